Source: an optimization exercise on an open RTL-to-GDS flow (aim: small area, a short achievable clock period and few clock cycles). Production flows keep margins and buffers that such runs may drop. At most, simulation tests tie the RTL to the original design; equivalence was not proved. Order is by start time. A run may have started before the one above it ended, and the first run may already hold edits. Some runs may be left out. An edit can pass the tests and still lose a function that they never use. Only the layout flow was run in run 2; the RTL was not checked for function there. Power is estimated from default activity; no workload was simulated.

==> design.v <==
module st7036_charrom (
    input  wire [7:0] code,
    input  wire [2:0] row,
    output wire [4:0] bits
);
    reg [4:0] rom [0:2047];
    initial $readmemh("charrom.hex", rom);
    assign bits = rom[{code, row}];
endmodule
module st7036_core (
    input  wire       clk,
    input  wire       rst,           
    input  wire       cmd_valid,
    output wire       cmd_ready,
    input  wire [1:0] cmd_kind,      
    input  wire       cmd_rs,
    input  wire       cmd_rw,
    input  wire [7:0] cmd_data,
    output reg        rsp_valid,
    output reg  [7:0] rsp_data,
    output reg  [3:0] rsp_err,
    output reg        evt_valid,
    input  wire       evt_ready,
    output reg  [1:0] evt_kind,      
    output reg  [6:0] evt_x,
    output reg  [4:0] evt_y,
    output reg  [5:0] evt_val        
);
    localparam COLUMNS = 16;
    localparam H = 24;
    localparam W = 80;
    localparam [1:0] K_XFER = 2'd0, K_BLINK = 2'd1, K_REFRESH = 2'd2, K_RESET = 2'd3;
    localparam [1:0] SEL_NONE = 2'd0, SEL_DDRAM = 2'd1, SEL_CGRAM = 2'd2, SEL_ICON = 2'd3;
    localparam [3:0] ERR_NONE         = 4'd0,
                     ERR_UNRECOGNIZED = 4'd1,
                     ERR_RESERVED_IS  = 4'd2,
                     ERR_RES_TABLE    = 4'd3,
                     ERR_RES_INSTR    = 4'd4,
                     ERR_LAYOUT       = 4'd5,
                     ERR_BIAS         = 4'd6,
                     ERR_NO_MEM       = 4'd7,
                     ERR_DDRAM_RANGE  = 4'd8;
    localparam [1:0] EV_PIXEL = 2'd0, EV_ON = 2'd1, EV_OFF = 2'd2, EV_CONTRAST = 2'd3;
    localparam [1:0] SPAN_111 = 2'd0, SPAN_12 = 2'd1, SPAN_21 = 2'd2;
    localparam [5:0] RESET_CONTRAST = 6'd0;
    localparam [2:0] RESET_RAB      = 3'd0;
    localparam [7:0] BLANK_CODE     = 8'h20;
    localparam [1:0] ST_IDLE = 2'd0, ST_EVT = 2'd1, ST_SCAN = 2'd2, ST_DRAIN = 2'd3;
    reg [7:0] ddram [0:79];
    reg [7:0] cgram [0:63];
    reg [7:0] icon  [0:15];
    reg [W-1:0] prev_fb [0:H-1];
    reg [6:0] ac;
    reg [1:0] sel;
    reg       id, s;
    reg       d, c_on, b_on, blink;
    reg [3:0] doff;
    reg       dl, n, dh, ud;
    reg [1:0] is;
    reg [1:0] span;
    reg       bs, bon, fon, ion;
    reg [5:0] contrast;
    reg [2:0] rab;
    reg       dirty;
    reg [1:0] state;
    reg [4:0] scan_y;
    reg [3:0] scan_c;
    reg [2:0] scan_j;
    assign cmd_ready = (state == ST_IDLE);
    wire accept = cmd_valid && cmd_ready;
    reg [6:0] mem_last;      
    always @(*) begin
        case (sel)
            SEL_CGRAM: mem_last = 7'd63;
            SEL_ICON:  mem_last = 7'd15;
            default:   mem_last = 7'd79;
        endcase
    end
    wire [6:0] ac_inc = (ac == mem_last) ? 7'd0 : ac + 7'd1;
    wire [6:0] ac_dec = (ac == 7'd0) ? mem_last : ac - 7'd1;
    reg [7:0] mem_rdata;
    always @(*) begin
        case (sel)
            SEL_DDRAM: mem_rdata = ddram[ac];
            SEL_CGRAM: mem_rdata = cgram[ac[5:0]];
            SEL_ICON:  mem_rdata = icon[ac[3:0]];
            default:   mem_rdata = 8'h00;
        endcase
    end
    localparam [4:0] OP_NONE = 5'd0, OP_CLEAR = 5'd1, OP_HOME = 5'd2, OP_ENTRY = 5'd3,
                     OP_DISPLAY = 5'd4, OP_SHIFT = 5'd5, OP_FUNCTION = 5'd6,
                     OP_SET_DDRAM = 5'd7, OP_SET_CGRAM = 5'd8, OP_BIAS = 5'd9,
                     OP_SET_ICON = 5'd10, OP_POWER = 5'd11, OP_FOLLOWER = 5'd12,
                     OP_CONTRAST = 5'd13, OP_DH_POS = 5'd14, OP_WRITE = 5'd15,
                     OP_READ = 5'd16, OP_READ_AC = 5'd17;
    wire [7:0] bt = cmd_data;
    reg  [4:0] op;
    reg  [3:0] err;
    reg  [1:0] new_span;     
    function [2:0] row_span;     
        input fn, fdh, fud;
        begin
            if (!fn)       row_span = {1'b1, SPAN_111};
            else if (!fdh) row_span = {1'b0, SPAN_111};
            else if (!fud) row_span = {1'b0, SPAN_12};
            else           row_span = {1'b0, SPAN_21};
        end
    endfunction
    reg [2:0] rs_calc;
    always @(*) begin
        op = OP_NONE;
        err = ERR_NONE;
        new_span = span;
        rs_calc = 3'd0;
        if (cmd_rs && !cmd_rw) begin
            op = OP_WRITE;
            if (sel == SEL_NONE) err = ERR_NO_MEM;
        end else if (cmd_rs && cmd_rw) begin
            op = OP_READ;
            if (sel == SEL_NONE) err = ERR_NO_MEM;
        end else if (cmd_rw) begin
            op = OP_READ_AC;
        end else if (bt[7]) begin
            op = OP_SET_DDRAM;
            if (bt[6:0] >= 7'd80) err = ERR_DDRAM_RANGE;
        end else if (bt[6]) begin
            case (is)
                2'd0: op = OP_SET_CGRAM;
                2'd1: begin
                    case (bt[5:4])
                        2'b00: op = OP_SET_ICON;
                        2'b01: op = OP_POWER;
                        2'b10: op = OP_FOLLOWER;
                        default: op = OP_CONTRAST;
                    endcase
                end
                2'd2: err = ERR_RES_INSTR;
                default: err = ERR_RES_TABLE;
            endcase
        end else if (bt[5]) begin
            op = OP_FUNCTION;
            rs_calc = row_span(bt[3], bt[2], ud);
            new_span = rs_calc[1:0];
            if (bt[1:0] == 2'd3) err = ERR_RESERVED_IS;
            else if (rs_calc[2]) err = ERR_LAYOUT;
        end else if (bt[4]) begin
            case (is)
                2'd0: op = OP_SHIFT;
                2'd1: begin
                    if (bt[2] && !bt[1]) begin
                        op = OP_BIAS;
                        if (!bt[0]) err = ERR_BIAS;      
                    end else begin
                        err = ERR_UNRECOGNIZED;
                    end
                end
                2'd2: begin
                    op = OP_DH_POS;
                    rs_calc = row_span(n, dh, bt[3]);
                    new_span = rs_calc[1:0];
                    if (rs_calc[2]) err = ERR_LAYOUT;
                end
                default: err = ERR_RES_TABLE;
            endcase
        end else if (bt[3]) begin
            op = OP_DISPLAY;
        end else if (bt[2]) begin
            op = OP_ENTRY;
        end else if (bt[1]) begin
            op = OP_HOME;
        end else if (bt[0]) begin
            op = OP_CLEAR;
        end else begin
            err = ERR_UNRECOGNIZED;
        end
    end
    wire [1:0] line_p = scan_y[4:3];
    wire [2:0] line_r = scan_y[2:0];
    reg  [1:0] row_k;        
    reg  [2:0] glyph_r;      
    reg  [3:0] tall_t;       
    always @(*) begin
        row_k = line_p;
        glyph_r = line_r;
        tall_t = 4'd0;
        case (span)
            SPAN_12: begin
                if (line_p != 2'd0) begin
                    row_k = 2'd1;
                    tall_t = {line_p == 2'd2, line_r};
                    glyph_r = tall_t[3:1];
                end
            end
            SPAN_21: begin
                if (line_p != 2'd2) begin
                    row_k = 2'd0;
                    tall_t = {line_p == 2'd1, line_r};
                    glyph_r = tall_t[3:1];
                end else begin
                    row_k = 2'd1;
                end
            end
            default: ;
        endcase
    end
    wire [3:0] col_a    = doff + scan_c;             
    wire [6:0] cell_a   = {1'b0, row_k, col_a};
    wire [7:0] cell_code = ddram[cell_a];
    wire [4:0] rom_bits;
    st7036_charrom u_rom (.code(cell_code), .row(glyph_r), .bits(rom_bits));
    wire [7:0] cg_row   = cgram[{cell_code[2:0], glyph_r}];
    wire [4:0] glyph_bits = (cell_code < 8'd8) ? cg_row[4:0] : rom_bits;
    wire       cursor_px  = c_on && (ac == cell_a) && (!b_on || blink || glyph_r == 3'd7);
    wire       new_px     = glyph_bits[3'd4 - scan_j] | cursor_px;
    wire [6:0] scan_x   = {scan_c, 2'b00} + {3'b000, scan_c} + {4'b0000, scan_j};
    wire       old_px   = prev_fb[scan_y][scan_x];
    wire       scan_last = (scan_y == H - 1) && (scan_c == COLUMNS - 1) && (scan_j == 3'd4);
    wire       evt_free = !evt_valid || evt_ready;
    integer i;
    task reset_modes;
        begin
            for (i = 0; i < 80; i = i + 1) ddram[i] <= BLANK_CODE;
            ac <= 7'd0;  sel <= SEL_NONE;
            id <= 1'b1;  s <= 1'b0;
            d <= 1'b0;   c_on <= 1'b0;  b_on <= 1'b0;  blink <= 1'b0;
            doff <= 4'd0;
            dl <= 1'b1;  n <= 1'b0;  dh <= 1'b0;  ud <= 1'b0;  is <= 2'd0;
            span <= SPAN_111;
            bs <= 1'b0;  bon <= 1'b0;  fon <= 1'b0;  ion <= 1'b0;
            contrast <= RESET_CONTRAST;  rab <= RESET_RAB;
            dirty <= 1'b1;
        end
    endtask
    always @(posedge clk) begin
        if (rst) begin
            reset_modes;
            for (i = 0; i < H; i = i + 1) prev_fb[i] <= {W{1'b0}};
            state <= ST_IDLE;
            scan_y <= 5'd0;  scan_c <= 4'd0;  scan_j <= 3'd0;
            rsp_valid <= 1'b0;  rsp_data <= 8'h00;  rsp_err <= ERR_NONE;
            evt_valid <= 1'b0;  evt_kind <= EV_PIXEL;
            evt_x <= 7'd0;  evt_y <= 5'd0;  evt_val <= 6'd0;
        end else begin
            rsp_valid <= 1'b0;
            case (state)
            ST_IDLE: begin
                if (accept) begin
                    rsp_data <= 8'h00;
                    rsp_err <= ERR_NONE;
                    rsp_valid <= 1'b1;
                    case (cmd_kind)
                    K_BLINK: begin
                        blink <= !blink;
                        dirty <= 1'b1;
                    end
                    K_RESET: begin
                        reset_modes;
                    end
                    K_REFRESH: begin
                        if (dirty) begin
                            rsp_valid <= 1'b0;
                            state <= ST_SCAN;
                            scan_y <= 5'd0;  scan_c <= 4'd0;  scan_j <= 3'd0;
                        end
                    end
                    default: begin       
                        rsp_err <= err;
                        if (err == ERR_NONE) begin
                            if (op != OP_READ_AC) dirty <= 1'b1;
                            case (op)
                            OP_CLEAR: begin
                                for (i = 0; i < 80; i = i + 1) ddram[i] <= BLANK_CODE;
                                ac <= 7'd0;
                                id <= 1'b1;
                            end
                            OP_HOME: begin
                                ac <= 7'd0;
                                doff <= 4'd0;
                            end
                            OP_ENTRY: begin
                                id <= bt[1];
                                s <= bt[0];
                            end
                            OP_DISPLAY: begin
                                d <= bt[2];
                                c_on <= bt[1];
                                b_on <= bt[0];
                                if (bt[2] != d) begin
                                    evt_valid <= 1'b1;
                                    evt_kind <= bt[2] ? EV_ON : EV_OFF;
                                    evt_x <= 7'd0;  evt_y <= 5'd0;  evt_val <= 6'd0;
                                    rsp_valid <= 1'b0;
                                    state <= ST_EVT;
                                end
                            end
                            OP_SHIFT: begin
                                if (!bt[3]) ac <= bt[2] ? ac_inc : ac_dec;
                                else        doff <= bt[2] ? doff + 4'd1 : doff - 4'd1;
                            end
                            OP_FUNCTION: begin
                                dl <= bt[4];
                                n <= bt[3];
                                dh <= bt[2];
                                is <= bt[1:0];
                                span <= new_span;
                            end
                            OP_SET_DDRAM: begin
                                ac <= bt[6:0];
                                sel <= SEL_DDRAM;
                            end
                            OP_SET_CGRAM: begin
                                ac <= {1'b0, bt[5:0]};
                                sel <= SEL_CGRAM;
                            end
                            OP_SET_ICON: begin
                                ac <= {3'b000, bt[3:0]};
                                sel <= SEL_ICON;
                            end
                            OP_BIAS: begin
                                bs <= bt[3];
                            end
                            OP_POWER, OP_CONTRAST: begin
                                if (op == OP_POWER) begin
                                    ion <= bt[3];
                                    bon <= bt[2];
                                    contrast[5:4] <= bt[1:0];
                                    evt_val <= {bt[1:0], contrast[3:0]};
                                end else begin
                                    contrast[3:0] <= bt[3:0];
                                    evt_val <= {contrast[5:4], bt[3:0]};
                                end
                                evt_valid <= 1'b1;
                                evt_kind <= EV_CONTRAST;
                                evt_x <= 7'd0;  evt_y <= 5'd0;
                                rsp_valid <= 1'b0;
                                state <= ST_EVT;
                            end
                            OP_FOLLOWER: begin
                                fon <= bt[3];
                                rab <= bt[2:0];
                            end
                            OP_DH_POS: begin
                                ud <= bt[3];
                                span <= new_span;
                            end
                            OP_WRITE: begin
                                case (sel)
                                    SEL_DDRAM: ddram[ac] <= bt;
                                    SEL_CGRAM: cgram[ac[5:0]] <= bt;
                                    default:   icon[ac[3:0]] <= bt;
                                endcase
                                ac <= id ? ac_inc : ac_dec;
                                if (s) doff <= id ? doff + 4'd1 : doff - 4'd1;
                            end
                            OP_READ: begin
                                rsp_data <= mem_rdata;
                                ac <= id ? ac_inc : ac_dec;
                            end
                            OP_READ_AC: begin
                                rsp_data <= {1'b0, ac};
                            end
                            default: ;
                            endcase
                        end
                    end
                    endcase
                end
            end
            ST_EVT: begin
                if (evt_ready) begin
                    evt_valid <= 1'b0;
                    rsp_valid <= 1'b1;
                    state <= ST_IDLE;
                end
            end
            ST_SCAN: begin
                if (evt_free) begin
                    if (new_px != old_px) begin
                        prev_fb[scan_y][scan_x] <= new_px;
                        evt_valid <= 1'b1;
                        evt_kind <= EV_PIXEL;
                        evt_x <= scan_x;
                        evt_y <= scan_y;
                        evt_val <= {5'd0, new_px};
                    end else begin
                        evt_valid <= 1'b0;
                    end
                    if (scan_j == 3'd4) begin
                        scan_j <= 3'd0;
                        if (scan_c == COLUMNS - 1) begin
                            scan_c <= 4'd0;
                            scan_y <= scan_y + 5'd1;
                        end else begin
                            scan_c <= scan_c + 4'd1;
                        end
                    end else begin
                        scan_j <= scan_j + 3'd1;
                    end
                    if (scan_last) state <= ST_DRAIN;
                end
            end
            default: begin       
                if (evt_free) begin
                    evt_valid <= 1'b0;
                    dirty <= 1'b0;
                    rsp_valid <= 1'b1;
                    state <= ST_IDLE;
                end
            end
            endcase
        end
    end
endmodule
==> charrom.hex <==
07
0b
05
12
03
1d
06
04
0e
07
07
1e
0a
00
11
12
1a
1b
0d
01
1f
04
14
1f
02
10
02
04
19
0c
01
01
06
18
1e
1e
17
18
12
10
0e
09
00
13
14
0e
02
0b
0d
1b
13
01
12
11
17
12
08
14
19
1f
0c
0e
0e
10
14
18
05
17
08
0e
11
1b
02
11
09
1e
05
19
07
02
1f
19
13
1d
16
09
0f
08
03
0a
18
03
03
15
08
15
14
05
0c
15
10
0f
04
1a
13
0f
10
1d
1b
0f
0d
0b
19
01
1b
03
1d
12
04
06
01
16
14
1e
0b
0b
0a
0e
15
1f
0a
12
12
06
1c
15
17
02
03
14
0a
0f
02
04
0e
0d
07
1a
19
08
14
08
1f
16
01
0b
18
1d
01
19
09
09
13
1f
1a
1c
12
07
05
0f
1f
1f
0c
01
0e
06
0e
04
02
10
1f
05
1b
04
16
14
16
0b
1b
1c
0e
04
1d
11
09
08
04
05
1e
19
05
1f
0a
1e
13
1e
1b
07
0a
1b
09
0d
16
17
03
05
0e
14
05
10
14
08
05
17
05
0f
13
1e
14
06
1c
1b
17
0e
1b
0c
07
04
1a
04
0f
16
1c
06
1b
0d
11
1e
04
03
1c
04
1f
18
1c
07
00
00
00
00
00
00
00
00
13
18
10
1a
1a
08
1b
00
09
0a
11
10
09
0f
06
00
06
00
1b
0e
1e
10
15
00
1e
17
09
12
0a
01
0c
00
1a
0d
12
1c
0a
10
15
00
1f
11
1f
0c
18
0e
0c
00
01
1b
1b
1d
02
1f
07
00
11
19
12
04
0c
01
12
00
16
0e
11
0f
03
19
15
00
0b
07
00
17
0c
06
19
00
04
19
09
01
13
0f
0c
00
03
05
1e
14
05
1d
15
00
00
01
12
1a
16
0c
03
00
12
03
0a
07
02
15
18
00
14
1c
08
1f
01
01
0d
00
00
15
19
13
0e
16
07
00
05
1f
1b
1f
09
0b
1c
00
09
0e
1a
18
1c
0e
02
00
0d
07
10
18
0c
1d
02
00
06
08
09
1f
1c
02
0f
00
12
08
1d
18
15
02
08
00
14
0c
07
1f
1a
1a
13
00
11
15
07
1c
03
15
1e
00
08
1c
17
0f
16
16
07
00
04
1b
1f
14
0a
1e
03
00
1b
0a
0b
19
0c
1b
01
00
06
17
19
08
0b
08
09
00
1c
0e
1a
1c
1d
06
13
00
01
1c
01
1a
0a
07
1a
00
08
16
17
0b
05
1e
02
00
01
16
13
1e
0d
07
16
00
10
13
1a
02
0f
0b
12
00
05
00
18
09
10
11
15
00
1c
03
18
1f
16
0d
0a
00
1a
13
04
10
03
0a
03
00
1d
13
07
1c
0d
15
12
00
10
11
1c
17
16
17
1c
00
18
19
1a
11
1c
05
16
00
14
0d
0e
04
12
10
1f
00
1a
06
13
02
01
1e
1e
00
19
18
13
09
14
01
1d
00
01
0a
0b
07
0d
17
0e
00
0d
13
1b
10
14
1d
04
00
1b
18
17
0c
1c
18
04
00
12
0a
14
0c
1a
1e
18
00
04
0e
01
06
02
1e
1a
00
11
15
0f
1d
13
19
1c
00
00
0b
03
1e
1f
0b
03
00
1e
17
1a
13
04
11
03
00
01
06
17
1f
08
17
06
00
1d
15
0d
01
07
04
04
00
03
03
05
09
15
03
06
00
1a
0a
17
1a
14
05
17
00
0e
13
09
17
00
13
01
00
10
15
1a
1f
01
09
0c
00
0c
17
0c
1b
19
02
16
00
18
1b
0c
05
05
0e
1b
00
06
0e
14
02
10
12
04
00
01
00
03
03
0e
09
0b
00
0a
05
0c
00
11
1d
1a
00
17
1d
18
03
03
14
08
00
16
01
06
19
1f
04
0f
00
1c
16
0d
0d
00
1c
1f
00
06
06
06
13
12
00
1e
00
0d
1f
17
09
11
0a
0f
00
04
04
19
03
01
17
1c
00
19
19
00
13
18
0f
1a
00
1f
06
0a
0b
0b
0d
0f
00
09
14
00
1d
06
03
0e
00
0b
02
1c
05
1d
02
0a
00
00
0f
0e
16
16
04
1f
00
1c
13
0a
1e
0f
1e
03
00
1b
00
1f
1d
17
15
15
00
17
11
0f
1a
18
1f
0e
00
1a
01
19
04
09
11
00
00
0f
0d
0e
18
13
08
15
00
05
1a
0f
0c
08
03
0d
00
05
0f
09
1e
10
18
15
00
08
1d
01
15
08
11
14
00
07
05
18
1e
19
17
1e
00
0c
18
0c
0c
03
04
13
00
05
1c
09
11
1a
0f
0b
00
05
1b
06
17
00
09
01
00
0e
1c
1d
00
12
13
15
00
19
19
05
13
0a
06
0e
00
02
14
0c
0d
1e
1e
13
00
1a
01
1c
05
1b
02
16
00
18
13
07
15
0d
1f
06
00
0b
1f
08
07
07
11
0a
00
0b
0e
1d
1c
1a
0a
15
00
00
1a
1d
05
1c
01
10
00
03
09
1c
0d
0c
12
06
00
14
05
1c
14
10
18
07
00
1c
15
08
03
15
19
15
00
0a
09
1d
19
16
18
04
00
12
1e
1c
05
0c
03
10
00
07
03
0d
03
05
11
15
00
1d
0b
09
0d
1a
16
1b
00
1c
09
1c
1a
0d
14
1d
00
04
0f
0a
1c
1e
0b
1c
00
08
14
02
1e
12
08
01
00
0d
08
1b
0e
08
10
09
00
07
09
05
07
06
0f
10
00
1a
1d
1e
1d
1f
16
05
00
10
0c
13
15
12
18
11
00
00
04
18
09
1b
11
0b
00
10
0c
0e
15
10
0a
04
00
1a
1b
12
00
09
09
0b
00
0a
1d
11
10
08
0e
1c
00
00
0e
1d
0d
1a
10
1a
00
08
13
04
19
02
00
0d
00
02
17
1f
03
17
18
00
00
1a
1b
0b
01
03
0a
0c
00
0b
13
19
1f
00
0e
16
00
04
01
16
11
1e
19
02
00
0c
08
0d
0c
14
07
15
00
1f
04
17
1f
0c
17
0e
00
0d
1d
1c
1c
0a
09
15
00
06
14
06
07
1a
09
08
00
05
1e
14
04
1d
0f
08
00
0b
1e
15
1d
07
07
15
00
1e
1a
1c
11
07
0b
08
00
01
18
10
13
1b
02
15
00
16
0e
09
0f
13
02
14
00
0c
0a
0c
18
0b
0d
05
00
0d
1d
0a
1c
16
0a
0c
00
0a
01
0a
09
06
19
08
00
09
1f
01
02
0d
17
07
00
07
07
1f
0b
1a
09
14
00
1d
0e
05
1f
0b
1f
09
00
1d
09
0c
18
0d
0d
19
00
15
01
03
1f
0d
11
15
00
1d
0d
08
10
0e
16
01
00
19
11
03
03
00
08
07
00
10
0c
0d
14
1e
17
0a
00
04
06
00
16
0e
1c
0f
00
06
01
1e
14
0e
1d
0b
00
0c
0e
04
10
10
0b
0d
00
12
0b
1c
17
08
16
10
00
03
12
1e
13
04
1a
03
00
10
0a
18
09
02
11
01
00
15
15
05
17
17
0e
07
00
1f
14
0b
1f
19
06
1d
00
0d
1a
08
1b
0e
09
10
00
14
03
03
09
08
0d
04
00
17
03
00
0e
06
0c
04
00
15
17
11
03
1a
00
02
00
15
09
07
0f
13
1a
14
00
17
0b
1f
1f
06
01
0a
00
06
01
18
15
12
09
11
00
0f
01
10
00
02
0d
15
00
0d
02
0f
0b
13
04
1f
00
1c
03
1c
1e
1e
1c
18
00
01
02
06
16
19
12
09
00
03
0d
13
05
11
18
12
00
0e
1f
1a
0f
13
09
15
00
07
04
07
04
0d
04
09
00
01
12
1b
17
16
1b
1c
00
05
09
03
02
1a
13
01
00
11
03
17
00
00
01
01
00
18
06
0e
06
03
04
00
00
0b
16
04
0d
0b
08
01
00
0c
18
1a
0d
1f
1d
08
00
03
05
0a
14
0d
1b
04
00
14
0a
08
02
02
02
11
00
1f
15
18
04
15
12
18
00
19
1a
06
1c
03
17
1e
00
0d
14
03
17
08
00
11
00
1a
09
04
15
1d
19
06
00
04
05
11
18
13
1f
14
00
1e
05
1f
06
1e
0b
03
00
1e
19
1d
1f
1a
05
12
00
1c
0a
06
14
0e
06
0a
00
0a
01
0d
09
00
15
14
00
0c
13
11
12
10
1a
09
00
15
05
04
16
00
17
03
00
0f
00
1a
1a
04
1a
17
00
18
0c
09
03
16
1a
1b
00
01
1b
17
1c
1a
18
15
00
08
13
0b
18
14
00
13
00
0f
0c
1b
02
03
08
0a
00
12
15
15
1b
17
1b
1b
00
03
11
1a
1c
0b
07
0f
00
1a
06
07
03
09
02
0d
00
07
1f
06
1a
0b
0b
00
00
11
0c
02
17
08
03
11
00
1d
05
1a
01
0c
04
1b
00
15
0e
17
09
1f
0b
03
00
1e
0d
18
17
0e
1d
0c
00
0a
02
18
06
15
07
1d
00
0f
06
12
06
1a
14
0b
00
19
0c
09
00
16
14
1c
00
1f
0f
06
01
07
14
04
00
0e
02
07
0c
03
14
13
00
08
1d
0b
14
0c
18
1e
00
17
0c
1a
19
18
14
08
00
17
03
0e
0e
0a
14
1c
00
1e
0f
11
02
01
1b
1e
00
10
0c
11
14
06
07
1b
00
12
16
01
14
18
0b
16
00
0c
0b
12
03
05
06
14
00
06
14
19
07
0c
1e
15
00
07
1f
08
1b
07
09
1a
00
10
18
0d
1d
18
1c
02
00
05
10
17
09
0b
0a
0b
00
0d
03
06
10
1b
0e
13
00
17
10
08
00
1c
17
18
00
10
06
02
10
1b
05
13
00
06
1c
07
16
16
11
1f
00
18
06
0a
06
0b
0f
10
00
1a
0b
09
00
1a
14
04
00
0f
16
15
07
11
03
17
00
00
1b
03
1e
12
0a
01
00
08
00
0f
16
16
06
1f
00
19
1b
1e
06
11
08
15
00
05
12
04
1c
00
12
10
00
08
1e
15
1b
07
1b
1b
00
02
13
1f
0a
1c
12
0a
00
0d
1a
09
1b
14
0b
14
00
18
0c
08
02
0c
02
1d
00
07
18
13
1c
15
13
03
00
05
18
03
19
15
0c
0b
00
02
13
06
0a
16
0b
0f
00
==> run.sh <==
#!/bin/bash
# synth_recipe.tcl (not shown) runs the flow's synth.tcl, then flattens the netlist and writes it again
# the make line also repeats each setting of config.mk as NAME=value (left out here)
make -C /OpenROAD-flow-scripts/flow DESIGN_CONFIG=/design/flow/config.mk WORK_HOME=/design/flow/orfs CLKGATE_MAP_FILE= SYNTH_SCRIPT=/design/flow/synth_recipe.tcl finish
==> config.mk <==
export PLATFORM = sky130hd
export DESIGN_NAME = st7036_core
export DESIGN_NICKNAME = st7036_core
export VERILOG_FILES = /design/flow/design.v
export SDC_FILE = /design/flow/constraint.sdc
export NUM_CORES = 4
export LEC_CHECK = 0
export CAP_MARGIN = 20
export CORE_MARGIN = 2
export CORE_UTILIZATION = 25
export PLACE_DENSITY = 0.35
export SLEW_MARGIN = 20
export SYNTH_MEMORY_MAX_BITS = 16384
==> constraint.sdc <==
create_clock -name core_clock -period 12.0 [get_ports {clk}]
set_input_delay 2.4000 -clock core_clock [delete_from_list [all_inputs] [get_ports {clk}]]
set_output_delay 2.4000 -clock core_clock [all_outputs]
set_load 0.01 [all_outputs]
==> impl_results.md, run 1 <==
* Area share of the largest cell type after synthesis at 57.1%
* Worst slew margin at 4.25%
* GR Overflow Total at 0
* Tmin final at 10,440 ps
* Insertion delay to the later sink of the worst-skew pair at 1140 ps
* First-pass GRT wire length at 1350 mm
* Clk slew on worst S/H paths at 50 ps
* Area contributors post-synth: edfxtp_1, mux4_2, nor2_1
* DP Wirelength at 624 mm
* Cells after Synth at 17,103
* GRT Util Overall at 21.2%
* Crit path largest cell delay at 1290 ps
* Clock Tree Root: clkbuf_16
* Sequential element share of the synthesized area at 58.0%
* VDD IR max at 310 uV
* Fillers at 90,185
* Yosys cell types at 97
* # setup viols final at 0
* CTS tree: built
* DRT Pass-1 Iters at 9
* Dominant cell by count in the synthesized netlist: edfxtp_1
* I/O pins at 51
* CTS Buf Count at 556
* Largest net degree at the start of global routing at 188
* Layout cell share with drive strength beyond 1 at 20.7%
* Vias/cell at 5.30
* Worst-path cell with the longest stage delay: fa_4
* DRC at 0
* Nets at 16,694
* Die height at 947 um
* Site row count at 346
* Leakage at 0.0804 uW
* Yosys top cell by area: edfxtp_1
* DRT Wirelength at 982 mm
* EDFF count, synth at 4,224
* P&R area growth vs syn at 15.2%
* Ys Warns at 2
* Core area at 887,000 sq um
* Syn Nets at 17,188
* WP buf/inv at 5
* CTS Sinks at 4,317
* Family with the most delay on the worst path: compound AO/OA/AOI/OAI gates
* Starting DRT DRC Count at 17,432
* Critical path peak fanout at 64
* Vias in the first global route at 152,963
* Die ar. at 896,000 sq um
* Outcome: finished clean
* Fin cells at 28,913
* Post_cts resized at 0
* Post-synth top cells: edfxtp_1, nor2_1, mux4_2
* Final Cycle Share at 87.0%
* Worst hold slack at 494 ps
* Worst path arrival time at 11,160 ps
* GP Congestion at 1.03
* Clock skew at 147 ps
* Synthesized cell area at 222,000 sq um
* # H-tree levels at 6
* Post-CTS Setup Bufs at 0
* CP dominant cell by count: buf_12
* Setup TNS at 0 ps
* Worst Max-Slew Pin Slew at 1430 ps
* IO buf count at 50
* Setup CP Type: flop to flop
* Ys flop type: edfxtp_1
* Starting Density at 25.0%
* CP Launch Type: flop
* Fmax at 0.0958 GHz
* Req. time, crit path at 12,720 ps
* Max-slew violations at 0
* Placed Cells at 27,881
* CTS Hold Bufs at 0
* Max_cap viols at 0
* Max Root-Sink Buffers at 4
* Mean routed wirelength per cell at 34.0 um
* Final ANT Viol Nets at 0
* Final core utilization at 28.9%
* Unrepaired setup endpoints after global routing: false
* Syn Area/Cell at 13.0 sq um
* Synth Register Bits at 4,317
* Hold crit path type: flop to flop
* Final Hold Viols at 0
* Synth async-reset ratio at 0%
* Initial antenna violation count at 99
* Worst-path cell chain: ha_4 -> fa_4 -> buf_4 -> mux4_2 -> mux2_2 -> nor4_1 -> a311o_1 -> o22ai_4 -> buf_12 -> buf_12 -> nand2_1 -> o21ai_0 -> a31oi_1 -> o21ai_0 -> a32oi_1 -> nand4_1 -> o221ai_1 -> a221oi_4 -> xnor2_2 -> buf_12 -> or3_2 -> buf_12 -> o21bai_1
* Vias at 153,316
* Worst setup EP type: flop
* PD cells at 157 nW/um^2
* Die W at 947 um
==> area by class of cell <==
type                       count  area (sq um)  area share (%)
clock buffer                 737         14900            5.83
sequential                  4317        129000            50.3
tap                        11832         14800            5.79
inverter                      63           248          0.0968
antenna                       42           105          0.0411
timing repair buffer         973          8560            3.35
multi-input combinational  10698         86100            33.7
clock inverter               251          2330           0.910
==> placed cells by master (no fill, tap or decap), types with 79 or more instances in the layout <==
cell / instances
edfxtp_1: 4224
nand2_1: 848
mux4_2: 1491
mux2i_1: 152
nor3_1: 933
nand3_1: 295
buf_12: 83
and2_1: 502
clkbuf_16: 568
a31oi_1: 89
nand2_2: 84
o21bai_1: 1036
dfxtp_1: 82
a21oi_1: 210
nor4_1: 79
nor2_1: 2577
o21ai_0: 272
clkinv_1: 108
a211oi_1: 95
clkbuf_1: 161
a21o_1: 902
buf_4: 836
==> flip-flops by register name, indices dropped and copies added, names as in the netlist, 2 cells and up, named ones only <==
| name | cells |
|---|---|
| ac | 7 |
| cgram | 512 |
| contrast | 6 |
| ddram | 1024 |
| doff | 4 |
| evt_kind | 2 |
| evt_val | 6 |
| evt_x | 7 |
| evt_y | 5 |
| icon | 128 |
| is | 2 |
| prev_fb | 2560 |
| rsp_data | 8 |
| rsp_err | 4 |
| scan_c | 4 |
| scan_j | 3 |
| scan_y | 5 |
| sel | 2 |
| span | 2 |
| state | 2 |
==> worst min-delay path, cell delays in order (launching register included) <==
cell and delay (ps):
dfxtp_1 310, nand2b_1 70, o2bb2ai_1 60
==> cell families after synthesis <==
logic type	Yosys count	synth area share, %
AO/OA/AOI/OAI	3118	10.1
XOR/XNOR	33	0.134
adder cells (fa/ha/maj)	69	0.399
buffers and inverters	2088	3.77
flip-flops	4317	58.0
multiplexers	1674	16.0
AND/OR/NAND/NOR	5804	11.7
==> report_power, final <==
part	internal [uW]	switching [uW]
logic	1880	4970
registers	17000	194
clock network	9160	7040
==> final timing paths <==
path	slack, ps	from	end	cells past startpoint
setup / recovery	1560	scan_c[0]	prev_fb[1][27]	23
hold / removal	490	evt_x[0]	evt_x[0]	2
setup reg to reg	1560	scan_c[0]	prev_fb[1][27]	23
hold reg to reg	490	evt_x[0]	evt_x[0]	2
==> per-layer routing <==
metal  GRT usage (%)  vias to the layer above  share of wire [%]
met5               0                        -              0.020
met4            6.64                       30                3.7
met3            3.32                     1471                5.9
met2            33.0                     5654                 45
met1            30.2                    82099                 45
li1                -                    64062                  -
==> per-stage QoR <==
stage / instance area (sq um) / power (uW) / worst slack [ps]
after floorplan: 222000 / 20900 / 4380
after global placement: 238000 / 24300 / 1730
after detailed placement: 238000 / 24300 / 1800
after CTS: 256000 / 40600 / 1770
after global routing: 256000 / 41400 / 1510
final: 256000 / 40300 / 1560
Testbench counts, summed over its fixed seeds: cycles 1,914,164.
==> inputs of run 2 (changes only) <==
--- a/design.v
+++ b/design.v
@@ -1,10 +1,14 @@
 module st7036_charrom (
-    input  wire [7:0] code,
-    input  wire [2:0] row,
-    output wire [4:0] bits
+    input  wire [7:0]  code,
+    output wire [39:0] bits
 );
     reg [4:0] rom [0:2047];
     initial $readmemh("charrom.hex", rom);
-    assign bits = rom[{code, row}];
+    genvar r;
+    generate
+        for (r = 0; r < 8; r = r + 1) begin : g_row
+            assign bits[5*r +: 5] = rom[{code, r[2:0]}];
+        end
+    endgenerate
 endmodule
 module st7036_core (
@@ -27,7 +31,4 @@
     output reg  [5:0] evt_val        
 );
-    localparam COLUMNS = 16;
-    localparam H = 24;
-    localparam W = 80;
     localparam [1:0] K_XFER = 2'd0, K_BLINK = 2'd1, K_REFRESH = 2'd2, K_RESET = 2'd3;
     localparam [1:0] SEL_NONE = 2'd0, SEL_DDRAM = 2'd1, SEL_CGRAM = 2'd2, SEL_ICON = 2'd3;
@@ -46,9 +47,8 @@
     localparam [2:0] RESET_RAB      = 3'd0;
     localparam [7:0] BLANK_CODE     = 8'h20;
-    localparam [1:0] ST_IDLE = 2'd0, ST_EVT = 2'd1, ST_SCAN = 2'd2, ST_DRAIN = 2'd3;
-    reg [7:0] ddram [0:79];
-    reg [7:0] cgram [0:63];
-    reg [7:0] icon  [0:15];
-    reg [W-1:0] prev_fb [0:H-1];
+    localparam [1:0] ST_IDLE = 2'd0, ST_EVT = 2'd1, ST_SCAN = 2'd2;
+    reg [639:0] ddram;           
+    reg [511:0] cgram;
+    reg [127:0] icon;
     reg [6:0] ac;
     reg [1:0] sel;
@@ -63,10 +63,14 @@
     reg [2:0] rab;
     reg       dirty;
+    reg [383:0] sh_dd;           
+    reg [319:0] sh_cg;           
+    reg [3:0]   sh_doff;
+    reg [1:0]   sh_span;
+    reg [6:0]   sh_ac;
+    reg         sh_c, sh_blk;
+    reg         prev_zero;       
+    reg [47:0]  dd_chg;          
+    reg         all_chg;         
     reg [1:0] state;
-    reg [4:0] scan_y;
-    reg [3:0] scan_c;
-    reg [2:0] scan_j;
-    assign cmd_ready = (state == ST_IDLE);
-    wire accept = cmd_valid && cmd_ready;
     reg [6:0] mem_last;      
     always @(*) begin
@@ -82,7 +86,7 @@
     always @(*) begin
         case (sel)
-            SEL_DDRAM: mem_rdata = ddram[ac];
-            SEL_CGRAM: mem_rdata = cgram[ac[5:0]];
-            SEL_ICON:  mem_rdata = icon[ac[3:0]];
+            SEL_DDRAM: mem_rdata = ddram[ac*8 +: 8];
+            SEL_CGRAM: mem_rdata = cgram[ac[5:0]*8 +: 8];
+            SEL_ICON:  mem_rdata = icon[ac[3:0]*8 +: 8];
             default:   mem_rdata = 8'h00;
         endcase
@@ -175,50 +179,161 @@
         end
     end
-    wire [1:0] line_p = scan_y[4:3];
-    wire [2:0] line_r = scan_y[2:0];
-    reg  [1:0] row_k;        
-    reg  [2:0] glyph_r;      
-    reg  [3:0] tall_t;       
+    function [3:0] line_map;
+        input [1:0] fspan;
+        input [1:0] fp;
+        begin
+            case (fspan)
+                SPAN_12: line_map = (fp == 2'd0) ? {2'd0, 2'd0} :
+                                    (fp == 2'd1) ? {2'd1, 2'd1} : {2'd1, 2'd2};
+                SPAN_21: line_map = (fp == 2'd0) ? {2'd0, 2'd1} :
+                                    (fp == 2'd1) ? {2'd0, 2'd2} : {2'd1, 2'd0};
+                default: line_map = {fp, 2'd0};
+            endcase
+        end
+    endfunction
+    function [39:0] slot_pixels;
+        input [39:0] glyph;      
+        input [1:0]  half;
+        integer fi, fj;
+        reg [4:0] r_full, r_top, r_bot, r_sel;
+        begin
+            for (fi = 0; fi < 8; fi = fi + 1) begin
+                r_full = glyph[5*fi +: 5];
+                r_top  = glyph[5*(fi/2) +: 5];
+                r_bot  = glyph[5*(4+fi/2) +: 5];
+                r_sel  = (half == 2'd1) ? r_top : (half == 2'd2) ? r_bot : r_full;
+                for (fj = 0; fj < 5; fj = fj + 1)
+                    slot_pixels[5*fi + fj] = r_sel[4 - fj];
+            end
+        end
+    endfunction
+    reg        w_all;            
+    reg [5:0]  w_slot;           
+    reg [47:0] w_todo;           
+    reg        w_half;           
+    reg        w_more;           
+    reg [5:0] t_a;
+    integer ti;
+    always @(*) begin
+        t_a = 6'd0;
+        for (ti = 47; ti >= 0; ti = ti - 1)
+            if (w_todo[ti]) t_a = ti[5:0];
+    end
+    wire [1:0] t_k = t_a[5:4];
+    reg  [1:0] t_line;
+    reg        t_dbl;
     always @(*) begin
-        row_k = line_p;
-        glyph_r = line_r;
-        tall_t = 4'd0;
         case (span)
-            SPAN_12: begin
-                if (line_p != 2'd0) begin
-                    row_k = 2'd1;
-                    tall_t = {line_p == 2'd2, line_r};
-                    glyph_r = tall_t[3:1];
-                end
-            end
-            SPAN_21: begin
-                if (line_p != 2'd2) begin
-                    row_k = 2'd0;
-                    tall_t = {line_p == 2'd1, line_r};
-                    glyph_r = tall_t[3:1];
-                end else begin
-                    row_k = 2'd1;
-                end
-            end
-            default: ;
+            SPAN_12: begin t_line = t_k; t_dbl = (t_k == 2'd1); end
+            SPAN_21: begin t_line = (t_k == 2'd0) ? 2'd0 : 2'd2; t_dbl = (t_k == 2'd0); end
+            default: begin t_line = t_k; t_dbl = 1'b0; end
         endcase
     end
-    wire [3:0] col_a    = doff + scan_c;             
-    wire [6:0] cell_a   = {1'b0, row_k, col_a};
-    wire [7:0] cell_code = ddram[cell_a];
-    wire [4:0] rom_bits;
-    st7036_charrom u_rom (.code(cell_code), .row(glyph_r), .bits(rom_bits));
-    wire [7:0] cg_row   = cgram[{cell_code[2:0], glyph_r}];
-    wire [4:0] glyph_bits = (cell_code < 8'd8) ? cg_row[4:0] : rom_bits;
-    wire       cursor_px  = c_on && (ac == cell_a) && (!b_on || blink || glyph_r == 3'd7);
-    wire       new_px     = glyph_bits[3'd4 - scan_j] | cursor_px;
-    wire [6:0] scan_x   = {scan_c, 2'b00} + {3'b000, scan_c} + {4'b0000, scan_j};
-    wire       old_px   = prev_fb[scan_y][scan_x];
-    wire       scan_last = (scan_y == H - 1) && (scan_c == COLUMNS - 1) && (scan_j == 3'd4);
-    wire       evt_free = !evt_valid || evt_ready;
+    wire [1:0] u_p = w_all ? w_slot[5:4] : t_line + {1'b0, w_half};
+    wire [3:0] u_c = w_all ? w_slot[3:0] : t_a[3:0] - doff;
+    wire [3:0] n_map = line_map(span, u_p);
+    wire [3:0] o_map = line_map(sh_span, u_p);
+    wire [5:0] n_a = w_all ? {n_map[3:2], u_c + doff} : t_a;
+    wire [5:0] o_a = w_all ? {o_map[3:2], u_c + sh_doff} : t_a;
+    wire [7:0] n_code = ddram[n_a*8 +: 8];
+    wire [7:0] o_code = sh_dd[o_a*8 +: 8];
+    wire [39:0] n_rom, o_rom;
+    st7036_charrom u_rom_n (.code(n_code), .bits(n_rom));
+    st7036_charrom u_rom_o (.code(o_code), .bits(o_rom));
+    reg [39:0] n_cg, o_cg;
+    integer gi;
+    always @(*) begin
+        for (gi = 0; gi < 8; gi = gi + 1) begin
+            n_cg[5*gi +: 5] = cgram[({n_code[2:0], gi[2:0]})*8 +: 5];
+            o_cg[5*gi +: 5] = sh_cg[({o_code[2:0], gi[2:0]})*5 +: 5];
+        end
+    end
+    wire n_user = (n_code[7:3] == 5'd0);
+    wire o_user = (o_code[7:3] == 5'd0);
+    wire n_cur  = c_on && (ac == {1'b0, n_a});
+    wire o_cur  = sh_c && (sh_ac == {1'b0, o_a});
+    wire n_blk  = !b_on || blink;
+    wire [39:0] n_glyph = n_cur ? (n_blk ? {40{1'b1}} : {5'h1f, (n_user ? n_cg[34:0] : n_rom[34:0])})
+                                : (n_user ? n_cg : n_rom);
+    wire [39:0] o_glyph = o_cur ? (sh_blk ? {40{1'b1}} : {5'h1f, (o_user ? o_cg[34:0] : o_rom[34:0])})
+                                : (o_user ? o_cg : o_rom);
+    wire [39:0] n_pix = slot_pixels(n_glyph, n_map[1:0]);
+    wire [39:0] o_pix = prev_zero ? 40'd0 : slot_pixels(o_glyph, o_map[1:0]);
+    wire [39:0] u_diff = n_pix ^ o_pix;
+    reg        p_valid;
+    reg [39:0] p_diff, p_new;
+    reg [1:0]  p_line;
+    reg [3:0]  p_col;
+    wire       p_busy = p_valid && (p_diff != 40'd0);
+    reg [39:0] e_diff, e_new;
+    reg [1:0]  e_line;
+    reg [6:0]  e_x5;
+    reg [2:0] e_i;
+    reg [2:0] e_j;
+    reg [7:0] e_rownz;
+    integer ei;
+    always @(*) begin
+        for (ei = 0; ei < 8; ei = ei + 1) e_rownz[ei] = |e_diff[5*ei +: 5];
+        e_i = 3'd0;
+        for (ei = 7; ei >= 0; ei = ei - 1)
+            if (e_rownz[ei]) e_i = ei[2:0];
+    end
+    wire [4:0] e_row = e_diff[5*e_i +: 5];
+    wire [4:0] e_nrow = e_new[5*e_i +: 5];
+    always @(*) begin
+        e_j = 3'd0;
+        for (ei = 4; ei >= 0; ei = ei - 1)
+            if (e_row[ei]) e_j = ei[2:0];
+    end
+    wire [39:0] e_pick = 40'd1 << (5*e_i + e_j);
+    wire        e_any  = (e_diff != 40'd0);
+    wire        e_last = ((e_diff & ~e_pick) == 40'd0);
+    wire        evt_free = !evt_valid || evt_ready;
+    wire        e_take = e_any && evt_free;
+    wire        e_load = !e_any || (e_take && e_last);
+    wire        p_adv  = !p_busy || e_load;      
+    wire scan_done = !w_more && !p_busy && !e_any;
+    wire cur_blk = !b_on || blink;
+    wire cur_chg = (c_on != sh_c) || (c_on && ((ac != sh_ac) || (cur_blk != sh_blk)));
+    wire start_all = all_chg || (doff != sh_doff) || (span != sh_span);
+    wire [47:0] cur_cells = ({48'd0, 1'b1} << sh_ac[5:0]) & {48{sh_c && sh_ac < 7'd48}}
+                          | ({48'd0, 1'b1} << ac[5:0]) & {48{c_on && ac < 7'd48}};
+    wire [47:0] shown = (span == SPAN_111) ? {48{1'b1}} : {16'd0, 32'hffffffff};
+    wire [47:0] start_todo = (dd_chg | (cur_chg ? cur_cells : 48'd0)) & shown;
+    assign cmd_ready = (state == ST_IDLE);
+    wire accept = cmd_valid && cmd_ready;
+    wire xfer_ok = accept && (cmd_kind == K_XFER) && (err == ERR_NONE);
+    wire blank_all = rst || (accept && (cmd_kind == K_RESET)) || (xfer_ok && op == OP_CLEAR);
+    wire mem_wr = xfer_ok && (op == OP_WRITE);
+    wire [7:0] dd_wdata = blank_all ? BLANK_CODE : bt;
+    wire refresh_end = (state == ST_SCAN) && scan_done && evt_free;
     integer i;
+    always @(posedge clk) begin
+        for (i = 0; i < 80; i = i + 1)
+            if (blank_all || (mem_wr && sel == SEL_DDRAM && ac == i))
+                ddram[8*i +: 8] <= dd_wdata;
+        for (i = 0; i < 64; i = i + 1)
+            if (mem_wr && sel == SEL_CGRAM && ac[5:0] == i)
+                cgram[8*i +: 8] <= bt;
+        for (i = 0; i < 16; i = i + 1)
+            if (mem_wr && sel == SEL_ICON && ac[3:0] == i)
+                icon[8*i +: 8] <= bt;
+        if (refresh_end) begin
+            sh_dd <= ddram[383:0];
+            for (i = 0; i < 64; i = i + 1) sh_cg[5*i +: 5] <= cgram[8*i +: 5];
+            sh_doff <= doff;
+            sh_span <= span;
+            sh_ac <= ac;
+            sh_c <= c_on;
+            sh_blk <= cur_blk;
+        end
+    end
+    always @(posedge clk) begin
+        for (i = 0; i < 48; i = i + 1)
+            if (mem_wr && sel == SEL_DDRAM && ac == i) dd_chg[i] <= 1'b1;
+            else if (refresh_end) dd_chg[i] <= 1'b0;
+    end
     task reset_modes;
         begin
-            for (i = 0; i < 80; i = i + 1) ddram[i] <= BLANK_CODE;
             ac <= 7'd0;  sel <= SEL_NONE;
             id <= 1'b1;  s <= 1'b0;
@@ -235,7 +350,10 @@
         if (rst) begin
             reset_modes;
-            for (i = 0; i < H; i = i + 1) prev_fb[i] <= {W{1'b0}};
+            prev_zero <= 1'b1;
+            all_chg <= 1'b1;
             state <= ST_IDLE;
-            scan_y <= 5'd0;  scan_c <= 4'd0;  scan_j <= 3'd0;
+            w_all <= 1'b0;  w_slot <= 6'd0;  w_todo <= 48'd0;  w_half <= 1'b0;  w_more <= 1'b0;
+            p_valid <= 1'b0;  p_diff <= 40'd0;
+            e_diff <= 40'd0;
             rsp_valid <= 1'b0;  rsp_data <= 8'h00;  rsp_err <= ERR_NONE;
             evt_valid <= 1'b0;  evt_kind <= EV_PIXEL;
@@ -256,4 +374,5 @@
                     K_RESET: begin
                         reset_modes;
+                        all_chg <= 1'b1;
                     end
                     K_REFRESH: begin
@@ -261,5 +380,10 @@
                             rsp_valid <= 1'b0;
                             state <= ST_SCAN;
-                            scan_y <= 5'd0;  scan_c <= 4'd0;  scan_j <= 3'd0;
+                            w_all <= start_all;
+                            w_slot <= 6'd0;
+                            w_todo <= start_todo;
+                            w_half <= 1'b0;
+                            w_more <= start_all || (start_todo != 48'd0);
+                            p_valid <= 1'b0;
                         end
                     end
@@ -270,7 +394,7 @@
                             case (op)
                             OP_CLEAR: begin
-                                for (i = 0; i < 80; i = i + 1) ddram[i] <= BLANK_CODE;
                                 ac <= 7'd0;
                                 id <= 1'b1;
+                                all_chg <= 1'b1;
                             end
                             OP_HOME: begin
@@ -345,9 +469,5 @@
                             end
                             OP_WRITE: begin
-                                case (sel)
-                                    SEL_DDRAM: ddram[ac] <= bt;
-                                    SEL_CGRAM: cgram[ac[5:0]] <= bt;
-                                    default:   icon[ac[3:0]] <= bt;
-                                endcase
+                                if (sel == SEL_CGRAM) all_chg <= 1'b1;
                                 ac <= id ? ac_inc : ac_dec;
                                 if (s) doff <= id ? doff + 4'd1 : doff - 4'd1;
@@ -374,34 +494,46 @@
                 end
             end
-            ST_SCAN: begin
-                if (evt_free) begin
-                    if (new_px != old_px) begin
-                        prev_fb[scan_y][scan_x] <= new_px;
-                        evt_valid <= 1'b1;
-                        evt_kind <= EV_PIXEL;
-                        evt_x <= scan_x;
-                        evt_y <= scan_y;
-                        evt_val <= {5'd0, new_px};
-                    end else begin
-                        evt_valid <= 1'b0;
-                    end
-                    if (scan_j == 3'd4) begin
-                        scan_j <= 3'd0;
-                        if (scan_c == COLUMNS - 1) begin
-                            scan_c <= 4'd0;
-                            scan_y <= scan_y + 5'd1;
+            default: begin       
+                if (p_adv) begin
+                    p_valid <= w_more;
+                    p_diff <= w_more ? u_diff : 40'd0;
+                    p_new <= n_pix;
+                    p_line <= u_p;
+                    p_col <= u_c;
+                    if (w_more) begin
+                        if (w_all) begin
+                            w_slot <= w_slot + 6'd1;
+                            if (w_slot == 6'd47) w_more <= 1'b0;
+                        end else if (t_dbl && !w_half) begin
+                            w_half <= 1'b1;
                         end else begin
-                            scan_c <= scan_c + 4'd1;
+                            w_half <= 1'b0;
+                            w_todo[t_a] <= 1'b0;
+                            if ((w_todo & ~({48'd0, 1'b1} << t_a)) == 48'd0) w_more <= 1'b0;
                         end
-                    end else begin
-                        scan_j <= scan_j + 3'd1;
                     end
-                    if (scan_last) state <= ST_DRAIN;
                 end
-            end
-            default: begin       
-                if (evt_free) begin
+                if (e_load) begin
+                    e_diff <= p_busy ? p_diff : 40'd0;
+                    e_new <= p_new;
+                    e_line <= p_line;
+                    e_x5 <= {1'b0, p_col, 2'b00} + {3'd0, p_col};
+                end else if (e_take) begin
+                    e_diff <= e_diff & ~e_pick;
+                end
+                if (e_take) begin
+                    evt_valid <= 1'b1;
+                    evt_kind <= EV_PIXEL;
+                    evt_x <= e_x5 + {4'd0, e_j};
+                    evt_y <= {e_line, e_i};
+                    evt_val <= {5'd0, e_nrow[e_j]};
+                end else if (evt_ready) begin
+                    evt_valid <= 1'b0;
+                end
+                if (refresh_end) begin
                     evt_valid <= 1'b0;
                     dirty <= 1'b0;
+                    all_chg <= 1'b0;
+                    prev_zero <= 1'b0;
                     rsp_valid <= 1'b1;
                     state <= ST_IDLE;
==> run 2 against run 1 <==
Net effect: now fails the layout checks on setup timing; die area down 40%; clock skew fell by 21 ps; total power is 31% lower; first-iteration DRC count up 23%; critical endpoint is now p_diff[9]; largest power group is now combinational cells.
==> impl_results.md, run 2 <==
* Outcome: failed layout checks
* Failing Checks: setup timing
* Worst slew margin at 16.7%
* DRC at 0
* Vias/cell at 6.30
* Layout cell share with drive strength beyond 1 at 29.0%
* Req. time, crit path at 12,830 ps
* Hold Path Depth at 0
* CTS Sinks at 2,351
* CP dominant cell by count: buf_4
* CTS tree: built
* Clk slew on worst S/H paths at 60 ps
* Crit path largest cell delay at 940 ps
* GP Congestion at 1.05
* Insertion delay to the later sink of the worst-skew pair at 1010 ps
* Fmax at 0.0817 GHz
* Pre-CTS setup slack at -301 ps
* P&R area growth vs syn at 30.4%
* # H-tree levels at 5
* Post-synth top cells: edfxtp_1, nand2_1, a21oi_1
* DP Wirelength at 858 mm
* Final ANT Viol Nets at 0
* Most common cell after layout, fill and taps aside: buf_4
* Largest net degree at the start of global routing at 181
* Yosys top cell by area: edfxtp_1
* Dominant cell by count in the synthesized netlist: edfxtp_1
* Critical path peak fanout at 33
* Levels on crit path at 35
* IO buf count at 50
* Tmin final at 12,230 ps
* Ys flop type: edfxtp_1
* Family with the most delay on the worst path: compound AO/OA/AOI/OAI gates
* Clock skew at 127 ps
* Max Root-Sink Buffers at 4
* Fillers at 53,442
* Area contributors post-synth: edfxtp_1, mux4_2, dfxtp_1
* CTS Buf Count at 288
* First-pass GRT wire length at 1400 mm
* Cells after Synth at 11,999
* Setup CP Type: flop to flop
* CTS Hold Bufs at 0
* VDD IR max at 194 uV
* WP buf/inv at 8
* Final instance area at 174,000 sq um
* Worst-path cell with the longest stage delay: o211ai_1
* Leakage at 0.0609 uW
* Synth async-reset ratio at 0%
* Starting DRT DRC Count at 21,448
* # setup viols final at 7
* Die ar. at 538,000 sq um
* Die height at 734 um
* Hold crit path type: flop to flop
* PD cells at 161 nW/um^2
* Vias at 133,976
* Site row count at 267
* Synthesized cell area at 133,000 sq um
* Mean routed wirelength per cell at 52.3 um
* GRT Util Overall at 39.8%
* DRT Wirelength at 1110 mm
* Die W at 734 um
* Worst path arrival time at 13,060 ps
* Vias in the first global route at 125,624
* Starting Density at 25.1%
* Max-slew violations at 0
* Syn Area/Cell at 11.1 sq um
* Area share of the largest cell type after synthesis at 47.3%
* GR Overflow Total at 0
* I/O pins at 51
* Max reg flops at 640
* Synth Register Bits at 2,351
* Nets at 14,114
* Worst setup EP type: flop
* Clock Tree Root: clkbuf_16
* Unrepaired setup endpoints after global routing: false
* Post-place instance area at 164,000 sq um
* Sequential element share of the synthesized area at 51.1%
* EDFF count, synth at 2,094
* Core area at 530,000 sq um
* Syn Nets at 12,116
* Final Cycle Share at 102%
* Initial antenna violation count at 178
* CP Launch Type: flop
* Worst setup margin at -233 ps
* Most frequent cells in the layout: buf_4, edfxtp_1, nand2_1
* Worst Max-Slew Pin Slew at 1240 ps
* Yosys cell types at 121
* Ys Warns at 2
* Largest Register: ddram
* R2r worst-path depth at 35
* Final Hold Viols at 0
* DRT Pass-1 Iters at 7
* Max_cap viols at 0
run 2: changes by cell type after synthesis, moves of 459 or more:
cell	change
nor2_1	-1995
mux4_2	-1053
clkbuf_1	-870
a21oi_1	+678
and2_1	-459
edfxtp_1	-2130
o21bai_1	-1028
nor3_1	-731
a21o_1	-834
run 2: cell type report:
cell class	count	area, sq um	area share (%)
diodes	54	135	0.0779
clock buffers	358	7550	4.35
clock inverters	161	1840	1.06
inverters	111	435	0.251
multi-input cells	8426	61500	35.4
flip-flops and latches	2351	68100	39.2
well taps	6994	8750	5.04
repair buffers	2819	25300	14.6
run 2: report_power, final:
part	leakage, uW	internal (uW)	switching (uW)
combinational	0.0347	3050	6570
clock	0.00454	4980	3900
sequential	0.0217	9240	195
total	0.0609	17300	10700
run 2: metal layers:
| layer | part of all wire, % | global-route usage [%] |
|---|---|---|
| met5 | 0.058 | 0 |
| met3 | 11 | 12.5 |
| met4 | 6.2 | 19.8 |
| met2 | 41 | 57.8 |
| met1 | 41 | 53.2 |
run 2: logic make-up after synthesis:
kind of cell	count (synthesis)	synth area share [%]
DFF	2351	51.1
and+or+nand+nor	3323	11.5
muxes	1007	11.8
AOI/OAI and AO/OA	3890	19.9
adders and majority gates	101	0.978
xor gates and xnor gates	105	0.691
buffers and inverters	1222	3.97
run 2: metrics by stage:
step / hold slack [ps] / total power [uW] / utilization, % / instances / setup TNS, ps
floorplan: 400 / 12300 / - / 11999 / -1476830
global placement: 402 / 18900 / 30.9 / 20687 / -7210
detailed placement: 407 / 18700 / 30.9 / 20698 / -1090
CTS: 393 / 27600 / 32.7 / 21219 / 0
global route: 413 / 28200 / 32.7 / 21223 / 0
finish: 391 / 27900 / 32.8 / 21274 / -559
run 2: timing repair:
item | in CTS | in global routing
gates resized for setup | 2 | 18
endpoints found under the setup margin | 4 | 50
pin swaps | 1 | 0
setup buffers | 2 | 0
endpoints found under the hold margin | 0 | 0
run 2: worst reg2reg max path, delay by kind of cell, from the launching register on:
kind	cells	cell delay, ps
fa+ha+maj	2	580
mux	2	750
buf+inv	8	2560
compound gates	15	4730
xor+xnor	1	130
flops	1	650
simple gates	7	2680
run 2: path summary, 6_finish.rpt:
| check | start | to | slack [ps] |
|---|---|---|---|
| setup / recovery | w_todo[15] | p_diff[9] | -230 |
| hold / removal | ddram[267] | sh_dd[267] | 390 |
| setup reg to reg | w_todo[15] | p_diff[9] | -230 |
| hold reg to reg | ddram[267] | sh_dd[267] | 390 |
==> inputs of run 3 (changes only) <==
==> design.v (replaced) <==
module st7036_charrom (
    input  wire [7:0]  code,
    output wire [39:0] bits
);
    reg [4:0] rom [0:2047];
    initial $readmemh("charrom.hex", rom);
    genvar r;
    generate
        for (r = 0; r < 8; r = r + 1) begin : g_row
            assign bits[5*r +: 5] = rom[{code, r[2:0]}];
        end
    endgenerate
endmodule
module st7036_core (
    input  wire       clk,
    input  wire       rst,           
    input  wire       cmd_valid,
    output wire       cmd_ready,
    input  wire [1:0] cmd_kind,      
    input  wire       cmd_rs,
    input  wire       cmd_rw,
    input  wire [7:0] cmd_data,
    output wire       rsp_valid,
    output reg  [7:0] rsp_data,
    output reg  [3:0] rsp_err,
    output reg        evt_valid,
    input  wire       evt_ready,
    output reg  [1:0] evt_kind,      
    output reg  [6:0] evt_x,
    output reg  [4:0] evt_y,
    output reg  [5:0] evt_val        
);
    localparam [1:0] K_XFER = 2'd0, K_BLINK = 2'd1, K_REFRESH = 2'd2, K_RESET = 2'd3;
    localparam [1:0] SEL_NONE = 2'd0, SEL_DDRAM = 2'd1, SEL_CGRAM = 2'd2, SEL_ICON = 2'd3;
    localparam [3:0] ERR_NONE         = 4'd0,
                     ERR_UNRECOGNIZED = 4'd1,
                     ERR_RESERVED_IS  = 4'd2,
                     ERR_RES_TABLE    = 4'd3,
                     ERR_RES_INSTR    = 4'd4,
                     ERR_LAYOUT       = 4'd5,
                     ERR_BIAS         = 4'd6,
                     ERR_NO_MEM       = 4'd7,
                     ERR_DDRAM_RANGE  = 4'd8;
    localparam [1:0] EV_PIXEL = 2'd0, EV_ON = 2'd1, EV_OFF = 2'd2, EV_CONTRAST = 2'd3;
    localparam [1:0] SPAN_111 = 2'd0, SPAN_12 = 2'd1, SPAN_21 = 2'd2;
    localparam [5:0] RESET_CONTRAST = 6'd0;
    localparam [2:0] RESET_RAB      = 3'd0;
    localparam [7:0] BLANK_CODE     = 8'h20;
    localparam [1:0] ST_IDLE = 2'd0, ST_EVT = 2'd1, ST_SCAN = 2'd2;
    reg [639:0] ddram;           
    reg [511:0] cgram;
    reg [127:0] icon;
    reg [6:0] ac;
    reg [1:0] sel;
    reg       id, s;
    reg       d, c_on, b_on, blink;
    reg [3:0] doff;
    reg       dl, n, dh, ud;
    reg [1:0] is;
    reg [1:0] span;
    reg       bs, bon, fon, ion;
    reg [5:0] contrast;
    reg [2:0] rab;
    reg       dirty;
    reg [383:0] sh_dd;           
    reg [319:0] sh_cg;           
    reg [3:0]   sh_doff;
    reg [1:0]   sh_span;
    reg [6:0]   sh_ac;
    reg         sh_c, sh_blk;
    reg         prev_zero;       
    reg [47:0]  dd_chg;          
    reg         all_chg;         
    reg         cg_chg;          
    reg [1:0] state;
    reg       q_v;
    reg [1:0] q_kind;
    reg       q_rs, q_rw;
    reg [7:0] q_data;
    reg [6:0] mem_last;      
    always @(*) begin
        case (sel)
            SEL_CGRAM: mem_last = 7'd63;
            SEL_ICON:  mem_last = 7'd15;
            default:   mem_last = 7'd79;
        endcase
    end
    wire [6:0] ac_inc = (ac == mem_last) ? 7'd0 : ac + 7'd1;
    wire [6:0] ac_dec = (ac == 7'd0) ? mem_last : ac - 7'd1;
    wire       scanning = (state == ST_SCAN);
    wire [6:0] dd_ra = scanning ? {1'b0, a_na} : ac;
    wire [7:0] dd_rd = ddram[dd_ra*8 +: 8];
    wire [2:0] cg_rc = scanning ? x_ncode[2:0] : ac[5:3];
    wire [63:0] cg_char = cgram[cg_rc*64 +: 64];
    reg [7:0] mem_rdata;
    always @(*) begin
        case (sel)
            SEL_DDRAM: mem_rdata = dd_rd;
            SEL_CGRAM: mem_rdata = cg_char[ac[2:0]*8 +: 8];
            SEL_ICON:  mem_rdata = icon[ac[3:0]*8 +: 8];
            default:   mem_rdata = 8'h00;
        endcase
    end
    localparam [4:0] OP_NONE = 5'd0, OP_CLEAR = 5'd1, OP_HOME = 5'd2, OP_ENTRY = 5'd3,
                     OP_DISPLAY = 5'd4, OP_SHIFT = 5'd5, OP_FUNCTION = 5'd6,
                     OP_SET_DDRAM = 5'd7, OP_SET_CGRAM = 5'd8, OP_BIAS = 5'd9,
                     OP_SET_ICON = 5'd10, OP_POWER = 5'd11, OP_FOLLOWER = 5'd12,
                     OP_CONTRAST = 5'd13, OP_DH_POS = 5'd14, OP_WRITE = 5'd15,
                     OP_READ = 5'd16, OP_READ_AC = 5'd17;
    wire [7:0] bt = q_data;
    reg  [4:0] op;
    reg  [3:0] err;
    reg  [1:0] new_span;     
    function [2:0] row_span;     
        input fn, fdh, fud;
        begin
            if (!fn)       row_span = {1'b1, SPAN_111};
            else if (!fdh) row_span = {1'b0, SPAN_111};
            else if (!fud) row_span = {1'b0, SPAN_12};
            else           row_span = {1'b0, SPAN_21};
        end
    endfunction
    reg [2:0] rs_calc;
    always @(*) begin
        op = OP_NONE;
        err = ERR_NONE;
        new_span = span;
        rs_calc = 3'd0;
        if (q_rs && !q_rw) begin
            op = OP_WRITE;
            if (sel == SEL_NONE) err = ERR_NO_MEM;
        end else if (q_rs && q_rw) begin
            op = OP_READ;
            if (sel == SEL_NONE) err = ERR_NO_MEM;
        end else if (q_rw) begin
            op = OP_READ_AC;
        end else if (bt[7]) begin
            op = OP_SET_DDRAM;
            if (bt[6:0] >= 7'd80) err = ERR_DDRAM_RANGE;
        end else if (bt[6]) begin
            case (is)
                2'd0: op = OP_SET_CGRAM;
                2'd1: begin
                    case (bt[5:4])
                        2'b00: op = OP_SET_ICON;
                        2'b01: op = OP_POWER;
                        2'b10: op = OP_FOLLOWER;
                        default: op = OP_CONTRAST;
                    endcase
                end
                2'd2: err = ERR_RES_INSTR;
                default: err = ERR_RES_TABLE;
            endcase
        end else if (bt[5]) begin
            op = OP_FUNCTION;
            rs_calc = row_span(bt[3], bt[2], ud);
            new_span = rs_calc[1:0];
            if (bt[1:0] == 2'd3) err = ERR_RESERVED_IS;
            else if (rs_calc[2]) err = ERR_LAYOUT;
        end else if (bt[4]) begin
            case (is)
                2'd0: op = OP_SHIFT;
                2'd1: begin
                    if (bt[2] && !bt[1]) begin
                        op = OP_BIAS;
                        if (!bt[0]) err = ERR_BIAS;      
                    end else begin
                        err = ERR_UNRECOGNIZED;
                    end
                end
                2'd2: begin
                    op = OP_DH_POS;
                    rs_calc = row_span(n, dh, bt[3]);
                    new_span = rs_calc[1:0];
                    if (rs_calc[2]) err = ERR_LAYOUT;
                end
                default: err = ERR_RES_TABLE;
            endcase
        end else if (bt[3]) begin
            op = OP_DISPLAY;
        end else if (bt[2]) begin
            op = OP_ENTRY;
        end else if (bt[1]) begin
            op = OP_HOME;
        end else if (bt[0]) begin
            op = OP_CLEAR;
        end else begin
            err = ERR_UNRECOGNIZED;
        end
    end
    function [3:0] line_map;
        input [1:0] fspan;
        input [1:0] fp;
        begin
            case (fspan)
                SPAN_12: line_map = (fp == 2'd0) ? {2'd0, 2'd0} :
                                    (fp == 2'd1) ? {2'd1, 2'd1} : {2'd1, 2'd2};
                SPAN_21: line_map = (fp == 2'd0) ? {2'd0, 2'd1} :
                                    (fp == 2'd1) ? {2'd0, 2'd2} : {2'd1, 2'd0};
                default: line_map = {fp, 2'd0};
            endcase
        end
    endfunction
    function [39:0] slot_pixels;
        input [39:0] glyph;      
        input [1:0]  half;
        integer fi, fj;
        reg [4:0] r_full, r_top, r_bot, r_sel;
        begin
            for (fi = 0; fi < 8; fi = fi + 1) begin
                r_full = glyph[5*fi +: 5];
                r_top  = glyph[5*(fi/2) +: 5];
                r_bot  = glyph[5*(4+fi/2) +: 5];
                r_sel  = (half == 2'd1) ? r_top : (half == 2'd2) ? r_bot : r_full;
                for (fj = 0; fj < 5; fj = fj + 1)
                    slot_pixels[5*fi + fj] = r_sel[4 - fj];
            end
        end
    endfunction
    reg        w_all;            
    reg [5:0]  w_slot;           
    reg        w_end;            
    reg [47:0] w_todo;           
    reg        w_half;           
    wire w_more = w_all ? !w_end : (w_todo != 48'd0);
    reg [11:0] t_nz;
    reg [3:0]  t_g;
    reg [1:0]  t_b;
    integer ti;
    always @(*) begin
        for (ti = 0; ti < 12; ti = ti + 1) t_nz[ti] = |w_todo[4*ti +: 4];
        t_g = 4'd0;
        for (ti = 11; ti >= 0; ti = ti - 1)
            if (t_nz[ti]) t_g = ti[3:0];
    end
    wire [3:0] t_nib = w_todo[4*t_g +: 4];
    always @(*) begin
        t_b = t_nib[0] ? 2'd0 : t_nib[1] ? 2'd1 : t_nib[2] ? 2'd2 : 2'd3;
    end
    wire [5:0] t_a = {t_g, t_b};
    wire [1:0] t_k = t_a[5:4];
    reg  [1:0] t_line;
    reg        t_dbl;
    always @(*) begin
        case (span)
            SPAN_12: begin t_line = t_k; t_dbl = (t_k == 2'd1); end
            SPAN_21: begin t_line = (t_k == 2'd0) ? 2'd0 : 2'd2; t_dbl = (t_k == 2'd0); end
            default: begin t_line = t_k; t_dbl = 1'b0; end
        endcase
    end
    wire [1:0] u_p = w_all ? w_slot[5:4] : t_line + {1'b0, w_half};
    wire [3:0] u_c = w_all ? w_slot[3:0] : t_a[3:0] - doff;
    wire [3:0] n_map = line_map(span, u_p);
    wire [3:0] o_map = line_map(sh_span, u_p);
    wire [5:0] n_a = w_all ? {n_map[3:2], w_slot[3:0] + doff} : t_a;
    wire [5:0] o_a = w_all ? {o_map[3:2], w_slot[3:0] + sh_doff} : t_a;
    reg        a_v;
    reg [5:0]  a_na, a_oa;
    reg [1:0]  a_nh, a_oh, a_p;
    reg [3:0]  a_c;
    wire [7:0] n_code = dd_rd;
    wire [7:0] o_code = sh_dd[a_oa*8 +: 8];
    reg        b_v;
    reg [7:0]  b_ncode, b_ocode;
    reg        b_ncur, b_ocur;
    reg [1:0]  b_nh, b_oh, b_p;
    reg [3:0]  b_c;
    reg        x_v;
    reg [7:0]  x_ncode, x_ocode;
    reg        x_ncur, x_ocur;
    reg [1:0]  x_nh, x_oh, x_p;
    reg [3:0]  x_c;
    wire [39:0] n_rom, o_rom;
    st7036_charrom u_rom_n (.code(x_ncode), .bits(n_rom));
    st7036_charrom u_rom_o (.code(x_ocode), .bits(o_rom));
    reg [39:0] n_cg, o_cg;
    integer gi;
    always @(*) begin
        for (gi = 0; gi < 8; gi = gi + 1) begin
            n_cg[5*gi +: 5] = cg_char[8*gi +: 5];
            o_cg[5*gi +: 5] = sh_cg[({x_ocode[2:0], gi[2:0]})*5 +: 5];
        end
    end
    wire n_user = (x_ncode[7:3] == 5'd0);
    wire o_user = (x_ocode[7:3] == 5'd0);
    wire n_blk  = !b_on || blink;
    wire [39:0] n_glyph = x_ncur ? (n_blk ? {40{1'b1}} : {5'h1f, (n_user ? n_cg[34:0] : n_rom[34:0])})
                                 : (n_user ? n_cg : n_rom);
    wire [39:0] o_glyph = x_ocur ? (sh_blk ? {40{1'b1}} : {5'h1f, (o_user ? o_cg[34:0] : o_rom[34:0])})
                                 : (o_user ? o_cg : o_rom);
    wire [39:0] n_pix = slot_pixels(n_glyph, x_nh);
    wire [39:0] o_pix = prev_zero ? 40'd0 : slot_pixels(o_glyph, x_oh);
    wire [39:0] u_diff = x_v ? (n_pix ^ o_pix) : 40'd0;
    reg        p_valid;
    reg [39:0] p_diff, p_new;
    reg [1:0]  p_line;
    reg [3:0]  p_col;
    wire       p_busy = p_valid;      
    reg [39:0] e_diff, e_new;
    reg [1:0]  e_line;
    reg [6:0]  e_x5;
    reg [7:0]  e_rownz, e_rowlow;
    reg [39:0] e_pick;
    reg [2:0]  e_i;
    reg [4:0]  e_jhot;
    reg [6:0]  e_x;
    integer ei, ej;
    always @(*) begin
        for (ei = 0; ei < 8; ei = ei + 1) e_rownz[ei] = |e_diff[5*ei +: 5];
        for (ei = 0; ei < 8; ei = ei + 1) e_rowlow[ei] = e_rownz[ei] && ((e_rownz & ((8'd1 << ei) - 8'd1)) == 8'd0);
        for (ei = 0; ei < 8; ei = ei + 1)
            for (ej = 0; ej < 5; ej = ej + 1)
                e_pick[5*ei + ej] = e_rowlow[ei] && e_diff[5*ei + ej] &&
                                    ((e_diff[5*ei +: 5] & ((5'd1 << ej) - 5'd1)) == 5'd0);
        e_i = 3'd0;
        for (ei = 0; ei < 8; ei = ei + 1) if (e_rowlow[ei]) e_i = e_i | ei[2:0];
        e_jhot = 5'd0;
        for (ej = 0; ej < 5; ej = ej + 1)
            for (ei = 0; ei < 8; ei = ei + 1)
                if (e_pick[5*ei + ej]) e_jhot[ej] = 1'b1;
        e_x = 7'd0;
        for (ej = 0; ej < 5; ej = ej + 1)
            if (e_jhot[ej]) e_x = e_x | (e_x5 + ej[6:0]);
    end
    wire [39:0] e_rest = e_diff & ~e_pick;
    wire        e_any  = (e_diff != 40'd0);
    wire        e_last = (e_rest == 40'd0);
    wire        e_val  = |(e_pick & e_new);
    wire        evt_free = !evt_valid || evt_ready;
    wire        e_take = e_any && evt_free;
    wire        e_load = !e_any || (e_take && e_last);
    wire        pipe_adv = !p_busy;
    wire        e_byp  = e_load && !p_busy;      
    wire scan_done = !w_more && !a_v && !b_v && !x_v && !p_busy && !e_any;
    wire fin = ((state == ST_SCAN) && scan_done && evt_free) || ((state == ST_EVT) && evt_ready);
    wire exec = q_v && (state == ST_IDLE);
    wire cur_blk = !b_on || blink;
    wire cur_chg = (c_on != sh_c) || (c_on && ((ac != sh_ac) || (cur_blk != sh_blk)));
    wire start_all = all_chg || (doff != sh_doff) || (span != sh_span);
    wire [47:0] cur_cells = ({48'd0, 1'b1} << sh_ac[5:0]) & {48{sh_c && sh_ac < 7'd48}}
                          | ({48'd0, 1'b1} << ac[5:0]) & {48{c_on && ac < 7'd48}};
    wire [47:0] shown = (span == SPAN_111) ? {48{1'b1}} : {16'd0, 32'hffffffff};
    reg  [47:0] user_cells;
    integer ui;
    always @(*)
        for (ui = 0; ui < 48; ui = ui + 1) user_cells[ui] = (ddram[8*ui+3 +: 5] == 5'd0);
    wire [47:0] start_todo = (dd_chg | (cur_chg ? cur_cells : 48'd0) |
                              (cg_chg ? user_cells : 48'd0)) & shown;
    reg rsp_q;
    assign rsp_valid = rsp_q;
    assign cmd_ready = !q_v || exec;
    wire accept = cmd_valid && cmd_ready;
    wire xfer_ok = exec && (q_kind == K_XFER) && (err == ERR_NONE);
    wire xfer_now = exec && (q_kind == K_XFER);
    wire mem_wr = xfer_now && q_rs && !q_rw && (sel != SEL_NONE);
    wire blank_all = rst || (exec && (q_kind == K_RESET)) ||
                     (xfer_now && !q_rs && !q_rw && (q_data == 8'h01));
    always @(posedge clk) begin
        if (rst) begin
            q_v <= 1'b0;
        end else if (accept) begin
            q_v <= 1'b1;
        end else if (exec) begin
            q_v <= 1'b0;
        end
        if (accept) begin
            q_kind <= cmd_kind;
            q_rs <= cmd_rs;
            q_rw <= cmd_rw;
            q_data <= cmd_data;
        end
    end
    wire [7:0] dd_wdata = blank_all ? BLANK_CODE : bt;
    reg refresh_end;
    always @(posedge clk) begin
        if (rst) refresh_end <= 1'b0;
        else refresh_end <= (state == ST_SCAN) && !w_more && !a_v && !b_v && !x_v;
    end
    integer i;
    always @(posedge clk) begin
        for (i = 0; i < 80; i = i + 1)
            if (blank_all || (mem_wr && sel == SEL_DDRAM && ac == i))
                ddram[8*i +: 8] <= dd_wdata;
        for (i = 0; i < 64; i = i + 1)
            if (mem_wr && sel == SEL_CGRAM && ac[5:0] == i)
                cgram[8*i +: 8] <= bt;
        for (i = 0; i < 16; i = i + 1)
            if (mem_wr && sel == SEL_ICON && ac[3:0] == i)
                icon[8*i +: 8] <= bt;
        if (refresh_end) begin
            sh_dd <= ddram[383:0];
            for (i = 0; i < 64; i = i + 1) sh_cg[5*i +: 5] <= cgram[8*i +: 5];
            sh_doff <= doff;
            sh_span <= span;
            sh_ac <= ac;
            sh_c <= c_on;
            sh_blk <= cur_blk;
        end
    end
    always @(posedge clk) begin
        for (i = 0; i < 48; i = i + 1)
            if (mem_wr && sel == SEL_DDRAM && ac == i) dd_chg[i] <= 1'b1;
            else if (refresh_end) dd_chg[i] <= 1'b0;
    end
    always @(posedge clk) begin
        if (pipe_adv) begin
            a_na <= n_a;  a_oa <= o_a;
            a_nh <= n_map[1:0];  a_oh <= o_map[1:0];
            a_p <= u_p;  a_c <= u_c;
            b_ncode <= n_code;  b_ocode <= o_code;
            b_ncur <= c_on && (ac == {1'b0, a_na});
            b_ocur <= sh_c && (sh_ac == {1'b0, a_oa});
            b_nh <= a_nh;  b_oh <= a_oh;  b_p <= a_p;  b_c <= a_c;
            x_ncode <= b_ncode;  x_ocode <= b_ocode;
            x_ncur <= b_ncur;  x_ocur <= b_ocur;
            x_nh <= b_nh;  x_oh <= b_oh;  x_p <= b_p;  x_c <= b_c;
            p_new <= n_pix;
            p_line <= x_p;
            p_col <= x_c;
        end
    end
    task reset_modes;
        begin
            ac <= 7'd0;  sel <= SEL_NONE;
            id <= 1'b1;  s <= 1'b0;
            d <= 1'b0;   c_on <= 1'b0;  b_on <= 1'b0;  blink <= 1'b0;
            doff <= 4'd0;
            dl <= 1'b1;  n <= 1'b0;  dh <= 1'b0;  ud <= 1'b0;  is <= 2'd0;
            span <= SPAN_111;
            bs <= 1'b0;  bon <= 1'b0;  fon <= 1'b0;  ion <= 1'b0;
            contrast <= RESET_CONTRAST;  rab <= RESET_RAB;
            dirty <= 1'b1;
        end
    endtask
    always @(posedge clk) begin
        if (rst) begin
            reset_modes;
            prev_zero <= 1'b1;
            cg_chg <= 1'b0;
            all_chg <= 1'b1;
            state <= ST_IDLE;
            w_all <= 1'b0;  w_slot <= 6'd0;  w_end <= 1'b1;  w_todo <= 48'd0;  w_half <= 1'b0;
            a_v <= 1'b0;  b_v <= 1'b0;  x_v <= 1'b0;
            p_valid <= 1'b0;  p_diff <= 40'd0;
            e_diff <= 40'd0;
            rsp_q <= 1'b0;  rsp_data <= 8'h00;  rsp_err <= ERR_NONE;
            evt_valid <= 1'b0;  evt_kind <= EV_PIXEL;
            evt_x <= 7'd0;  evt_y <= 5'd0;  evt_val <= 6'd0;
        end else begin
            rsp_q <= 1'b0;
            case (state)
            ST_EVT: begin
                if (evt_ready) begin
                    evt_valid <= 1'b0;
                    rsp_q <= 1'b1;
                    state <= ST_IDLE;
                end
            end
            ST_SCAN: begin
                if (pipe_adv) begin
                    a_v <= w_more;
                    b_v <= a_v;
                    x_v <= b_v;
                    p_valid <= !e_byp && (u_diff != 40'd0);
                    p_diff <= e_byp ? 40'd0 : u_diff;
                    if (w_more) begin
                        if (w_all) begin
                            w_slot <= w_slot + 6'd1;
                            if (w_slot == 6'd47) w_end <= 1'b1;
                        end else if (t_dbl && !w_half) begin
                            w_half <= 1'b1;
                        end else begin
                            w_half <= 1'b0;
                            w_todo[t_a] <= 1'b0;
                        end
                    end
                end else if (e_load) begin
                    p_valid <= 1'b0;       
                end
                if (e_load) begin
                    if (p_busy) begin
                        e_diff <= p_diff;
                        e_new <= p_new;
                        e_line <= p_line;
                        e_x5 <= {1'b0, p_col, 2'b00} + {3'd0, p_col};
                    end else begin
                        e_diff <= u_diff;
                        e_new <= n_pix;
                        e_line <= x_p;
                        e_x5 <= {1'b0, x_c, 2'b00} + {3'd0, x_c};
                    end
                end else if (e_take) begin
                    e_diff <= e_rest;
                end
                if (e_take) begin
                    evt_valid <= 1'b1;
                    evt_kind <= EV_PIXEL;
                    evt_x <= e_x;
                    evt_y <= {e_line, e_i};
                    evt_val <= {5'd0, e_val};
                end else if (evt_ready) begin
                    evt_valid <= 1'b0;
                end
                if (fin) begin
                    rsp_q <= 1'b1;
                    state <= ST_IDLE;
                end
            end
            default: ;
            endcase
            if (refresh_end) begin
                dirty <= 1'b0;
                all_chg <= 1'b0;
                cg_chg <= 1'b0;
                prev_zero <= 1'b0;
            end
            if (exec) begin
                rsp_data <= 8'h00;
                rsp_err <= ERR_NONE;
                rsp_q <= 1'b1;
                case (q_kind)
                K_BLINK: begin
                    blink <= !blink;
                    dirty <= 1'b1;
                end
                K_RESET: begin
                    reset_modes;
                    all_chg <= 1'b1;
                end
                K_REFRESH: begin
                    if (dirty && !refresh_end) begin
                        rsp_q <= 1'b0;
                        state <= ST_SCAN;
                        w_all <= start_all;
                        w_slot <= 6'd0;
                        w_todo <= start_todo;
                        w_half <= 1'b0;
                        w_end <= !start_all;
                        a_v <= 1'b0;
                        b_v <= 1'b0;
                        x_v <= 1'b0;
                        p_valid <= 1'b0;
                    end
                end
                default: begin       
                    rsp_err <= err;
                    if (err == ERR_NONE) begin
                        if (op != OP_READ_AC) dirty <= 1'b1;
                        case (op)
                        OP_CLEAR: begin
                            ac <= 7'd0;
                            id <= 1'b1;
                            all_chg <= 1'b1;
                        end
                        OP_HOME: begin
                            ac <= 7'd0;
                            doff <= 4'd0;
                        end
                        OP_ENTRY: begin
                            id <= bt[1];
                            s <= bt[0];
                        end
                        OP_DISPLAY: begin
                            d <= bt[2];
                            c_on <= bt[1];
                            b_on <= bt[0];
                            if (bt[2] != d) begin
                                evt_valid <= 1'b1;
                                evt_kind <= bt[2] ? EV_ON : EV_OFF;
                                evt_x <= 7'd0;  evt_y <= 5'd0;  evt_val <= 6'd0;
                                rsp_q <= 1'b0;
                                state <= ST_EVT;
                            end
                        end
                        OP_SHIFT: begin
                            if (!bt[3]) ac <= bt[2] ? ac_inc : ac_dec;
                            else        doff <= bt[2] ? doff + 4'd1 : doff - 4'd1;
                        end
                        OP_FUNCTION: begin
                            dl <= bt[4];
                            n <= bt[3];
                            dh <= bt[2];
                            is <= bt[1:0];
                            span <= new_span;
                        end
                        OP_SET_DDRAM: begin
                            ac <= bt[6:0];
                            sel <= SEL_DDRAM;
                        end
                        OP_SET_CGRAM: begin
                            ac <= {1'b0, bt[5:0]};
                            sel <= SEL_CGRAM;
                        end
                        OP_SET_ICON: begin
                            ac <= {3'b000, bt[3:0]};
                            sel <= SEL_ICON;
                        end
                        OP_BIAS: begin
                            bs <= bt[3];
                        end
                        OP_POWER, OP_CONTRAST: begin
                            if (op == OP_POWER) begin
                                ion <= bt[3];
                                bon <= bt[2];
                                contrast[5:4] <= bt[1:0];
                                evt_val <= {bt[1:0], contrast[3:0]};
                            end else begin
                                contrast[3:0] <= bt[3:0];
                                evt_val <= {contrast[5:4], bt[3:0]};
                            end
                            evt_valid <= 1'b1;
                            evt_kind <= EV_CONTRAST;
                            evt_x <= 7'd0;  evt_y <= 5'd0;
                            rsp_q <= 1'b0;
                            state <= ST_EVT;
                        end
                        OP_FOLLOWER: begin
                            fon <= bt[3];
                            rab <= bt[2:0];
                        end
                        OP_DH_POS: begin
                            ud <= bt[3];
                            span <= new_span;
                        end
                        OP_WRITE: begin
                            if (sel == SEL_CGRAM) cg_chg <= 1'b1;
                            ac <= id ? ac_inc : ac_dec;
                            if (s) doff <= id ? doff + 4'd1 : doff - 4'd1;
                        end
                        OP_READ: begin
                            rsp_data <= mem_rdata;
                            ac <= id ? ac_inc : ac_dec;
                        end
                        OP_READ_AC: begin
                            rsp_data <= {1'b0, ac};
                        end
                        default: ;
                        endcase
                    end
                end
                endcase
            end
        end
    end
endmodule
--- a/config.mk
+++ b/config.mk
@@ -8,6 +8,6 @@
 export CAP_MARGIN = 20
 export CORE_MARGIN = 2
-export CORE_UTILIZATION = 25
-export PLACE_DENSITY = 0.35
+export CORE_UTILIZATION = 50
+export PLACE_DENSITY = 0.6
 export SLEW_MARGIN = 20
 export SYNTH_MEMORY_MAX_BITS = 16384
==> run 3 against run 2 <==
Net effect: the run now finishes clean; setup slack gained 5500 ps; non-clock buffer count down 2329; final cell count down 33%; hold slack better by 14 ps; sequential share of layout area grew 12 points; register-to-register slack improved by 5500 ps; sequential power is 13% higher; area after synthesis decreased by 5.3%; largest cell class unchanged.
==> impl_results.md, run 3 <==
* EDFF count, synth at 2,142
* Syn Area/Cell at 11.7 sq um
* Max_cap viols at 0
* Worst path arrival time at 7570 ps
* Leakage at 0.0462 uW
* Family with the most delay on the worst path: buffers and inverters
* Die ar. at 256,000 sq um
* CP Launch Type: flop
* Yosys top cell by area: edfxtp_1
* Synth async-reset ratio at 0%
* Post-synth top cells: edfxtp_1, nor2_1, nand2_1
* Starting Density at 50.2%
* CTS Sinks at 2,527
* Net Sw Frac at 45.1%
* Final Hold Viols at 0
* I/O pins at 51
* IO buf count at 50
* Max reg flops at 640
* Vias at 111,227
* Vias/cell at 7.81
* Layout cell share with drive strength beyond 1 at 14.2%
* Crit path largest cell delay at 930 ps
* Dominant cell by count in the synthesized netlist: edfxtp_1
* Initial antenna violation count at 72
* Insertion delay to the later sink of the worst-skew pair at 1020 ps
* Largest net degree at the start of global routing at 169
* Critical path peak fanout at 46
* Cells after Synth at 10,800
* Clock Tree Root: clkbuf_16
* Post-CTS Setup Bufs at 0
* Die W at 506 um
* Yosys cell types at 91
* Tmin final at 6690 ps
* WP buf/inv at 5
* VDD IR max at 261 uV
* Vias in the first global route at 103,885
* Die height at 506 um
* Post_cts resized at 0
* PD cells at 236 nW/um^2
* Ys Warns at 2
* CTS tree: built
* Ys flop type: edfxtp_1
* DRC at 0
* CTS Hold Bufs at 0
* Unrepaired setup endpoints after global routing: false
* Clock skew at 144 ps
* # setup viols final at 0
* Hold crit path type: flop to flop
* Core area at 251,000 sq um
* Max-slew violations at 0
* Switching power at 14,900 uW
* # H-tree levels at 5
* P&R area growth vs syn at 11.3%
* Nets at 10,762
* CTS Buf Count at 278
* Area share of the largest cell type after synthesis at 51.1%
* Final Cycle Share at 55.8%
* Worst-path cell with the longest stage delay: nand2_1
* DRT Pass-1 Iters at 8
* GRT Util Overall at 49.2%
* Worst Max-Slew Pin Slew at 1390 ps
* CP dominant cell by count: buf_4
* Clk slew on worst S/H paths at 60 ps
* Worst slew margin at 7.00%
* Sequential element share of the synthesized area at 57.2%
* DRT Wirelength at 645 mm
* Synth Register Bits at 2,527
* First-pass GRT wire length at 876 mm
* GP Congestion at 1.15
* Outcome: finished clean
* Total chip power at 33,100 uW
* Most common cell after layout, fill and taps aside: edfxtp_1
* Most frequent cells in the layout: edfxtp_1, nor2_1, nand2_1
* Setup TNS at 0 ps
* Worst-path cell chain: buf_4 -> mux2i_4 -> buf_4 -> buf_4 -> buf_4 -> nand2_1 -> nor2_1 -> o221ai_1 -> a21oi_1 -> a21oi_1 -> o21ai_0 -> buf_4
* Max Root-Sink Buffers at 4
* Final ANT Viol Nets at 0
* DP Wirelength at 426 mm
* GR Overflow Total at 0
* Req. time, crit path at 12,880 ps
* Pint at 18,200 uW
* Fmax at 0.149 GHz
* Starting DRT DRC Count at 23,733
* Mean routed wirelength per cell at 45.3 um
* Setup CP Type: flop to flop
* Reg power frac at 32.2%
* Site row count at 184
* Area contributors post-synth: edfxtp_1, mux4_2, dfxtp_1
* Combinational Power Share at 42.5%
* Synthesized cell area at 126,000 sq um
* Worst setup EP type: flop
* Largest Register: ddram
* Share of total power in the clock network at 25.3%
* Syn Nets at 10,923
## run 3: changes by cell type in the layout (fill, tap and decap cells not counted), sizes merged, moves of 90 or more
cell    before   now
a211oi     247   157
nand3      554   290
nand2     1294  1010
nor2       648  1079
a21oi      896   664
dfxtp      257   385
mux2i      503   128
o22ai      159   262
a221oi     265   126
buf       2778   440
## run 3: power groups by stage
stage | logic (uW) | registers, uW | clock network, uW
floorplan | 6360 | 10400 | 0
global placement | 13000 | 10700 | 0
CTS | 12800 | 10600 | 8330
global route | 13800 | 10700 | 8640
detailed placement | 12700 | 10800 | 0
finish | 14100 | 10700 | 8370
## run 3: cells by family (layout without fill, tap and decap cells)
kind of cell	after synthesis	after routing	synth area share, %
other cells	0	56	0
flops	2527	2527	57.2
mux	644	644	9.84
fa+ha+maj	108	108	1.10
xor+xnor	92	92	0.640
simple gates	3065	3065	10.8
buf+inv	1040	1079	3.16
compound gates	3324	3324	17.3
## run 3: final timing paths
check	startpoint	endpoint	slack, ps	cells after the start
worst max-delay path	p_valid	n_rom[10]	5310	12
worst min-delay path	a_oh[0]	b_oh[0]	410	0
worst max register to register	p_valid	n_rom[10]	5310	12
worst min register to register	a_oh[0]	b_oh[0]	410	0
## run 3: cell type report
| class | count | area [sq um] |
|---|---|---|
| Clock inverter | 125 | 1060 |
| Clock buffer | 355 | 7470 |
| Fill cell | 19924 | 111000 |
| Timing Repair Buffer | 490 | 4110 |
| Multi-Input combinational cell | 7233 | 50700 |
| Sequential cell | 2527 | 72000 |
| Antenna cell | 56 | 140 |
| Tap cell | 3348 | 4190 |
| Inverter | 109 | 420 |
## run 3: per-layer routing
metal	GRT usage [%]	routed length (um)
met2	69.7	267000
met3	20.4	99000
met1	60.9	219000
met4	34.3	59700
met5	1.17	882
## run 3: through the flow
step                      setup WS, ps  area [sq um]  util, %  cells  hold slack [ps]
after floorplan                   1500        126000        -  10800              400
after global placement            5350        131000     52.3  13691              405
after detailed placement          5770        131000     52.3  13698              405
after CTS                         5800        140000     55.7  14178              410
after global routing              5370        140000     55.8  14190              429
final                             5310        140000     55.9  14243              406
Testbench counts for the RTL of run 3, summed over its fixed seeds: cycles 163,101.
==> inputs of run 4 (changes only) <==
--- a/design.v
+++ b/design.v
@@ -292,9 +292,8 @@
     wire [39:0] o_pix = prev_zero ? 40'd0 : slot_pixels(o_glyph, x_oh);
     wire [39:0] u_diff = x_v ? (n_pix ^ o_pix) : 40'd0;
-    reg        p_valid;
-    reg [39:0] p_diff, p_new;
-    reg [1:0]  p_line;
-    reg [3:0]  p_col;
-    wire       p_busy = p_valid;      
+    reg        p0_v, p1_v;
+    reg [39:0] p0_diff, p0_new, p1_diff, p1_new;
+    reg [1:0]  p0_line, p1_line;
+    reg [3:0]  p0_col, p1_col;
     reg [39:0] e_diff, e_new;
     reg [1:0]  e_line;
@@ -329,8 +328,13 @@
     wire        evt_free = !evt_valid || evt_ready;
     wire        e_take = e_any && evt_free;
-    wire        e_load = !e_any || (e_take && e_last);
-    wire        pipe_adv = !p_busy;
-    wire        e_byp  = e_load && !p_busy;      
-    wire scan_done = !w_more && !a_v && !b_v && !x_v && !p_busy && !e_any;
+    wire        e_free_q = !e_any || (e_last && !evt_valid);
+    wire        e_free_r = e_any && e_last;
+    wire        e_load = e_free_q || (e_free_r && evt_ready);
+    wire        pipe_adv = !p0_v || (!p1_v && !x_v);
+    wire        c_nz   = (u_diff != 40'd0);
+    wire        p_take = e_load && p0_v;           
+    wire        e_byp  = e_load && !p0_v;          
+    wire        p_ins  = c_nz && !e_byp;           
+    wire scan_done = !w_more && !a_v && !b_v && !x_v && !p0_v && !p1_v && !e_any;
     wire fin = ((state == ST_SCAN) && scan_done && evt_free) || ((state == ST_EVT) && evt_ready);
     wire exec = q_v && (state == ST_IDLE);
@@ -412,10 +416,29 @@
             b_ocur <= sh_c && (sh_ac == {1'b0, a_oa});
             b_nh <= a_nh;  b_oh <= a_oh;  b_p <= a_p;  b_c <= a_c;
-            x_ncode <= b_ncode;  x_ocode <= b_ocode;
-            x_ncur <= b_ncur;  x_ocur <= b_ocur;
-            x_nh <= b_nh;  x_oh <= b_oh;  x_p <= b_p;  x_c <= b_c;
-            p_new <= n_pix;
-            p_line <= x_p;
-            p_col <= x_c;
+        end
+        x_ncode <= b_ncode;  x_ocode <= b_ocode;
+        x_ncur <= b_ncur;  x_ocur <= b_ocur;
+        x_nh <= b_nh;  x_oh <= b_oh;  x_p <= b_p;  x_c <= b_c;
+    end
+    always @(posedge clk) begin
+        if (rst) begin
+            p0_v <= 1'b0;
+            p1_v <= 1'b0;
+        end else if (p_take) begin
+            if (p1_v) begin
+                p0_v <= 1'b1;
+                p0_diff <= p1_diff;  p0_new <= p1_new;  p0_line <= p1_line;  p0_col <= p1_col;
+                p1_v <= p_ins;
+                p1_diff <= u_diff;  p1_new <= n_pix;  p1_line <= x_p;  p1_col <= x_c;
+            end else begin
+                p0_v <= p_ins;
+                p0_diff <= u_diff;  p0_new <= n_pix;  p0_line <= x_p;  p0_col <= x_c;
+            end
+        end else if (!p0_v) begin
+            p0_v <= p_ins;
+            p0_diff <= u_diff;  p0_new <= n_pix;  p0_line <= x_p;  p0_col <= x_c;
+        end else if (!p1_v) begin
+            p1_v <= p_ins;
+            p1_diff <= u_diff;  p1_new <= n_pix;  p1_line <= x_p;  p1_col <= x_c;
         end
     end
@@ -442,5 +465,4 @@
             w_all <= 1'b0;  w_slot <= 6'd0;  w_end <= 1'b1;  w_todo <= 48'd0;  w_half <= 1'b0;
             a_v <= 1'b0;  b_v <= 1'b0;  x_v <= 1'b0;
-            p_valid <= 1'b0;  p_diff <= 40'd0;
             e_diff <= 40'd0;
             rsp_q <= 1'b0;  rsp_data <= 8'h00;  rsp_err <= ERR_NONE;
@@ -458,10 +480,8 @@
             end
             ST_SCAN: begin
+                x_v <= pipe_adv && b_v;
                 if (pipe_adv) begin
                     a_v <= w_more;
                     b_v <= a_v;
-                    x_v <= b_v;
-                    p_valid <= !e_byp && (u_diff != 40'd0);
-                    p_diff <= e_byp ? 40'd0 : u_diff;
                     if (w_more) begin
                         if (w_all) begin
@@ -475,13 +495,11 @@
                         end
                     end
-                end else if (e_load) begin
-                    p_valid <= 1'b0;       
                 end
                 if (e_load) begin
-                    if (p_busy) begin
-                        e_diff <= p_diff;
-                        e_new <= p_new;
-                        e_line <= p_line;
-                        e_x5 <= {1'b0, p_col, 2'b00} + {3'd0, p_col};
+                    if (p0_v) begin
+                        e_diff <= p0_diff;
+                        e_new <= p0_new;
+                        e_line <= p0_line;
+                        e_x5 <= {1'b0, p0_col, 2'b00} + {3'd0, p0_col};
                     end else begin
                         e_diff <= u_diff;
@@ -540,5 +558,4 @@
                         b_v <= 1'b0;
                         x_v <= 1'b0;
-                        p_valid <= 1'b0;
                     end
                 end
==> run 4 against run 3 <==
Net effect: count of clock-buffer cells in the layout increased by 4; global-route usage shrank 3.7 points; first-iteration DRC count fell by 10%; register-to-register slack worse by 220 ps; sequential cell count increased by 87; area after synthesis rose by 4.2%; largest power group unchanged.
==> impl_results.md, run 4 <==
* Final Hold Viols at 0
* Clock skew at 81.6 ps
* Max reg flops at 640
* Ys flop type: edfxtp_1
* Dominant cell by count in the synthesized netlist: edfxtp_1
* Setup TNS at 0 ps
* Clk slew on worst S/H paths at 60 ps
* Clock Tree Root: clkbuf_16
* First-pass GRT wire length at 848 mm
* CTS Hold Bufs at 0
* VDD IR max at 218 uV
* Pint at 18,700 uW
* Synth async-reset ratio at 0%
* Switching power at 14,600 uW
* I/O pins at 51
* Syn Area/Cell at 11.6 sq um
* CP Launch Type: flop
* PD cells at 229 nW/um^2
* Max-slew violations at 0
* GR Overflow Total at 0
* Site row count at 188
* CTS Sinks at 2,614
* Ys Warns at 2
* Syn Nets at 11,426
* Layout cell share with drive strength beyond 1 at 13.6%
* Final instance area at 145,000 sq um
* Share of total power in the clock network at 25.8%
* Final ANT Viol Nets at 0
* Mean routed wirelength per cell at 41.6 um
* Fmax at 0.145 GHz
* DRT Pass-1 Iters at 14
* Setup CP Type: flop to flop
* Die W at 516 um
* Starting Density at 50.2%
* EDFF count, synth at 2,282
* Multi-input gate area at 52,100 sq um
* Die ar. at 267,000 sq um
* Vias at 110,536
* Max_cap viols at 0
* Hold Path Depth at 0
* GRT busiest layer: met2
* Worst path arrival time at 7680 ps
* Post_cts resized at 0
* Post-CTS Setup Bufs at 0
* Most common cell after layout, fill and taps aside: edfxtp_1
* Worst slew margin at 12.3%
* Nets at 11,257
* Vias/cell at 7.41
* Synth Register Bits at 2,614
* Net Sw Frac at 43.8%
* Met1 usage at 58.1%
* GRT Util Overall at 45.6%
* Critical path peak fanout at 67
* Largest Register: ddram
* Area share of the largest cell type after synthesis at 52.2%
* CTS Buf Count at 275
* Unrepaired setup endpoints after global routing: false
* Worst Max-Slew Pin Slew at 1320 ps
* Post-place instance area at 136,000 sq um
* Leakage at 0.0482 uW
* Req. time, crit path at 12,770 ps
* Tmin final at 6910 ps
* Most frequent cells in the layout: edfxtp_1, nand2_1, nor2_1
* Worst hold slack at 351 ps
* Yosys cell types at 115
* Largest net degree at the start of global routing at 194
* # setup viols final at 0
* Sequential element share of the synthesized area at 57.3%
* Outcome: finished clean
* Placed Cells at 14,382
* Die height at 516 um
* Hold crit path type: flop to flop
* Combinational Power Share at 41.7%
* Core area at 262,000 sq um
* Global routing usage on met2 at 65.2%
* Reg power frac at 32.5%
* Register area at 75,200 sq um
* Cells after Synth at 11,315
* Synthesized cell area at 131,000 sq um
* GP Congestion at 1.09
* Worst setup margin at 5090 ps
* Fin cells at 14,914
* Worst setup EP type: flop
* DRT Wirelength at 620 mm
* Yosys top cell by area: edfxtp_1
* DP Wirelength at 424 mm
* CTS tree: built
* # H-tree levels at 5
* Final Cycle Share at 57.6%
* Fillers at 21,287
* Area contributors post-synth: edfxtp_1, mux4_2, dfxtp_1
* R2r worst-path depth at 17
* Insertion delay to the later sink of the worst-skew pair at 940 ps
* Vias in the first global route at 103,899
* Post-synth top cells: edfxtp_1, nand2_1, nor2_1
* DRC at 0
* Initial antenna violation count at 66
* IO buf count at 50
* Starting DRT DRC Count at 21,333
* Pre-CTS setup slack at 4600 ps
* Met3 global-route usage at 15.4%
* P&R area growth vs syn at 10.7%
* Max Root-Sink Buffers at 4
-- run 4: cell count changes after synthesis, moves of 53 or more --
| cell | delta |
|---|---|
| mux4_2 | -65 |
| edfxtp_1 | +140 |
| nand2_1 | +356 |
| a21oi_1 | +118 |
| o21ai_0 | +93 |
| o22ai_1 | -53 |
| mux2i_1 | +142 |
| clkbuf_1 | -57 |
| nor3_1 | -61 |
| dfxtp_1 | -53 |
| o211ai_1 | -83 |
| nor2_1 | -176 |
-- run 4: cells by family (layout without fill, tap and decap cells) --
logic type	count (synthesis)	count (layout)	share of synthesized area, %
compound gates	3419	3419	16.9
xor+xnor	83	83	0.554
fa+ha+maj	97	97	0.949
buf+inv	1074	1122	3.45
flops	2614	2614	57.3
mux	735	735	9.72
other cells	0	36	0
simple gates	3293	3293	11.2
-- run 4: path summary, 6_finish.rpt --
kind	slack (ps)	startpoint	endpoint
worst min register to register	350	b_oh[1]	x_oh[1]
worst max register to register	5090	state[0]	p0_v
worst max-delay path	5090	state[0]	p0_v
worst min-delay path	350	b_oh[1]	x_oh[1]
-- run 4: power by group through the flow --
stage	combinational (uW)	clock [uW]	sequential, uW
floorplan	6520	0	10700
global route	13700	8940	10800
global placement	12800	0	10900
CTS	12700	8600	10800
detailed placement	12700	0	11000
finish	13900	8600	10800
-- run 4: critical path, stage by stage (launching register included) --
cell and delay, ps:
dfxtp_1 320, inv_1 90, ha_2 430, buf_4 590, mux2_8 660, buf_4 840
buf_4 660, nand2_1 130, a32oi_1 270, a31oi_1 310, a22oi_1 390, o21ai_0 380
xor2_1 270, nor2_1 110, a2111o_1 460, nor4_2 400, nand3_1 110, and3_1 180
-- run 4: metal layers --
| metal | up-vias | share of wire [%] |
|---|---|---|
| met2 | 9896 | 42 |
| met3 | 2357 | 14 |
| met4 | 58 | 8.8 |
| li1 | 43684 | - |
| met5 | - | 0.069 |
| met1 | 54541 | 35 |
-- run 4: per-stage QoR --
stage | util, % | power [uW]
after floorplan | - | 17300
after global placement | 52.0 | 23800
after detailed placement | 52.0 | 23600
after CTS | 55.5 | 32100
after global routing | 55.5 | 33500
final | 55.5 | 33300
-- run 4: final cells by class --
type	instances	area share (%)
diodes	36	0.0620
clock buffers	359	5.10
clock inverters	135	1.10
inverters	124	0.324
multi-input cells	7627	35.9
flip-flops and latches	2614	51.7
well taps	3515	3.03
repair buffers	504	2.81
Testbench counts for the RTL of run 4, summed over its fixed seeds: cycles 163,025.

[afterwards: timing with drivers on the ports]
The results above use ideal ports. As a check the final layouts listed here were re-extracted and re-timed, cells and wires unchanged.
Step 1 (the two cells are an assumption about what drives the block):
set clk [get_ports {clk}]
set_driving_cell -lib_cell sky130_fd_sc_hd__clkbuf_16 $clk
set_driving_cell -lib_cell sky130_fd_sc_hd__buf_2 [delete_from_list [all_inputs] $clk]
Step 2 times the ports against the registers' clock, not the clock port: input delays grow and output delays shrink by t, the midpoint of the rising clock arrivals with the driver on.
Three values: ideal, step 1, step 2; two values: the first two.
run	t (ns)	setup WS [ns]	clock arrival spread, ns	slew at the worst register clock pin (ns)	worst slew at a driven data input, ns
run 1	1.209	1.561 / 1.561 / 1.561	0.148 / 0.148	0.07 / 0.07	0.09
run 2	1.066	-0.233 / -0.233 / -0.233	0.127 / 0.127	0.09 / 0.09	0.14
run 3	1.048	5.308 / 5.308 / 5.308	0.148 / 0.148	0.08 / 0.08	0.08
run 4	0.986	5.092 / 5.092 / 4.467	0.091 / 0.091	0.07 / 0.07	0.05
The setup slack of run 4, which loses most, moves by 0.000 ns with the drivers and by -0.625 ns with both steps.
